This design comes from an exercise in tuning for small area on the open sky130 flow, not from production work. Where RTL was checked, it was by simulation tests only, not by an equivalence proof against the original. Order is by start time. A run may have started before the one above it ended, and the first run may already hold edits. Not every run is shown, and edits may drop behaviour that the tests do not exercise. For runs 3 to 5, only the layout was checked, not whether the RTL still works. The clock port is modelled as an ideal driver; clocking choices that lean on that would not hold on a real chip. No activity file was given, so power comes from the tool's default toggle rates.

===== run.sh =====
#!/bin/bash
# synth_recipe.tcl (not shown) runs the flow's synth.tcl, then flattens the netlist and writes it again
# the make line also repeats each setting of config.mk as NAME=value (left out here)
make -C /OpenROAD-flow-scripts/flow DESIGN_CONFIG=/design/flow/config.mk WORK_HOME=/design/flow/orfs CLKGATE_MAP_FILE= SYNTH_SCRIPT=/design/flow/synth_recipe.tcl finish

===== config.mk =====
export PLATFORM = sky130hd
export DESIGN_NAME = zcs8_core
export DESIGN_NICKNAME = zcs8_core
export VERILOG_FILES = /design/flow/design.v
export SDC_FILE = /design/flow/constraint.sdc
export NUM_CORES = 4
export LEC_CHECK = 0
export ABC_AREA = 1
export CAP_MARGIN = 20
export CORE_MARGIN = 2
export CORE_UTILIZATION = 40
export SLEW_MARGIN = 20

===== constraint.sdc =====
create_clock -name core_clock -period 10.0 [get_ports {clk}]
set_input_delay 2.0000 -clock core_clock [delete_from_list [all_inputs] [get_ports {clk}]]
set_output_delay 2.0000 -clock core_clock [all_outputs]
set_load 0.01 [all_outputs]

===== design.v =====
module zcs8_core (
    input  wire        clk,
    input  wire        rst,
    output wire        imem_req,
    output wire [15:0] imem_addr,
    input  wire        imem_ack,
    input  wire [7:0]  imem_rdata,
    input  wire        imem_err,
    output wire        dmem_req,
    output wire        dmem_we,
    output wire [15:0] dmem_addr,
    output wire [7:0]  dmem_wdata,
    input  wire        dmem_ack,
    input  wire [7:0]  dmem_rdata,
    input  wire        dmem_err,
    output wire        halted,
    output wire        faulted,
    output wire [1:0]  fault_code,
    output wire        fault_ram,
    output wire        fault_write,
    output wire [15:0] fault_info,
    output wire [7:0]  reg_a,
    output wire [7:0]  reg_b,
    output wire [7:0]  reg_c,
    output wire [7:0]  reg_d,
    output wire [7:0]  reg_e,
    output wire [7:0]  reg_h,
    output wire [7:0]  reg_l,
    output wire [7:0]  reg_t,
    output wire [15:0] reg_sp,
    output wire [15:0] reg_pc,
    output wire        flag_z,
    output wire        flag_s,
    output wire        flag_p,
    output wire        flag_cy
);
    localparam [3:0] S_CLR  = 4'd0,     
                     S_F    = 4'd1,     
                     S_FW   = 4'd2,     
                     S_IL   = 4'd3,     
                     S_IH   = 4'd4,     
                     S_E    = 4'd5,     
                     S_E2   = 4'd6,     
                     S_SL   = 4'd7,     
                     S_SH   = 4'd8,     
                     S_DQ   = 4'd9,     
                     S_DW   = 4'd10,    
                     S_HALT = 4'd11,
                     S_FP   = 4'd12,    
                     S_FD   = 4'd13,    
                     S_FM   = 4'd14;    
    reg  [3:0]  st;
    reg         imm;                    
    reg         tc;                     
    reg  [7:0]  r0, r1, r2, r3, r4, r5, r6;    
    reg  [7:0]  t;
    reg  [7:0]  spl, sph, pcl, pch;
    reg         fz, fs, fp, fcy;
    reg  [7:0]  ir;
    wire s_clr = (st == S_CLR);
    wire s_f   = (st == S_F);
    wire s_fw  = (st == S_FW);
    wire s_il  = (st == S_IL);
    wire s_ih  = (st == S_IH);
    wire s_e   = (st == S_E);
    wire s_e2  = (st == S_E2);
    wire s_sl  = (st == S_SL);
    wire s_sh  = (st == S_SH);
    wire s_dq  = (st == S_DQ);
    wire s_dw  = (st == S_DW);
    wire s_hlt = (st == S_HALT);
    wire s_fp  = (st == S_FP);
    wire s_fd  = (st == S_FD);
    wire s_fm  = (st == S_FM);
    wire [1:0] hi  = ir[7:6];
    wire [2:0] src = ir[5:3];
    wire [2:0] ctl = ir[2:0];
    wire c7 = (ctl == 3'd7);
    wire s7 = (src == 3'd7);
    wire is_ldi  = (hi == 2'd0) && (src == 3'd0) && !c7;
    wire is_push = (hi == 2'd0) && c7 && !s7;
    wire is_pop  = (hi == 2'd0) && s7 && !c7;
    wire is_lsp  = (ir == 8'h3F);
    wire is_lpc  = (ir == 8'h24);
    wire is_mov  = (hi == 2'd1) && !s7 && !c7;
    wire is_mem  = (hi == 2'd1) && (c7 ^ s7);           
    wire is_jmp  = (hi == 2'd3) && (ctl == 3'd4);
    wire is_hlt  = (ir == 8'hFF);
    wire is_alu  = hi[1] && !s7 && !is_jmp;
    wire is_not  = (ctl == 3'd7);
    wire to_acc  = !hi[0];
    wire stack   = (hi == 2'd0);                         
    reg jflag;
    always @(*) begin
        case (ir[5:4])
            2'd0: jflag = fz;
            2'd1: jflag = fs;
            2'd2: jflag = fp;
            default: jflag = fcy;
        endcase
    end
    wire taken  = is_lpc || (is_jmp && (jflag == ir[3]));
    wire copy16 = is_lsp || taken;                       
    wire alu_e   = s_e  && is_alu && !is_not;
    wire alu_e2  = s_e2 && is_alu;                       
    wire aluex   = alu_e || alu_e2;
    wire rd_src  = (s_e && (is_mov || is_alu)) || s_dq;
    wire rd_l    = s_e  && copy16;
    wire rd_h    = s_e2 && copy16;
    wire [2:0] rsel = rd_h ? 3'd5 : rd_l ? 3'd6 : src;
    wire rd_reg  = rd_src || rd_l || rd_h;
    wire rd_imem = s_fw && imm;
    wire rd_dmem = s_dw;
    reg [7:0] xr;
    always @(*) begin
        case (rsel)
            3'd0: xr = r0;
            3'd1: xr = r1;
            3'd2: xr = r2;
            3'd3: xr = r3;
            3'd4: xr = r4;
            3'd5: xr = r5;
            default: xr = r6;
        endcase
    end
    wire [7:0] x = ({8{rd_reg}} & xr)
                 | ({8{s_il}} & pcl) | ({8{s_ih}} & pch)
                 | ({8{s_sl}} & spl) | ({8{s_sh}} & sph)
                 | ({8{rd_imem}} & imem_rdata)
                 | ({8{rd_dmem}} & dmem_rdata);
    wire [2:0] op = ctl;
    wire inv   = aluex && (op == 3'd2 || op == 3'd3 || op == 3'd7);
    wire dec   = (s_sl || s_sh) && is_push;
    wire m_and = aluex && (op == 3'd4);
    wire m_or  = aluex && (op == 3'd5);
    wire arith = !aluex || !op[2];
    wire cin   = aluex ? ((op == 3'd1) ? fcy : (op == 3'd2) ? 1'b1 : (op == 3'd3) ? !fcy : 1'b0)
                       : ((s_il || (s_sl && !is_push)) ? 1'b1 : (s_ih || s_sh || s_e2) ? tc : 1'b0);
    wire [7:0] p = x ^ {8{inv}};
    wire [7:0] q = ({8{aluex}} & r0) | {8{dec}};
    wire [8:0] c;
    wire [7:0] k;
    wire [7:0] res;
    assign c[0] = cin;
    genvar gi;
    generate
        for (gi = 0; gi < 8; gi = gi + 1) begin : g_alu
            assign k[gi]     = (arith & c[gi]) | (m_and & (p[gi] | q[gi])) | (m_or & p[gi] & q[gi]);
            assign res[gi]   = p[gi] ^ q[gi] ^ k[gi];
            assign c[gi + 1] = (p[gi] & q[gi]) | (p[gi] & c[gi]) | (q[gi] & c[gi]);
        end
    endgenerate
    wire sub    = (op == 3'd2) || (op == 3'd3);
    wire cy_new = !op[2] && (c[8] ^ sub);
    wire z_new  = (res == 8'd0) && !cy_new;
    wire ld_imem = s_fw && imm && imem_ack && !imem_err;
    wire ld_dmem = s_dw && dmem_ack && !dmem_err && !c7;
    wire wr_r    = (s_e && is_mov) || ld_imem || ld_dmem || (aluex && to_acc);
    wire [2:0] dsel = hi[1] ? 3'd0 : ctl;
    wire we_pcl = s_il || (s_e  && taken);
    wire we_pch = s_ih || (s_e2 && taken);
    wire we_spl = s_sl || (s_e  && is_lsp);
    wire we_sph = s_sh || (s_e2 && is_lsp);
    wire we_t   = s_e && (is_mov || is_alu);
    always @(posedge clk) begin
        tc <= c[8];
        if (s_clr || (wr_r && dsel == 3'd0)) r0 <= res;
        if (s_clr || (wr_r && dsel == 3'd1)) r1 <= res;
        if (s_clr || (wr_r && dsel == 3'd2)) r2 <= res;
        if (s_clr || (wr_r && dsel == 3'd3)) r3 <= res;
        if (s_clr || (wr_r && dsel == 3'd4)) r4 <= res;
        if (s_clr || (wr_r && dsel == 3'd5)) r5 <= res;
        if (s_clr || (wr_r && dsel == 3'd6)) r6 <= res;
        if (s_clr || we_pcl) pcl <= res;
        if (s_clr || we_pch) pch <= res;
        if (s_clr || we_spl) spl <= res;
        if (s_clr || we_sph) sph <= res;
        if (s_clr || we_t)   t   <= x;
        if (s_clr || aluex) begin
            fz  <= z_new  && !s_clr;
            fs  <= res[7];
            fp  <= !res[0] && !s_clr;
            fcy <= cy_new && !s_clr;
        end
        if (s_fw && !imm) ir <= imem_rdata;
    end
    always @(posedge clk) begin
        if (rst) begin
            st  <= S_CLR;
            imm <= 1'b0;
        end else begin
            case (st)
                S_CLR: st <= S_F;
                S_F:   st <= S_FW;
                S_FW:  if (imem_ack) st <= imem_err ? S_FP : S_IL;
                S_IL:  st <= S_IH;
                S_IH: begin
                    if (imm) begin
                        imm <= 1'b0;
                        st  <= S_F;
                    end else if (is_ldi) begin
                        imm <= 1'b1;
                        st  <= S_F;
                    end else begin
                        st <= S_E;
                    end
                end
                S_E: begin
                    if (is_hlt)                     st <= S_HALT;
                    else if (is_pop)                st <= S_SL;
                    else if (is_push || is_mem)     st <= S_DQ;
                    else if (copy16 || (is_alu && is_not)) st <= S_E2;
                    else if (is_mov || is_alu || is_jmp)   st <= S_F;
                    else                            st <= S_FD;
                end
                S_E2:  st <= S_F;
                S_SL:  st <= S_SH;
                S_SH:  st <= is_push ? S_F : S_DQ;
                S_DQ:  st <= S_DW;
                S_DW:  if (dmem_ack) st <= dmem_err ? S_FM : (is_push ? S_SL : S_F);
                default: ;
            endcase
        end
    end
    wire dph = s_dq || s_dw || s_fm;
    wire [15:0] addr = s_fd ? {8'h00, ir}
                     : s_hlt ? 16'h0000
                     : dph ? (stack ? {sph, spl} : {r5, r6})
                     : {pch, pcl};
    assign imem_req   = s_f;
    assign imem_addr  = addr;
    assign dmem_req   = s_dq;
    assign dmem_we    = c7;
    assign dmem_addr  = addr;
    assign dmem_wdata = x;
    assign halted      = s_hlt;
    assign faulted     = s_fp || s_fd || s_fm;
    assign fault_code  = {s_fd, s_fp || s_fm};
    assign fault_ram   = s_fm;
    assign fault_write = s_fm && c7;
    assign fault_info  = addr;
    assign reg_a  = r0;
    assign reg_b  = r1;
    assign reg_c  = r2;
    assign reg_d  = r3;
    assign reg_e  = r4;
    assign reg_h  = r5;
    assign reg_l  = r6;
    assign reg_t  = t;
    assign reg_sp = {sph, spl};
    assign reg_pc = {pch, pcl};
    assign flag_z  = fz;
    assign flag_s  = fs;
    assign flag_p  = fp;
    assign flag_cy = fcy;
endmodule

==> flow_metrics.py, run 1 <==
metrics = {
    "global_routing": {
        "grt_usage": 0.288,
        "grt_start_max_net_pins": 31,
        "grt_antenna_before_repair": 0,
        "grt_pass1_vias": 6186,
        "grt-ovfl-total": 0,
        "grt_pass1_wl_um": 38200,
    },
    "cts": {
        "h-tree-depth": 4,
        "clk_pin_slew_ns": 0.06,
        "postCtsSetupBuffers": 0,
        "clkLatencyLatePin_ns": 0.42,
        "clock_sinks": 114,
        "cts_buffers": 17,
        "cts_hold_buf": 0,
        "cts_buffer_depth": 2,
        "cts-root-buf": "clkbuf_16",
        "cts_tree": "done",
        "cts.repair.resized": 0,
    },
    "worst_setup_path": {
        "rrSetupSlack_ns": 4.77,
        "cp_num_buf_inv": 3,
        "slowest_delay_ns": 0.61,
        "reg2reg_from": "ir[7]",
        "reg2regPathDepth": 30,
        "path_max_fanout": 28,
        "crit_required_ns": 8.00,
        "critical_path_class": "flop to output port",
        "cp-start-kind": "flop",
        "crit_chain": "nor2_4 > nand2_1 > nor2_1 > inv_2 > nand3_4 > nand2_8 > nand2_4 > nand2_8 > inv_4 > nor2_4 > a22o_1 > a221oi_1 > o2111ai_1 > nand2_1 > nand4_1 > clkdlybuf4s50_1",
        "crit_path_end_kind": "output port",
        "cp.arrival_ns": 4.20,
        "timing.rr.end": "fz",
        "crit_path_top_delay_cell": "edfxtp_1",
        "path_delay_family": "simple AND/OR/NAND/NOR gates",
    },
    "die": {
        "ios": 187,
        "die_area_um2": 18100,
        "rows": 47,
        "start_util": 0.410,
        "core_area_um2": 16600,
        "die_y_um": 135,
        "die_w_um": 135,
    },
    "layout": {
        "syn_to_final_growth_pct": 37.2,
        "nets": 964,
        "fillers": 1478,
        "multiInputGateArea_um2": 2720,
        "antennaDiodeCount": 0,
        "drive_gt1_frac": 0.114,
        "instances_no_fill": 1159,
        "seq_area_um2": 3360,
    },
    "power_and_ir_drop": {
        "power_density_nw_per_um2": 373,
        "pwr-share-comb": 0.493,
        "ir_drop_mv": 0.227,
        "internal_power_mw": 2.05,
        "power.clock.fraction": 0.188,
        "swShare": 0.413,
        "leakage_nw": 3.76,
        "p_sw_mw": 1.44,
        "p_seq_frac": 0.319,
    },
    "placed_design": {
        "place_hpwl_um": 19900,
        "gp_congestion": 0.962,
        "place_inst": 1127,
        "port_buffers": 186,
    },
    "min_path": {
        "hold_class": "flop to flop",
        "min_from": "imm",
        "min_path_cells": 2,
        "min_to": "imm",
    },
    "timing": {
        "slew_headroom": 0.227,
        "fin_crit_sh": 0.620,
        "hold_viol_final": 0,
        "tightest_slew_ns": 1.16,
        "fmax_mhz": 161,
        "fin_worst_skew_ns": 0.0102,
        "finalMaxSlewViolations": 0,
        "setup_viol": 0,
        "post-route-min-period_ns": 6.20,
        "setup_tns_ns": 0,
        "rsz0062_at_grt": "no",
    },
    "synth": {
        "seq_area_frac_synth": 0.493,
        "synth_flop_cell": "edfxtp_1",
        "synth_cell_type_count": 50,
        "async_flop_share": 0,
        "synth_top_cell_area_share": 0.476,
        "synthCells": 758,
        "netlist_area_um2": 6820,
        "syn_area_per_cell_um2": 8.99,
        "synth_nets": 796,
        "yosysTopAreaCell": "edfxtp_1",
        "synth-seq-cells": 114,
        "yosysWarnings": 1,
        "synth_edf_count": 108,
        "synth_area_leaders": "edfxtp_1 (48%), nand2_1 (7.9%), inv_1 (5.2%), nor2_1 (4.6%), buf_4 (3.9%)",
    },
    "job": {
        "drv_cap": 0,
    },
    "detailed_routing": {
        "vias": 6392,
        "drt-pass1-iter-count": 5,
        "drt_drc_violations_left": 0,
        "postRouteWirelength_um": 26000,
        "via_per_inst": 5.52,
        "post_drt_wl_per_cell_um": 22.4,
        "first_iter_violations": 618,
        "drtAntennaViolNets": 0,
    },
    "outcome": {
        "status": "finished clean",
    },
}
==> cells by family after synthesis <==
kind of cell    synth area share
simple gates               0.240
buf+inv                    0.109
compound gates             0.120
flops                      0.493
fa+ha+maj                 0.0294
xor+xnor                 0.00771
==> layer usage <==
| layer | GRT usage | part of all wire |
|---|---|---|
| met5 | 0 | 0 |
| met4 | 0.0708 | 0.018 |
| met3 | 0.0612 | 0.067 |
| met2 | 0.467 | 0.48 |
| met1 | 0.396 | 0.44 |
==> flip-flops by register name, indices dropped and copies added (netlist names) <==
name / count
tc: 1
ir: 8
r0: 8
sph: 8
r3: 8
st: 4
fz: 1
imm: 1
spl: 8
pch: 8
fcy: 1
t: 8
r4: 8
pcl: 8
r5: 8
r2: 8
r1: 8
fp: 1
r6: 8
fs: 1
==> through the flow <==
step / hold slack [ns] / setup WS, ns / utilization / instance area [um^2] / power (mW)
after floorplan: 0.466 / 5.19 / - / 6820 / 1.89
after global placement: 0.483 / 3.85 / 0.524 / 8710 / 2.81
after detailed placement: 0.499 / 3.82 / 0.524 / 8730 / 2.82
after CTS: 0.507 / 3.78 / 0.562 / 9350 / 3.49
after global routing: 0.537 / 3.54 / 0.562 / 9350 / 3.64
final: 0.505 / 3.80 / 0.562 / 9350 / 3.49
==> how the worst max path moves through the flow <==
stage / from / end / slack [ns] / depth (start not counted)
2_1_floorplan: dmem_rdata[1] / dmem_wdata[1] / 5.19 / 3
3_3_place_gp: imem_rdata[3] / dmem_wdata[3] / 3.85 / 5
3_5_place_dp: dmem_rdata[3] / dmem_wdata[3] / 3.82 / 5
4_1_cts: imem_rdata[3] / dmem_wdata[3] / 3.78 / 5
5_1_grt: ir[7] / dmem_wdata[7] / 3.54 / 16
6_report: ir[7] / dmem_wdata[7] / 3.80 / 16
==> layout by cell type, fill, tap and decap left out, types with 3 or more instances in the layout <==
master / Yosys / layout
a31oi_1: 5 / 5
clkdlybuf4s50_1: 0 / 186
o32ai_1: 8 / 8
nand3_2: 5 / 5
clkbuf_16: 0 / 17
o21ai_1: 6 / 7
xor2_1: 5 / 5
nor2_1: 83 / 83
inv_1: 95 / 95
nand2_8: 3 / 3
bufinv_16: 0 / 3
a2111oi_0: 3 / 3
nand2_2: 14 / 14
inv_2: 17 / 17
a311oi_1: 6 / 6
nor3_1: 9 / 9
o211ai_1: 4 / 4
buf_4: 35 / 9
o21ai_0: 45 / 44
nand4_1: 11 / 11
a221oi_1: 12 / 12
o31ai_2: 0 / 3
edfxtp_1: 108 / 108
a21oi_1: 11 / 11
inv_6: 0 / 6
dfxtp_1: 6 / 6
nand2_4: 5 / 5
nand2_1: 143 / 143
a211oi_1: 5 / 5
nor2_4: 5 / 5
ha_1: 16 / 16
nor2_2: 4 / 4
a22o_1: 6 / 6
nand3_1: 44 / 44
==> power groups by stage <==
stage / Clock (mW) / Sequential (mW) / Combinational, mW
after floorplan: 0 / 1.13 / 0.762
after global routing: 0.681 / 1.13 / 1.83
after detailed placement: 0 / 1.12 / 1.71
after global placement: 0 / 1.13 / 1.69
after CTS: 0.657 / 1.11 / 1.72
final: 0.654 / 1.11 / 1.72
==> worst register-to-register path, delay by kind of cell (launching register included) <==
kind	cells	cell delay, ns
and+or+nand+nor	26	3.07
DFF	1	0.61
adders and majority gates	1	0.19
xor gates and xnor gates	1	0.91
buffers and inverters	1	0.08
AOI/OAI and AO/OA	1	0.11
==> area by class of cell <==
type                       count  share of cell area
inverter                     115              0.0467
timing repair buffer         196               0.207
clock inverter                15              0.0209
sequential                   114               0.360
multi-input combinational    482               0.291
tap                          220              0.0294
clock buffer                  17              0.0455
==> Yosys cell counts (11+ instances only) <==
cell	number
buf_4	35
inv_1	95
a221oi_1	12
nand2_1	143
nand2_2	14
clkbuf_1	11
nor2_1	83
ha_1	16
nand3_1	44
a21oi_1	11
nand4_1	11
o21ai_0	45
inv_2	17
edfxtp_1	108
==> run 2: changes to the inputs <==
==> flow/run.sh (new file) <==
#!/bin/bash
# Standard layout, with the port buffers made of the smallest buffer cell.
cp standard.sh standard_copy.log
export BUFFER_PORTS_ARGS="-buffer_cell sky130_fd_sc_hd__buf_1"
bash standard.sh > standard.log 2>&1
==> standard.sh (new file) <==
#!/bin/bash
# synth_recipe.tcl (not shown) runs the flow's synth.tcl, then flattens the netlist and writes it again
# the make line also repeats each setting of config.mk as NAME=value (left out here)
make -C /OpenROAD-flow-scripts/flow DESIGN_CONFIG=/design/flow/config.mk WORK_HOME=/design/flow/orfs CLKGATE_MAP_FILE= SYNTH_SCRIPT=/design/flow/synth_recipe.tcl "${@:-finish}"
removed: run.sh
==> run 2 against run 1 <==
Net effect: still clean; core utilization down 7.2 points; clock power down 8.9%; via count down 2.7%; critical path type unchanged; highest routed layer unchanged.
==> flow_metrics.py, run 2 <==
metrics = {
    "worst_setup_path": {
        "cp.arrival_ns": 3.78,
        "reg2reg_from": "ir[7]",
        "path_max_fanout": 28,
        "crit_chain": "nor2_4 > nand2_1 > nor2_1 > inv_2 > nand3_4 > nand2_8 > nand2_4 > nand2_8 > inv_4 > nor2_4 > a22o_1 > a221oi_1 > o2111ai_1 > nand2_1 > nand4_1 > buf_1",
        "slowest_delay_ns": 0.59,
        "critical_path_class": "flop to output port",
        "cp-start-kind": "flop",
        "cp_num_buf_inv": 3,
        "crit_required_ns": 8.00,
        "rrSetupSlack_ns": 4.96,
        "crit_path_top_delay_cell": "edfxtp_1",
        "startpoint": "ir[7]",
        "crit_path_end_kind": "output port",
        "path_delay_family": "simple AND/OR/NAND/NOR gates",
    },
    "layout": {
        "design_area_um2": 8150,
        "syn_to_final_growth_pct": 19.6,
        "final_common_cell": "buf_1",
        "fillers": 1660,
        "drive_gt1_frac": 0.111,
        "nets": 966,
        "layout_common_cells": "buf_1 (186), nand2_1 (143), edfxtp_1 (108)",
        "antennaDiodeCount": 0,
    },
    "placed_design": {
        "placed_area_um2": 7580,
        "gp_congestion": 0.987,
        "place_hpwl_um": 17900,
        "port_buffers": 186,
    },
    "die": {
        "start_util": 0.410,
        "die_w_um": 135,
        "ios": 187,
        "die_y_um": 135,
        "die_area_um2": 18100,
        "core_area_um2": 16600,
        "rows": 47,
    },
    "global_routing": {
        "grt-ovfl-total": 0,
        "grt_pass1_vias": 5785,
        "grt_pass1_wl_um": 34600,
        "grt_start_max_net_pins": 31,
        "grt_antenna_before_repair": 0,
        "grt_usage": 0.260,
    },
    "power_and_ir_drop": {
        "ir_drop_mv": 0.198,
        "power_density_nw_per_um2": 369,
        "leakage_nw": 3.26,
        "power_mw": 3.01,
    },
    "detailed_routing": {
        "drtAntennaViolNets": 0,
        "postRouteWirelength_um": 23600,
        "post_drt_wl_per_cell_um": 20.4,
        "drt_drc_violations_left": 0,
        "drt-pass1-iter-count": 6,
        "first_iter_violations": 765,
        "via_per_inst": 5.36,
        "vias": 6222,
    },
    "synth": {
        "yosysWarnings": 1,
        "synth_area_leaders": "edfxtp_1 (48%), nand2_1 (7.9%), inv_1 (5.2%), nor2_1 (4.6%), buf_4 (3.9%)",
        "seq_area_frac_synth": 0.493,
        "yosys-top-cells-count": "nand2_1 (143), edfxtp_1 (108), inv_1 (95), nor2_1 (83), o21ai_0 (45)",
        "synth_top_cell_area_share": 0.476,
        "synth-seq-cells": 114,
        "yosysTopAreaCell": "edfxtp_1",
        "synthCells": 758,
        "synth_most_common_cell": "nand2_1",
        "async_flop_share": 0,
        "synth_edf_count": 108,
        "synth_cell_type_count": 50,
        "netlist_area_um2": 6820,
        "synth_nets": 796,
        "syn_area_per_cell_um2": 8.99,
        "synth_flop_cell": "edfxtp_1",
    },
    "timing": {
        "hold_viol_final": 0,
        "slew_headroom": 0.280,
        "fmax_mhz": 173,
        "post-route-min-period_ns": 5.78,
        "fin_crit_sh": 0.578,
        "setup_tns_ns": 0,
        "setup_viol": 0,
        "rsz0062_at_grt": "no",
        "hold_slack_ns": 0.502,
        "finalMaxSlewViolations": 0,
        "tightest_slew_ns": 1.08,
        "fin_worst_skew_ns": 0.0113,
    },
    "cts": {
        "cts_hold_buf": 0,
        "cts-root-buf": "clkbuf_16",
        "clkLatencyLatePin_ns": 0.42,
        "h-tree-depth": 4,
        "cts_buffers": 17,
        "cts_tree": "done",
        "cts.repair.resized": 0,
        "postCtsSetupBuffers": 0,
        "clock_sinks": 114,
        "clk_pin_slew_ns": 0.06,
        "cts_buffer_depth": 2,
    },
    "job": {
        "drv_cap": 0,
    },
    "min_path": {
        "min_from": "imm",
        "hold_class": "flop to flop",
    },
    "outcome": {
        "status": "finished clean",
    },
}
[run 2: per-layer routing]
layer,up-vias,GRT usage,part of all wire
met5,-,0,0
met4,0,0.0813,0.022
met3,42,0.0484,0.083
met2,343,0.409,0.46
met1,2927,0.365,0.44
li1,2910,-,-
[run 2: cell type report]
| type | count | area (um^2) | share of cell area |
|---|---|---|---|
| Sequential cell | 114 | 3360 | 0.413 |
| Timing Repair Buffer | 198 | 788 | 0.0967 |
| Clock buffer | 18 | 429 | 0.0527 |
| Inverter | 115 | 437 | 0.0536 |
| Multi-Input combinational cell | 482 | 2720 | 0.334 |
| Tap cell | 220 | 275 | 0.0338 |
| Clock inverter | 13 | 136 | 0.0167 |
[run 2: stage by stage]
| stage | setup slack [ns] | utilization | instances |
|---|---|---|---|
| floorplan | 5.19 | - | 758 |
| global placement | 4.58 | 0.455 | 1129 |
| detailed placement | 4.51 | 0.456 | 1129 |
| CTS | 4.23 | 0.490 | 1160 |
| global route | 3.98 | 0.490 | 1160 |
| finish | 4.22 | 0.490 | 1160 |
[run 2: kinds of logic (layout without fill, tap and decap cells)]
kind of cell	count (synthesis)	count (layout)	synth area share
AOI/OAI and AO/OA	124	124	0.120
xor gates and xnor gates	6	6	0.00771
adders and majority gates	16	16	0.0294
buffers and inverters	162	344	0.109
DFF	114	114	0.493
and+or+nand+nor	336	336	0.240
[run 2: path summary, 6_finish.rpt]
| path | endpoint | cells past startpoint |
|---|---|---|
| min | imm | 2 |
| max reg2reg | fz | 26 |
| max | dmem_wdata[7] | 16 |
| min reg2reg | imm | 2 |
[run 2: power by group]
group	internal [mW]	leakage [nW]	switching (mW)
combinational	0.353	1.83	0.953
sequential	0.910	1.17	0.195
clock	0.364	0.260	0.231
[run 2: tightest hold or removal path: stages, from the launching register on]
cell and delay [ns]:
dfxtp_1 0.33, nand2_1 0.07, a21oi_1 0.05
==> run 3: changes to the inputs <==
--- a/design.v
+++ b/design.v
@@ -111,19 +111,10 @@
     wire rd_reg  = rd_src || rd_l || rd_h;
     wire rd_imem = s_fw && imm;
     wire rd_dmem = s_dw;
-    reg [7:0] xr;
-    always @(*) begin
-        case (rsel)
-            3'd0: xr = r0;
-            3'd1: xr = r1;
-            3'd2: xr = r2;
-            3'd3: xr = r3;
-            3'd4: xr = r4;
-            3'd5: xr = r5;
-            default: xr = r6;
-        endcase
-    end
-    wire [7:0] x = ({8{rd_reg}} & xr)
+    wire [6:0] rs = {7{rd_reg}} & (7'd1 << rsel);
+    wire [7:0] x = ({8{rs[0]}} & r0) | ({8{rs[1]}} & r1) | ({8{rs[2]}} & r2)
+                 | ({8{rs[3]}} & r3) | ({8{rs[4]}} & r4) | ({8{rs[5]}} & r5)
+                 | ({8{rs[6]}} & r6)
                  | ({8{s_il}} & pcl) | ({8{s_ih}} & pch)
                  | ({8{s_sl}} & spl) | ({8{s_sh}} & sph)
                  | ({8{rd_imem}} & imem_rdata)
@@ -223,10 +214,11 @@
         end
     end
     wire dph = s_dq || s_dw || s_fm;
-    wire [15:0] addr = s_fd ? {8'h00, ir}
-                     : s_hlt ? 16'h0000
-                     : dph ? (stack ? {sph, spl} : {r5, r6})
-                     : {pch, pcl};
+    wire a_pc = !(dph || s_fd || s_hlt);
+    wire a_sp = dph && stack;
+    wire a_hl = dph && !stack;
+    wire [15:0] addr = ({16{a_pc}} & {pch, pcl}) | ({16{a_sp}} & {sph, spl})
+                     | ({16{a_hl}} & {r5, r6}) | ({16{s_fd}} & {8'h00, ir});
     assign imem_req   = s_f;
     assign imem_addr  = addr;
     assign dmem_req   = s_dq;
==> flow/run.sh (replaced) <==
#!/bin/bash
# The standard layout (standard.sh), with two changes:
#  - synthesis maps the logic with an area-only ABC script (flow/abc_area.script);
#    everything else in synthesis, registers included, is the standard synthesis;
#  - port buffers are sky130_fd_sc_hd__buf_1 cells.
set -euo pipefail
W=$PWD
rm -rf "$W/scripts_local"
cp -r "$FLOW_HOME/scripts" "$W/scripts_local"
cp "$W/flow/abc_area.script" "$W/scripts_local/abc_area.script"
printf 'set ::env(SCRIPTS_DIR) %s\nsource %s\n' "$W/scripts_local" "$W/synth_recipe.tcl" > "$W/my_synth.tcl"
sed "s#SYNTH_SCRIPT=[^ ]*#SYNTH_SCRIPT=$W/my_synth.tcl#" "$W/standard.sh" > "$W/my_standard.sh"
bash "$W/my_standard.sh" "BUFFER_PORTS_ARGS=-buffer_cell sky130_fd_sc_hd__buf_1" finish > "$W/flow_make.log" 2>&1
==> flow/abc_area.script (new file) <==
strash
dch -f
amap
topo
--- a/config.mk
+++ b/config.mk
@@ -8,5 +8,6 @@
 export ABC_AREA = 1
 export CAP_MARGIN = 20
 export CORE_MARGIN = 2
-export CORE_UTILIZATION = 40
+export CORE_UTILIZATION = 60
+export CTS_BUF_LIST = sky130_fd_sc_hd__clkbuf_4
 export SLEW_MARGIN = 20
==> run 3 against run 2 <==
Net effect: sequential cell count unchanged; non-clock buffer count up 4; fmax down 26%; count of clock-buffer cells in the layout down 1; wire length down 11%; via count down 7.2%; worst hold slack better by 0.055 ns; total power down 18%; global-route usage up 12 points; combinational power down 21%; die area down 41%.
==> flow_metrics.py, run 3 <==
metrics = {
    "placed_design": {
        "port_buffers": 186,
        "gp_congestion": 1.03,
        "place_hpwl_um": 15500,
    },
    "synth": {
        "synthSimpleGateAreaFrac": 0.112,
        "yosysTopAreaCell": "edfxtp_1",
        "seq_area_frac_synth": 0.565,
        "synth_edf_count": 108,
        "synth_cell_type_count": 38,
        "synthXorXnorAreaFrac": 0,
        "synth_most_common_cell": "edfxtp_1",
        "yosysWarnings": 1,
        "synth_comb_area_leader": "compound AO/OA/AOI/OAI gates",
        "muxShareOfSynthArea": 0,
        "synth-seq-cells": 114,
        "synthCells": 569,
        "synth_top_cell_area_share": 0.545,
        "synth_compound_area_frac": 0.200,
        "syn_area_per_cell_um2": 10.5,
        "synth_flop_cell": "edfxtp_1",
        "yosys-top-cells-count": "edfxtp_1 (108), nor2_1 (82), clkinv_1 (77), o21ai_0 (45), nand2_1 (38)",
        "yosys.area_share.adder": 0.0336,
        "netlist_area_um2": 5950,
        "async_flop_share": 0,
        "synth_nets": 607,
        "synth_area_leaders": "edfxtp_1 (54%), nor2_1 (5.2%), clkinv_1 (4.9%), buf_4 (4.2%), o21ai_0 (3.8%)",
    },
    "global_routing": {
        "grt_pass1_vias": 5490,
        "met3_usage": 0.0856,
        "grtUsageMet2": 0.609,
        "grt_start_max_net_pins": 17,
        "use_met1": 0.506,
        "grt_antenna_before_repair": 0,
        "grt_usage": 0.384,
        "grt_pass1_wl_um": 30800,
        "grt-ovfl-total": 0,
        "top_usage_layer": "met2",
    },
    "layout": {
        "antennaDiodeCount": 0,
        "layout_common_cells": "buf_1 (186), edfxtp_1 (108), nor2_1 (82)",
        "nets": 795,
        "seq_area_um2": 3360,
        "syn_to_final_growth_pct": 18.2,
        "final_common_cell": "buf_1",
        "drive_gt1_frac": 0.0662,
        "multiInputGateArea_um2": 2070,
        "fillers": 710,
    },
    "die": {
        "rows": 36,
        "core_area_um2": 9680,
        "die_area_um2": 10700,
        "die_w_um": 104,
        "ios": 187,
        "start_util": 0.615,
        "die_y_um": 104,
    },
    "worst_setup_path": {
        "cp-start-kind": "flop",
        "timing.rr.end": "fz",
        "reg2regPathDepth": 42,
        "cp.arrival_ns": 8.06,
        "reg2reg_from": "ir[5]",
        "crit_path_end_kind": "flop",
        "path_common_cell": "nor2_1",
        "path_max_fanout": 13,
        "critical_path_class": "flop to flop",
        "crit_required_ns": 10.27,
        "rrSetupSlack_ns": 2.20,
        "slowest_delay_ns": 0.96,
        "crit_path_top_delay_cell": "nor3_1",
    },
    "cts": {
        "clk_pin_slew_ns": 0.12,
        "postCtsSetupBuffers": 0,
        "h-tree-depth": 4,
        "cts-root-buf": "clkbuf_4",
        "clkLatencyLatePin_ns": 0.55,
        "cts_buffer_depth": 2,
        "clock_sinks": 114,
        "cts_hold_buf": 0,
        "cts_tree": "done",
        "cts_buffers": 17,
        "cts.repair.resized": 0,
    },
    "detailed_routing": {
        "postRouteWirelength_um": 21000,
        "post_drt_wl_per_cell_um": 23.2,
        "first_iter_violations": 922,
        "drt-pass1-iter-count": 6,
        "via_per_inst": 6.40,
        "vias": 5775,
        "drt_drc_violations_left": 0,
        "drtAntennaViolNets": 0,
    },
    "power_and_ir_drop": {
        "power_density_nw_per_um2": 350,
        "power_mw": 2.46,
        "leakage_nw": 2.40,
        "ir_drop_mv": 0.236,
    },
    "timing": {
        "fmax_mhz": 128,
        "tightest_slew_ns": 1.21,
        "rsz0062_at_grt": "no",
        "slew_headroom": 0.194,
        "hold_viol_final": 0,
        "fin_crit_sh": 0.780,
        "fin_worst_skew_ns": 0.0187,
        "post-route-min-period_ns": 7.80,
        "setup_tns_ns": 0,
        "finalMaxSlewViolations": 0,
        "setup_viol": 0,
    },
    "min_path": {
        "min_path_cells": 2,
        "min_to": "st[0]",
        "hold_class": "flop to flop",
        "min_from": "st[0]",
    },
    "job": {
        "drv_cap": 0,
    },
    "outcome": {
        "status": "finished clean",
    },
}
-- run 3: stage by stage --
step                      hold slack, ns   util  area, um^2  instances  setup slack [ns]
after global placement             0.542  0.691        6690        871              2.77
after floorplan                    0.504      -        5950        569              3.83
after detailed placement           0.550  0.691        6690        871              2.49
after global routing               0.606  0.727        7040        903              1.53
final                              0.557  0.727        7040        903              2.20
after CTS                          0.565  0.725        7020        903              2.42
-- run 3: worst max path at each step --
stage	from	to	slack [ns]	depth (start not counted)
6_report	ir[5]	fz	2.20	42
5_1_grt	ir[5]	fz	1.53	42
4_1_cts	ir[5]	fz	2.42	42
3_5_place_dp	ir[5]	fz	2.49	42
3_3_place_gp	ir[1]	fz	2.77	31
2_1_floorplan	ir[5]	fz	3.83	38
-- run 3: logic make-up (layout without fill, tap and decap cells) --
group,count (synthesis),after routing
AO/OA/AOI/OAI,171,171
adder cells (fa/ha/maj),16,16
buffers and inverters,110,311
AND/OR/NAND/NOR,158,158
flip-flops,114,114
-- run 3: cell type report --
| class | instances | share of cell area |
|---|---|---|
| timing repair buffer | 202 | 0.116 |
| multi-input combinational | 345 | 0.294 |
| inverter | 77 | 0.0411 |
| clock inverter | 15 | 0.0292 |
| sequential | 114 | 0.478 |
| clock buffer | 17 | 0.0181 |
| tap | 133 | 0.0236 |
-- run 3: power breakdown --
group | internal [mW] | switching, mW | leakage [nW] | total [mW]
sequential | 0.868 | 0.151 | 1.17 | 1.02
clock | 0.200 | 0.200 | 0.169 | 0.400
combinational | 0.272 | 0.773 | 1.06 | 1.04
-- run 3: worst max-delay path: cells and delay by family (launching register included) --
kind	cells	cell delay [ns]
AND/OR/NAND/NOR	18	2.74
buffers and inverters	3	0.47
flip-flops	1	0.47
AO/OA/AOI/OAI	21	3.84
-- run 3: per-layer routing --
metal / part of all wire / vias to the layer above
li1: - / 2507
met1: 0.36 / 2686
met2: 0.47 / 485
met3: 0.13 / 97
met4: 0.044 / 0
met5: 0 / -
==> run 4: changes to the inputs <==
==> flow/run.sh (replaced) <==
#!/bin/bash
# The standard layout (standard.sh), with these changes:
#  - synthesis maps the logic with an area-only ABC script (flow/abc_area.script);
#    everything else in synthesis, registers included, is the standard synthesis;
#  - port buffers are sky130_fd_sc_hd__buf_1 cells;
#  - clock tree synthesis without dummy loads, with small clock buffers.
set -euo pipefail
W=$PWD
rm -rf "$W/scripts_local"
cp -r "$FLOW_HOME/scripts" "$W/scripts_local"
cp "$W/flow/abc_area.script" "$W/scripts_local/abc_area.script"
printf 'set ::env(SCRIPTS_DIR) %s\nsource %s\n' "$W/scripts_local" "$W/synth_recipe.tcl" > "$W/my_synth.tcl"
sed "s#SYNTH_SCRIPT=[^ ]*#SYNTH_SCRIPT=$W/my_synth.tcl#" "$W/standard.sh" > "$W/my_standard.sh"
CTS="-sink_clustering_enable -repair_clock_nets -dont_use_dummy_load -sink_clustering_size 20 -buf_list {sky130_fd_sc_hd__clkbuf_4 sky130_fd_sc_hd__clkbuf_8}"
bash "$W/my_standard.sh" "BUFFER_PORTS_ARGS=-buffer_cell sky130_fd_sc_hd__buf_1" "CTS_ARGS=$CTS" finish > "$W/flow_make.log" 2>&1
--- a/config.mk
+++ b/config.mk
@@ -9,5 +9,4 @@
 export CAP_MARGIN = 20
 export CORE_MARGIN = 2
 export CORE_UTILIZATION = 60
-export CTS_BUF_LIST = sky130_fd_sc_hd__clkbuf_4
 export SLEW_MARGIN = 20
==> run 4 against run 3 <==
Net effect: sequential power about the same; worst setup slack got worse by 0.012 ns; clock power decreased by 24%; via count decreased by 0.38%; cell area decreased by 1.3%; register-to-register slack about the same; first-iteration DRC count decreased by 6.7%; sequential cell count unchanged; die area unchanged.
==> flow_metrics.py, run 4 <==
metrics = {
    "outcome": {
        "status": "finished clean",
    },
    "synth": {
        "synth_nets": 607,
        "synthSimpleGateAreaFrac": 0.112,
        "synthCells": 569,
        "seq_area_frac_synth": 0.565,
        "synth_edf_count": 108,
        "netlist_area_um2": 5950,
        "synth_most_common_cell": "edfxtp_1",
        "async_flop_share": 0,
        "yosysTopAreaCell": "edfxtp_1",
        "yosys.area_share.adder": 0.0336,
        "muxShareOfSynthArea": 0,
        "yosys-top-cells-count": "edfxtp_1 (108), nor2_1 (82), clkinv_1 (77), o21ai_0 (45), nand2_1 (38)",
        "syn_area_per_cell_um2": 10.5,
        "synth_area_leaders": "edfxtp_1 (54%), nor2_1 (5.2%), clkinv_1 (4.9%), buf_4 (4.2%), o21ai_0 (3.8%)",
        "yosysWarnings": 1,
        "synth-seq-cells": 114,
        "synth_top_cell_area_share": 0.545,
        "synthXorXnorAreaFrac": 0,
        "synth_compound_area_frac": 0.200,
        "synth_flop_cell": "edfxtp_1",
        "synth_cell_type_count": 38,
        "synth_comb_area_leader": "compound AO/OA/AOI/OAI gates",
    },
    "min_path": {
        "hold_class": "flop to flop",
        "min_from": "st[0]",
        "min_to": "st[0]",
        "min_path_cells": 2,
    },
    "timing": {
        "post-route-min-period_ns": 7.81,
        "finalMaxSlewViolations": 0,
        "setup_viol": 0,
        "fmax_mhz": 128,
        "fin_worst_skew_ns": 0.0283,
        "tightest_slew_ns": 1.19,
        "fin_crit_sh": 0.781,
        "rsz0062_at_grt": "no",
        "setup_tns_ns": 0,
        "hold_viol_final": 0,
        "slew_headroom": 0.207,
    },
    "worst_setup_path": {
        "critical_path_class": "flop to flop",
        "reg2reg_from": "ir[5]",
        "path_max_fanout": 13,
        "cp.arrival_ns": 7.93,
        "crit_required_ns": 10.12,
        "timing.rr.end": "fz",
        "slowest_delay_ns": 0.92,
        "cp-start-kind": "flop",
        "path_common_cell": "nor2_1",
        "path_delay_family": "compound AO/OA/AOI/OAI gates",
        "reg2regPathDepth": 42,
        "crit_path_top_delay_cell": "nor3_1",
        "rrSetupSlack_ns": 2.19,
        "crit_path_end_kind": "flop",
        "cp_num_buf_inv": 3,
    },
    "detailed_routing": {
        "drt_drc_violations_left": 0,
        "drtAntennaViolNets": 0,
        "postRouteWirelength_um": 20800,
        "via_per_inst": 6.47,
        "drt-pass1-iter-count": 7,
        "vias": 5753,
        "first_iter_violations": 860,
        "post_drt_wl_per_cell_um": 23.4,
    },
    "die": {
        "die_area_um2": 10700,
        "rows": 36,
        "start_util": 0.615,
        "die_w_um": 104,
        "ios": 187,
        "core_area_um2": 9680,
        "die_y_um": 104,
    },
    "cts": {
        "clkLatencyLatePin_ns": 0.43,
        "cts_hold_buf": 0,
        "cts_buffer_depth": 2,
        "cts_tree": "done",
        "postCtsSetupBuffers": 0,
        "cts-root-buf": "clkbuf_8",
        "cts.repair.resized": 0,
        "cts_buffers": 17,
        "h-tree-depth": 4,
        "clock_sinks": 114,
        "clk_pin_slew_ns": 0.06,
    },
    "placed_design": {
        "port_buffers": 186,
        "place_hpwl_um": 15500,
        "gp_congestion": 1.03,
        "place_inst": 871,
    },
    "layout": {
        "drive_gt1_frac": 0.0489,
        "antennaDiodeCount": 0,
        "final_common_cell": "buf_1",
        "layout_common_cells": "buf_1 (186), edfxtp_1 (108), nor2_1 (82)",
        "nets": 796,
        "instances_no_fill": 889,
        "syn_to_final_growth_pct": 16.7,
    },
    "global_routing": {
        "grt_usage": 0.384,
        "grt_start_max_net_pins": 17,
        "grt_antenna_before_repair": 0,
        "grt_pass1_wl_um": 30700,
        "grt_pass1_vias": 5442,
        "grt-ovfl-total": 0,
    },
    "power_and_ir_drop": {
        "power_density_nw_per_um2": 342,
        "leakage_nw": 2.36,
        "ir_drop_mv": 0.237,
    },
    "job": {
        "drv_cap": 0,
    },
}
## run 4: cell types whose count changed in the layout (fill, tap and decap cells not counted), sizes merged
cell	before	now
bufinv	4	0
clkbuf	17	18
clkinv	82	77
clkinvlp	3	0
inv	3	0
## run 4: worst register-to-register path: cells and delay by family, from the launching register on
family / cells / cell delay, ns
flip-flops: 1 / 0.45
buffers and inverters: 3 / 0.47
AND/OR/NAND/NOR: 18 / 2.67
AO/OA/AOI/OAI: 21 / 3.92
## run 4: power breakdown
| part | switching (mW) | internal, mW | total [mW] |
|---|---|---|---|
| Clock | 0.158 | 0.149 | 0.306 |
| Combinational | 0.774 | 0.274 | 1.05 |
| Sequential | 0.152 | 0.871 | 1.02 |
| Total | 1.08 | 1.29 | 2.38 |
## run 4: stage by stage
| step | total power, mW | hold slack [ns] | utilization | cell area [um^2] | setup WS, ns |
|---|---|---|---|---|---|
| global route | 2.48 | 0.598 | 0.717 | 6950 | 1.47 |
| finish | 2.38 | 0.549 | 0.717 | 6950 | 2.19 |
| CTS | 2.35 | 0.557 | 0.715 | 6930 | 2.47 |
| detailed placement | 2.04 | 0.550 | 0.691 | 6690 | 2.49 |
| global placement | 2.02 | 0.542 | 0.691 | 6690 | 2.77 |
| floorplan | 1.64 | 0.504 | - | 5950 | 3.83 |
## run 4: worst max path at each step
stage	to	slack (ns)	from	cells after the start
finish	fz	2.19	ir[5]	42
CTS	fz	2.47	ir[5]	42
global placement	fz	2.77	ir[1]	31
global route	fz	1.47	ir[4]	42
floorplan	fz	3.83	ir[5]	38
detailed placement	fz	2.49	ir[5]	42
## run 4: layer usage
metal | share of wire | vias up | global-route usage | wire length, um
li1 | - | 2497 | - | -
met1 | 0.35 | 2670 | 0.516 | 7300
met2 | 0.48 | 515 | 0.598 | 9910
met3 | 0.13 | 71 | 0.0806 | 2780
met4 | 0.041 | 0 | 0.190 | 848
met5 | 0 | - | 0 | 0
## run 4: layout make-up
type | count | area, um^2
Timing Repair Buffer | 203 | 826
Tap cell | 133 | 166
Multi-Input combinational cell | 345 | 2070
Sequential cell | 114 | 3360
Clock buffer | 17 | 234
Fill cell | 713 | 2740
Inverter | 77 | 289
## run 4: logic make-up (layout without fill, tap and decap cells)
kind of cell,after synthesis,in the layout
and+or+nand+nor,158,158
buffers and inverters,110,297
adders and majority gates,16,16
AOI/OAI and AO/OA,171,171
DFF,114,114
==> run 5: changes to the inputs <==
--- a/config.mk
+++ b/config.mk
@@ -6,7 +6,7 @@
 export NUM_CORES = 4
 export LEC_CHECK = 0
 export ABC_AREA = 1
-export CAP_MARGIN = 20
+export CAP_MARGIN = 5
 export CORE_MARGIN = 2
 export CORE_UTILIZATION = 60
-export SLEW_MARGIN = 20
+export SLEW_MARGIN = 5
==> run 5 against run 4 <==
Net effect: still clean; critical path depth did not move; core utilization down 0.22 points; first-iteration DRC count increased by 3.3%; critical endpoint unchanged; largest cell class unchanged; highest routed layer unchanged.
==> flow_metrics.py, run 5 <==
metrics = {
    "cts": {
        "cts_hold_buf": 0,
        "clk_pin_slew_ns": 0.06,
        "cts-root-buf": "clkbuf_8",
        "postCtsSetupBuffers": 0,
        "clock_sinks": 114,
        "clkLatencyLatePin_ns": 0.43,
        "cts_tree": "done",
        "cts.repair.resized": 0,
        "cts_buffer_depth": 2,
        "cts_buffers": 17,
        "h-tree-depth": 4,
    },
    "synth": {
        "synthSimpleGateAreaFrac": 0.112,
        "syn_area_per_cell_um2": 10.5,
        "yosysWarnings": 1,
        "synth_cell_type_count": 38,
        "synth_top_cell_area_share": 0.545,
        "synth-seq-cells": 114,
        "netlist_area_um2": 5950,
        "synth_most_common_cell": "edfxtp_1",
        "async_flop_share": 0,
        "yosys.area_share.adder": 0.0336,
        "yosysTopAreaCell": "edfxtp_1",
        "synthCells": 569,
        "seq_area_frac_synth": 0.565,
        "yosys-top-cells-count": "edfxtp_1 (108), nor2_1 (82), clkinv_1 (77), o21ai_0 (45), nand2_1 (38)",
        "muxShareOfSynthArea": 0,
        "synth_area_leaders": "edfxtp_1 (54%), nor2_1 (5.2%), clkinv_1 (4.9%), buf_4 (4.2%), o21ai_0 (3.8%)",
        "synth_flop_cell": "edfxtp_1",
        "synth_nets": 607,
        "synth_compound_area_frac": 0.200,
        "synth_comb_area_leader": "compound AO/OA/AOI/OAI gates",
        "synth_edf_count": 108,
        "synthXorXnorAreaFrac": 0,
    },
    "power_and_ir_drop": {
        "power_density_nw_per_um2": 342,
        "ir_drop_mv": 0.237,
        "leakage_nw": 2.35,
    },
    "die": {
        "start_util": 0.615,
        "die_y_um": 104,
        "core_area_um2": 9680,
        "rows": 36,
        "die_w_um": 104,
        "die_area_um2": 10700,
        "ios": 187,
    },
    "detailed_routing": {
        "drt_drc_violations_left": 0,
        "drt-pass1-iter-count": 5,
        "postRouteWirelength_um": 20800,
        "first_iter_violations": 888,
        "via_per_inst": 6.41,
        "vias": 5696,
        "post_drt_wl_per_cell_um": 23.4,
        "drtAntennaViolNets": 0,
    },
    "worst_setup_path": {
        "rrSetupSlack_ns": 2.22,
        "slowest_delay_ns": 0.91,
        "critical_path_class": "flop to flop",
        "crit_path_end_kind": "flop",
        "reg2regPathDepth": 42,
        "timing.rr.end": "fz",
        "path_common_cell": "nor2_1",
        "reg2reg_from": "ir[4]",
        "path_max_fanout": 13,
        "cp-start-kind": "flop",
        "cp.arrival_ns": 7.90,
        "startpoint": "ir[4]",
        "crit_required_ns": 10.12,
        "crit_end": "fz",
        "crit_path_top_delay_cell": "nor3_1",
    },
    "layout": {
        "drive_gt1_frac": 0.0437,
        "layout_common_cells": "buf_1 (186), edfxtp_1 (108), nor2_1 (82)",
        "design_area_um2": 6930,
        "syn_to_final_growth_pct": 16.3,
        "final_common_cell": "buf_1",
        "nets": 795,
        "antennaDiodeCount": 0,
    },
    "placed_design": {
        "gp_congestion": 1.03,
        "placed_area_um2": 6690,
        "port_buffers": 186,
        "place_hpwl_um": 15500,
    },
    "min_path": {
        "hold_class": "flop to flop",
    },
    "timing": {
        "slew_headroom": 0.142,
        "setup_tns_ns": 0,
        "post-route-min-period_ns": 7.78,
        "rsz0062_at_grt": "no",
        "setup_viol": 0,
        "fin_crit_sh": 0.778,
        "fmax_mhz": 129,
        "hold_viol_final": 0,
        "fin_worst_skew_ns": 0.0276,
        "tightest_slew_ns": 1.29,
        "finalMaxSlewViolations": 0,
    },
    "global_routing": {
        "grt_antenna_before_repair": 0,
        "grt_usage": 0.384,
        "grt-ovfl-total": 0,
        "grt_pass1_wl_um": 30700,
        "grt_pass1_vias": 5442,
        "grt_start_max_net_pins": 17,
    },
    "outcome": {
        "status": "finished clean",
    },
    "job": {
        "drv_cap": 0,
    },
}
## run 5: logic make-up (layout without fill, tap and decap cells)
logic type | Yosys count | in the layout
AOI/OAI and AO/OA | 171 | 171
and+or+nand+nor | 158 | 158
DFF | 114 | 114
buffers and inverters | 110 | 296
adders and majority gates | 16 | 16
## run 5: critical path, delay by kind of cell (launching register included)
kind / cells / cell delay, ns
AOI/OAI and AO/OA: 21 / 3.84
and+or+nand+nor: 18 / 2.66
DFF: 1 / 0.48
buffers and inverters: 3 / 0.48
## run 5: cell type report
class	instances	area, um^2
Sequential cell	114	3360
Fill cell	716	2760
Tap cell	133	166
Clock buffer	17	234
Inverter	77	289
Timing Repair Buffer	202	818
Multi-Input combinational cell	345	2050
## run 5: metrics by stage
step | cells | hold WS [ns] | worst slack, ns | power, mW | util
2_1_floorplan | 569 | 0.504 | 3.83 | 1.64 | -
3_3_place_gp | 871 | 0.542 | 2.77 | 2.02 | 0.691
3_5_place_dp | 871 | 0.550 | 2.49 | 2.04 | 0.691
4_1_cts | 888 | 0.557 | 2.47 | 2.35 | 0.715
5_1_grt | 888 | 0.598 | 1.49 | 2.47 | 0.715
6_report | 888 | 0.549 | 2.22 | 2.37 | 0.715
## run 5: layer usage
layer | up-vias | GRT usage | share of wire
met5 | - | 0 | 0
met4 | 0 | 0.190 | 0.042
met3 | 73 | 0.0806 | 0.13
met2 | 486 | 0.598 | 0.47
met1 | 2639 | 0.516 | 0.36
li1 | 2498 | - | -
## run 5: power by group
group          switching [mW]  internal (mW)
Combinational           0.767          0.270
Sequential              0.152          0.872
Clock                   0.159          0.149
Total                    1.08           1.29
## run 5: worst min path at each step
stage | start | to | cells past startpoint
after floorplan | st[1] | st[1] | 2
after global placement | st[0] | st[0] | 2
after detailed placement | st[0] | st[0] | 2
after CTS | st[0] | st[0] | 2
after global routing | st[0] | st[0] | 2
final | st[0] | st[0] | 2
==> run 6: changes to the inputs <==
--- a/design.v
+++ b/design.v
@@ -101,22 +101,26 @@
     end
     wire taken  = is_lpc || (is_jmp && (jflag == ir[3]));
     wire copy16 = is_lsp || taken;                       
+    wire dph  = s_dq || s_dw || s_fm;
+    wire a_sp = (dph && stack) || s_sl || s_sh;
+    wire a_hl = (dph && !stack) || ((s_e || s_e2) && copy16);
+    wire a_pc = s_f || s_fw || s_il || s_ih || s_fp;
+    wire [15:0] addr = ({16{a_pc}} & {pch, pcl}) | ({16{a_sp}} & {sph, spl})
+                     | ({16{a_hl}} & {r5, r6}) | ({16{s_fd}} & {8'h00, ir});
     wire alu_e   = s_e  && is_alu && !is_not;
     wire alu_e2  = s_e2 && is_alu;                       
     wire aluex   = alu_e || alu_e2;
-    wire rd_src  = (s_e && (is_mov || is_alu)) || s_dq;
-    wire rd_l    = s_e  && copy16;
-    wire rd_h    = s_e2 && copy16;
-    wire [2:0] rsel = rd_h ? 3'd5 : rd_l ? 3'd6 : src;
-    wire rd_reg  = rd_src || rd_l || rd_h;
+    wire rd_reg  = (s_e && (is_mov || is_alu)) || s_dq;
+    wire [2:0] rsel = src;
+    wire rd_lo   = s_il || s_sl || (s_e  && copy16);     
+    wire rd_hi   = s_ih || s_sh || (s_e2 && copy16);     
     wire rd_imem = s_fw && imm;
     wire rd_dmem = s_dw;
     wire [6:0] rs = {7{rd_reg}} & (7'd1 << rsel);
     wire [7:0] x = ({8{rs[0]}} & r0) | ({8{rs[1]}} & r1) | ({8{rs[2]}} & r2)
                  | ({8{rs[3]}} & r3) | ({8{rs[4]}} & r4) | ({8{rs[5]}} & r5)
                  | ({8{rs[6]}} & r6)
-                 | ({8{s_il}} & pcl) | ({8{s_ih}} & pch)
-                 | ({8{s_sl}} & spl) | ({8{s_sh}} & sph)
+                 | ({8{rd_lo}} & addr[7:0]) | ({8{rd_hi}} & addr[15:8])
                  | ({8{rd_imem}} & imem_rdata)
                  | ({8{rd_dmem}} & dmem_rdata);
     wire [2:0] op = ctl;
@@ -129,16 +133,16 @@
                        : ((s_il || (s_sl && !is_push)) ? 1'b1 : (s_ih || s_sh || s_e2) ? tc : 1'b0);
     wire [7:0] p = x ^ {8{inv}};
     wire [7:0] q = ({8{aluex}} & r0) | {8{dec}};
+    wire [7:0] t_ = p ^ q;                  
+    wire [7:0] g_ = p & q;                  
     wire [8:0] c;
-    wire [7:0] k;
     wire [7:0] res;
     assign c[0] = cin;
     genvar gi;
     generate
         for (gi = 0; gi < 8; gi = gi + 1) begin : g_alu
-            assign k[gi]     = (arith & c[gi]) | (m_and & (p[gi] | q[gi])) | (m_or & p[gi] & q[gi]);
-            assign res[gi]   = p[gi] ^ q[gi] ^ k[gi];
-            assign c[gi + 1] = (p[gi] & q[gi]) | (p[gi] & c[gi]) | (q[gi] & c[gi]);
+            assign c[gi + 1] = g_[gi] | (t_[gi] & c[gi]);
+            assign res[gi]   = ((t_[gi] & !m_and) ^ (c[gi] & arith)) | (g_[gi] & (m_and | m_or));
         end
     endgenerate
     wire sub    = (op == 3'd2) || (op == 3'd3);
@@ -213,12 +217,6 @@
             endcase
         end
     end
-    wire dph = s_dq || s_dw || s_fm;
-    wire a_pc = !(dph || s_fd || s_hlt);
-    wire a_sp = dph && stack;
-    wire a_hl = dph && !stack;
-    wire [15:0] addr = ({16{a_pc}} & {pch, pcl}) | ({16{a_sp}} & {sph, spl})
-                     | ({16{a_hl}} & {r5, r6}) | ({16{s_fd}} & {8'h00, ir});
     assign imem_req   = s_f;
     assign imem_addr  = addr;
     assign dmem_req   = s_dq;
==> flow/run.sh (replaced) <==
#!/bin/bash
# The standard layout (standard.sh), with these changes:
#  - synthesis maps the logic with an area-only ABC script (flow/abc_area.script)
#    and without the full-adder extraction step (ADDER_MAP_FILE empty);
#    everything else in synthesis, registers included, is the standard synthesis;
#  - port buffers are sky130_fd_sc_hd__buf_1 cells;
#  - clock tree synthesis without dummy loads, with clkbuf_4 clock buffers.
# Each tool's output is in orfs/logs/; make's own output is in flow_make.log.
set -euo pipefail
W=$PWD
rm -rf "$W/scripts_local"
cp -r "$FLOW_HOME/scripts" "$W/scripts_local"
cp "$W/flow/abc_area.script" "$W/scripts_local/abc_area.script"
printf 'set ::env(SCRIPTS_DIR) %s\nsource %s\n' "$W/scripts_local" "$W/synth_recipe.tcl" > "$W/my_synth.tcl"
sed "s#SYNTH_SCRIPT=[^ ]*#SYNTH_SCRIPT=$W/my_synth.tcl#" "$W/standard.sh" > "$W/my_standard.sh"
CTS="-sink_clustering_enable -repair_clock_nets -dont_use_dummy_load -buf_list sky130_fd_sc_hd__clkbuf_4"
bash "$W/my_standard.sh" "ADDER_MAP_FILE=" "BUFFER_PORTS_ARGS=-buffer_cell sky130_fd_sc_hd__buf_1" "CTS_ARGS=$CTS" finish > "$W/flow_make.log" 2>&1
==> flow/abc_area.script (replaced) <==
strash
dch -f
amap -F 10 -A 30
topo
--- a/config.mk
+++ b/config.mk
@@ -6,7 +6,7 @@
 export NUM_CORES = 4
 export LEC_CHECK = 0
 export ABC_AREA = 1
-export CAP_MARGIN = 5
+export CAP_MARGIN = 20
 export CORE_MARGIN = 2
 export CORE_UTILIZATION = 60
-export SLEW_MARGIN = 5
+export SLEW_MARGIN = 20
==> run 6 against run 5 <==
Net effect: cell count shrank 8.4%; worst hold slack better by 0.010 ns; via count is 3.6% lower; die area fell by 6.1%; core utilization is 0.85 points lower; clock power down 26%; non-clock buffer count up 2; global-route usage grew 1.5 points; clock skew increased by 0.018 ns; cell area fell by 7.1%; wire length shrank 2.5%; critical endpoint is now dmem_wdata[5].
==> flow_metrics.py, run 6 <==
metrics = {
    "outcome": {
        "status": "finished clean",
    },
    "placed_design": {
        "placed_area_um2": 6290,
        "place_hpwl_um": 14800,
        "port_buffers": 186,
        "place_inst": 795,
        "gp_congestion": 1.01,
        "dp_slack_ns": 4.15,
    },
    "die": {
        "die_area_um2": 10100,
        "ios": 187,
        "die_y_um": 100,
        "start_util": 0.612,
        "die_w_um": 100,
        "rows": 35,
        "core_area_um2": 9110,
    },
    "layout": {
        "layout_common_cells": "buf_1 (186), edfxtp_1 (108), nor2_1 (73)",
        "syn_to_final_growth_pct": 15.5,
        "fillers": 703,
        "seq_area_um2": 3360,
        "antennaDiodeCount": 0,
        "final_util": 0.707,
        "multiInputGateArea_um2": 1780,
        "instances_no_fill": 813,
        "design_area_um2": 6440,
        "drive_gt1_frac": 0.0527,
        "nets": 726,
        "final_common_cell": "buf_1",
    },
    "timing": {
        "setup_tns_ns": 0,
        "tightest_slew_ns": 1.09,
        "finalMaxSlewViolations": 0,
        "fmax_mhz": 160,
        "hold_viol_final": 0,
        "setup_viol": 0,
        "fin_crit_sh": 0.626,
        "hold_slack_ns": 0.559,
        "post-route-min-period_ns": 6.26,
        "worst_slack_ns": 3.74,
        "slew_headroom": 0.271,
        "rsz0062_at_grt": "no",
        "fin_worst_skew_ns": 0.0453,
    },
    "power_and_ir_drop": {
        "swShare": 0.471,
        "power_mw": 2.24,
        "power.clock.fraction": 0.101,
        "pwr-share-comb": 0.440,
        "p_sw_mw": 1.06,
        "ir_drop_mv": 0.200,
        "power_density_nw_per_um2": 348,
        "leakage_nw": 2.15,
        "p_seq_frac": 0.459,
        "internal_power_mw": 1.19,
    },
    "synth": {
        "synth_top_cell_area_share": 0.582,
        "netlist_area_um2": 5570,
        "yosysTopAreaCell": "edfxtp_1",
        "seq_area_frac_synth": 0.603,
        "synth_most_common_cell": "edfxtp_1",
        "synth_edf_count": 108,
        "synth_cell_type_count": 36,
        "synthCells": 514,
        "synth-seq-cells": 114,
        "synth_nets": 536,
        "yosysWarnings": 1,
        "synth_area_leaders": "edfxtp_1 (58%), a222oi_1 (5.6%), nor2_1 (4.9%), buf_4 (4.4%), nand2_1 (3.8%)",
        "synth_flop_cell": "edfxtp_1",
        "yosys-top-cells-count": "edfxtp_1 (108), nor2_1 (73), nand2_1 (57), clkinv_1 (51), o21ai_0 (42)",
        "syn_area_per_cell_um2": 10.8,
        "async_flop_share": 0,
    },
    "min_path": {
        "min_path_cells": 2,
        "hold_class": "flop to flop",
        "min_to": "st[1]",
        "min_from": "st[1]",
    },
    "global_routing": {
        "grt_antenna_before_repair": 0,
        "grt_start_max_net_pins": 17,
        "grt_pass1_vias": 4894,
        "grt-ovfl-total": 0,
        "grt_pass1_wl_um": 28800,
        "grt_usage": 0.398,
    },
    "worst_setup_path": {
        "crit_required_ns": 8.00,
        "cp-start-kind": "flop",
        "critical_path_class": "flop to output port",
        "reg2regPathDepth": 29,
        "crit_path_end_kind": "output port",
        "cp.arrival_ns": 4.26,
        "timing.rr.end": "fz",
        "reg2reg_from": "ir[1]",
        "path_max_fanout": 16,
        "rrSetupSlack_ns": 3.84,
    },
    "cts": {
        "postCtsSetupBuffers": 0,
        "cts.repair.resized": 0,
        "h-tree-depth": 4,
        "cts_buffer_depth": 2,
        "cts-root-buf": "clkbuf_4",
        "clkLatencyLatePin_ns": 0.52,
        "cts_tree": "done",
        "clk_pin_slew_ns": 0.09,
        "cts_hold_buf": 0,
        "cts_buffers": 17,
        "clock_sinks": 114,
    },
    "detailed_routing": {
        "drtAntennaViolNets": 0,
        "postRouteWirelength_um": 20200,
        "first_iter_violations": 820,
        "post_drt_wl_per_cell_um": 24.9,
        "vias": 5493,
        "drt-pass1-iter-count": 7,
        "drt_drc_violations_left": 0,
        "via_per_inst": 6.76,
    },
    "job": {
        "drv_cap": 0,
    },
}
==> run 6: cell types whose count changed after synthesis, sizes merged, moves of 4 or more <==
cell	previous run	this run
a21o	0	4
a21oi	27	15
a221o	5	0
a221oi	7	3
a222oi	14	31
a31o	7	0
clkinv	77	51
ha	16	0
nand2	38	57
nor2	82	73
o2111ai	6	2
o22ai	12	5
==> run 6: cells by family (layout without fill, tap and decap cells) <==
| family | Yosys count | in the layout | share of synthesized area |
|---|---|---|---|
| AND/OR/NAND/NOR | 171 | 171 | 0.130 |
| AO/OA/AOI/OAI | 145 | 145 | 0.188 |
| buffers and inverters | 84 | 272 | 0.0788 |
| flip-flops | 114 | 114 | 0.603 |
==> run 6: final cells by class <==
cell class | count | share of cell area
sequential | 114 | 0.523
multi-input combinational | 316 | 0.277
timing repair buffer | 204 | 0.129
inverter | 51 | 0.0297
tap | 111 | 0.0216
clock buffer | 17 | 0.0198
==> run 6: worst max-delay path by stage <==
stage	startpoint	end	cells past startpoint
after floorplan	ir[1]	fz	25
after global placement	ir[1]	fz	29
after detailed placement	ir[1]	fz	29
after CTS	ir[2]	dmem_wdata[4]	14
after global routing	ir[2]	fz	30
final	ir[2]	dmem_wdata[5]	15
==> run 6: worst max-delay path: stages (launching register included) <==
cell      delay [ns]
edfxtp_1        0.46
clkinv_1        0.27
nor3_1          0.31
clkinv_1        0.25
nor2_1          0.20
clkinv_1        0.11
o32a_1          0.23
nand2_1         0.13
o21ai_0         0.10
o21ai_1         0.09
buf_4           0.30
a222oi_1        0.12
o21ai_0         0.29
clkinv_1        0.16
o221ai_1        0.50
buf_1           0.21
==> run 6: power by group through the flow <==
stage	sequential [mW]	combinational, mW	clock (mW)
global placement	1.02	0.952	0
global route	1.04	1.05	0.244
finish	1.03	0.986	0.227
detailed placement	1.03	0.959	0
CTS	1.02	0.963	0.223
floorplan	1.06	0.522	0
==> run 6: metal layers <==
| metal | up-vias | part of all wire | GRT usage |
|---|---|---|---|
| li1 | 2337 | - | - |
| met1 | 2501 | 0.34 | 0.511 |
| met2 | 552 | 0.45 | 0.621 |
| met3 | 103 | 0.15 | 0.134 |
| met4 | 0 | 0.051 | 0.175 |
| met5 | - | 0 | 0 |
==> run 7: changes to the inputs <==
==> flow/run.sh (replaced) <==
#!/bin/bash
# The standard layout (standard.sh), with these changes:
#  - synthesis maps the logic with an area-only ABC script (flow/abc_area.script)
#    and without the full-adder extraction step (ADDER_MAP_FILE empty);
#    everything else in synthesis, registers included, is the standard synthesis;
#  - port buffers are sky130_fd_sc_hd__buf_1 cells;
#  - clock tree synthesis without dummy loads, with clkbuf_4 clock buffers,
#    then flow/post_cts.tcl upsizes the clock buffers whose sinks see the
#    slowest clock edges to clkbuf_8.
# Each tool's output is in orfs/logs/; make's own output is in flow_make.log.
set -euo pipefail
W=$PWD
rm -rf "$W/scripts_local"
cp -r "$FLOW_HOME/scripts" "$W/scripts_local"
cp "$W/flow/abc_area.script" "$W/scripts_local/abc_area.script"
printf 'set ::env(SCRIPTS_DIR) %s\nsource %s\n' "$W/scripts_local" "$W/synth_recipe.tcl" > "$W/my_synth.tcl"
sed "s#SYNTH_SCRIPT=[^ ]*#SYNTH_SCRIPT=$W/my_synth.tcl#" "$W/standard.sh" > "$W/my_standard.sh"
CTS="-sink_clustering_enable -repair_clock_nets -dont_use_dummy_load -buf_list sky130_fd_sc_hd__clkbuf_4"
bash "$W/my_standard.sh" "ADDER_MAP_FILE=" "BUFFER_PORTS_ARGS=-buffer_cell sky130_fd_sc_hd__buf_1" "CTS_ARGS=$CTS" "POST_CTS_TCL=$W/flow/post_cts.tcl" finish > "$W/flow_make.log" 2>&1
==> flow/post_cts.tcl (new file) <==
estimate_parasitics -placement
set upsized 0
foreach inst [get_cells clkbuf_*] {
  if {[get_property [get_property $inst liberty_cell] name] ne "sky130_fd_sc_hd__clkbuf_4"} { continue }
  set out [get_pins -of_objects $inst -filter "direction == output"]
  set worst 0
  foreach p [get_pins -of_objects [get_nets -of_objects $out] -filter "direction == input"] {
    set s [get_property $p slew_max]
    if {$s > $worst} { set worst $s }
  }
  if {$worst > 0.075} {
    replace_cell $inst sky130_fd_sc_hd__clkbuf_8
    incr upsized
  }
}
puts "post_cts: upsized $upsized clock buffers"
detailed_placement
check_placement -verbose
estimate_parasitics -placement
==> run 7 against run 6 <==
Net effect: still clean; combinational power barely moved; fmax rose by 1.8%; via count barely moved; critical path type is now flop to flop; count of clock-buffer cells in the layout did not move; clock skew fell by 0.019 ns.
==> flow_metrics.py, run 7 <==
metrics = {
    "worst_setup_path": {
        "critical_path_class": "flop to flop",
        "crit_path_end_kind": "flop",
        "crit_required_ns": 10.28,
        "cp.arrival_ns": 6.43,
        "crit_path_top_delay_cell": "nor2_1",
        "cp-start-kind": "flop",
        "path_max_fanout": 13,
        "startpoint": "ir[1]",
        "path_common_cell": "nor2_1",
        "slowest_delay_ns": 0.63,
        "reg2reg_from": "ir[1]",
    },
    "layout": {
        "instances_no_fill": 812,
        "antennaDiodeCount": 0,
        "final_common_cell": "buf_1",
        "syn_to_final_growth_pct": 16.6,
        "layout_common_cells": "buf_1 (186), edfxtp_1 (108), nor2_1 (73)",
        "nets": 725,
        "drive_gt1_frac": 0.0528,
    },
    "synth": {
        "yosysWarnings": 1,
        "async_flop_share": 0,
        "synth_edf_count": 108,
        "seq_area_frac_synth": 0.603,
        "synth_cell_type_count": 36,
        "yosys-top-cells-count": "edfxtp_1 (108), nor2_1 (73), nand2_1 (57), clkinv_1 (51), o21ai_0 (42)",
        "synth_nets": 536,
        "synth_top_cell_area_share": 0.582,
        "netlist_area_um2": 5570,
        "syn_area_per_cell_um2": 10.8,
        "synth_area_leaders": "edfxtp_1 (58%), a222oi_1 (5.6%), nor2_1 (4.9%), buf_4 (4.4%), nand2_1 (3.8%)",
        "synth-seq-cells": 114,
        "synth_flop_cell": "edfxtp_1",
        "synthCells": 514,
        "synth_most_common_cell": "edfxtp_1",
        "yosysTopAreaCell": "edfxtp_1",
    },
    "global_routing": {
        "grt_start_max_net_pins": 17,
        "grt_pass1_vias": 4903,
        "grt-ovfl-total": 0,
        "grt_antenna_before_repair": 0,
        "grt_pass1_wl_um": 28800,
        "grt_usage": 0.401,
    },
    "die": {
        "die_y_um": 100,
        "rows": 35,
        "ios": 187,
        "start_util": 0.612,
        "die_w_um": 100,
        "die_area_um2": 10100,
        "core_area_um2": 9110,
    },
    "timing": {
        "fin_crit_sh": 0.615,
        "hold_viol_final": 0,
        "finalMaxSlewViolations": 0,
        "tightest_slew_ns": 1.19,
        "fin_worst_skew_ns": 0.0260,
        "setup_viol": 0,
        "fmax_mhz": 163,
        "worst_slack_ns": 3.85,
        "slew_headroom": 0.204,
        "rsz0062_at_grt": "no",
        "post-route-min-period_ns": 6.15,
        "setup_tns_ns": 0,
    },
    "placed_design": {
        "place_hpwl_um": 14800,
        "gp_congestion": 1.01,
        "place_inst": 795,
        "dp_slack_ns": 4.15,
        "port_buffers": 186,
    },
    "detailed_routing": {
        "top_layer_used": "met4",
        "drtAntennaViolNets": 0,
        "dr_wl_met2_um": 9390,
        "vias": 5490,
        "post_drt_wl_per_cell_um": 25.0,
        "postRouteWirelength_um": 20300,
        "first_iter_violations": 1005,
        "via_per_inst": 6.76,
        "drt_drc_violations_left": 0,
        "met1_length_um": 6790,
        "drt-pass1-iter-count": 6,
        "wl_met3_um": 3220,
    },
    "power_and_ir_drop": {
        "ir_drop_mv": 0.212,
        "leakage_nw": 2.17,
        "power_mw": 2.29,
        "power_density_nw_per_um2": 353,
    },
    "cts": {
        "clk_pin_slew_ns": 0.08,
        "cts_tree": "done",
        "clock_sinks": 114,
        "clkLatencyLatePin_ns": 0.42,
    },
    "outcome": {
        "status": "finished clean",
    },
    "min_path": {
        "hold_class": "flop to flop",
        "min_from": "st[1]",
    },
    "job": {
        "drv_cap": 0,
    },
}
==> run 7: cell counts after synthesis <==
Identical to the previous run, type by type.
==> run 7: power breakdown <==
| group | internal [mW] | switching (mW) |
|---|---|---|
| Clock | 0.120 | 0.155 |
| Combinational | 0.253 | 0.733 |
| Sequential | 0.856 | 0.175 |
| Total | 1.23 | 1.06 |
==> run 7: final cells by class <==
type                       instances  area [um^2]
fill                             691         2610
tap                              111          139
multi-input combinational        316         1790
inverter                          51          191
sequential                       114         3360
timing repair buffer             203          826
clock buffer                      17          190
==> run 7: final timing paths <==
kind,to,depth (start not counted),slack [ns]
worst max-delay path,fz,29,3.85
worst min-delay path,st[1],2,0.56
worst max register to register,fz,29,3.85
worst min register to register,st[1],2,0.56
==> run 7: routing by layer <==
layer,GRT usage,vias up
met3,0.133,104
met2,0.619,550
met5,0,-
met1,0.518,2503
met4,0.181,0
li1,-,2333
==> run 7: worst max-delay path, delay by kind of cell, from the launching register on <==
kind	cells	cell delay (ns)
DFF	1	0.51
and+or+nand+nor	15	2.89
AOI/OAI and AO/OA	11	1.97
buffers and inverters	3	0.64
==> run 7: cell families after synthesis <==
family / synth area share
simple gates: 0.130
compound gates: 0.188
flops: 0.603
buf+inv: 0.0788
==> run 7: metrics by stage <==
step	hold WS, ns	util	area [um^2]
3_5_place_dp	0.546	0.691	6290
3_3_place_gp	0.527	0.691	6290
6_report	0.562	0.714	6500
5_1_grt	0.590	0.714	6500
2_1_floorplan	0.496	-	5570
==> run 8: changes to the inputs <==
==> flow/run.sh (replaced) <==
#!/bin/bash
# The standard layout (standard.sh), with these changes:
#  - synthesis maps the logic with an area-only ABC script (flow/abc_area.script)
#    and without the full-adder extraction step (ADDER_MAP_FILE empty);
#    everything else in synthesis, registers included, is the standard synthesis,
#    except that pass-through wires get no buffer (SYNTH_INSBUF=0): the port
#    buffers are added in placement as usual;
#  - port buffers are sky130_fd_sc_hd__buf_1 cells;
#  - clock tree synthesis without dummy loads, with clkbuf_4 clock buffers,
#    then flow/post_cts.tcl upsizes the clock buffers whose sinks see the
#    slowest clock edges to clkbuf_8.
# Each tool's output is in orfs/logs/; make's own output is in flow_make.log.
set -euo pipefail
W=$PWD
rm -rf "$W/scripts_local"
cp -r "$FLOW_HOME/scripts" "$W/scripts_local"
cp "$W/flow/abc_area.script" "$W/scripts_local/abc_area.script"
printf 'set ::env(SCRIPTS_DIR) %s\nsource %s\n' "$W/scripts_local" "$W/synth_recipe.tcl" > "$W/my_synth.tcl"
sed "s#SYNTH_SCRIPT=[^ ]*#SYNTH_SCRIPT=$W/my_synth.tcl#" "$W/standard.sh" > "$W/my_standard.sh"
CTS="-sink_clustering_enable -repair_clock_nets -dont_use_dummy_load -buf_list sky130_fd_sc_hd__clkbuf_4"
bash "$W/my_standard.sh" "ADDER_MAP_FILE=" "SYNTH_INSBUF=0" "BUFFER_PORTS_ARGS=-buffer_cell sky130_fd_sc_hd__buf_1" "CTS_ARGS=$CTS" "POST_CTS_TCL=$W/flow/post_cts.tcl" finish > "$W/flow_make.log" 2>&1
--- a/config.mk
+++ b/config.mk
@@ -9,4 +9,5 @@
 export CAP_MARGIN = 20
 export CORE_MARGIN = 2
 export CORE_UTILIZATION = 60
+export GPL_TIMING_DRIVEN = 0
 export SLEW_MARGIN = 20
==> run 8 against run 7 <==
Net effect: fmax decreased by 10%; still clean; core utilization up 3.1 points; synthesized cell count decreased by 6.4%; clock skew rose by 0.0037 ns; first-iteration DRC count fell by 16%; count of clock-buffer cells in the layout unchanged; sequential power barely moved; via count is 1.2% lower; highest routed layer unchanged; worst setup slack lost 0.70 ns; non-clock buffer count shrank 11.
==> flow_metrics.py, run 8 <==
metrics = {
    "timing": {
        "setup_viol": 0,
        "hold_viol_final": 0,
        "fmax_mhz": 146,
        "fin_worst_skew_ns": 0.0297,
        "setup_tns_ns": 0,
        "slew_headroom": 0.159,
        "rsz0062_at_grt": "no",
        "finalMaxSlewViolations": 0,
        "post-route-min-period_ns": 6.85,
        "tightest_slew_ns": 1.26,
        "fin_crit_sh": 0.685,
    },
    "detailed_routing": {
        "drt-pass1-iter-count": 9,
        "postRouteWirelength_um": 19300,
        "first_iter_violations": 844,
        "via_per_inst": 6.80,
        "drt_drc_violations_left": 0,
        "vias": 5423,
        "drtAntennaViolNets": 0,
        "post_drt_wl_per_cell_um": 24.2,
    },
    "die": {
        "rows": 34,
        "start_util": 0.614,
        "die_y_um": 98.2,
        "die_area_um2": 9650,
        "ios": 187,
        "die_w_um": 98.2,
        "core_area_um2": 8680,
    },
    "synth": {
        "synth_top_cell_area_share": 0.609,
        "async_flop_share": 0,
        "synth_flop_cell": "edfxtp_1",
        "seq_area_frac_synth": 0.631,
        "synth_most_common_cell": "edfxtp_1",
        "syn_area_per_cell_um2": 11.1,
        "yosys-top-cells-count": "edfxtp_1 (108), nor2_1 (73), nand2_1 (57), clkinv_1 (51), o21ai_0 (42)",
        "netlist_area_um2": 5330,
        "synthCells": 481,
        "synth_edf_count": 108,
        "yosysTopAreaCell": "edfxtp_1",
        "synth_nets": 503,
        "yosysWarnings": 1,
        "synth_cell_type_count": 35,
        "synth-seq-cells": 114,
        "synth_area_leaders": "edfxtp_1 (61%), a222oi_1 (5.8%), nor2_1 (5.1%), nand2_1 (4.0%), o21ai_0 (3.9%)",
    },
    "min_path": {
        "hold_class": "flop to flop",
    },
    "cts": {
        "clk_pin_slew_ns": 0.08,
        "clock_sinks": 114,
        "cts_tree": "done",
        "clkLatencyLatePin_ns": 0.43,
    },
    "placed_design": {
        "place_hpwl_um": 14400,
        "place_inst": 780,
        "gp_congestion": 0.914,
        "port_buffers": 186,
    },
    "global_routing": {
        "grt_antenna_before_repair": 0,
        "grt-ovfl-total": 0,
        "grt_pass1_vias": 5052,
        "grt_start_max_net_pins": 17,
        "grt_usage": 0.395,
        "grt_pass1_wl_um": 28100,
    },
    "power_and_ir_drop": {
        "power_density_nw_per_um2": 351,
        "ir_drop_mv": 0.237,
        "leakage_nw": 2.13,
    },
    "worst_setup_path": {
        "crit_path_end_kind": "flop",
        "cp-start-kind": "flop",
        "path_delay_family": "compound AO/OA/AOI/OAI gates",
        "path_max_fanout": 13,
        "crit_path_top_delay_cell": "o221ai_1",
        "cp_num_buf_inv": 2,
        "critical_path_class": "flop to flop",
        "path_common_cell": "nor2_1",
        "slowest_delay_ns": 0.88,
        "crit_required_ns": 10.15,
        "cp.arrival_ns": 7.00,
    },
    "outcome": {
        "status": "finished clean",
    },
    "layout": {
        "drive_gt1_frac": 0.0493,
        "layout_common_cells": "buf_1 (186), edfxtp_1 (108), nor2_1 (73)",
        "antennaDiodeCount": 0,
        "nets": 714,
        "instances_no_fill": 798,
        "syn_to_final_growth_pct": 21.4,
        "final_common_cell": "buf_1",
    },
    "job": {
        "drv_cap": 0,
    },
}
[run 8: cell type report]
| type | count | area, um^2 |
|---|---|---|
| flip-flops and latches | 114 | 3360 |
| fillers | 637 | 2210 |
| multi-input cells | 316 | 1830 |
| repair buffers | 192 | 752 |
| inverters | 51 | 191 |
| clock buffers | 17 | 190 |
| well taps | 108 | 135 |
[run 8: cells by family (layout without fill, tap and decap cells)]
family                 Yosys count  after routing  share of synthesized area
AND/OR/NAND/NOR                171            171                      0.136
flip-flops                     114            114                      0.631
buffers and inverters           51            260                     0.0359
AO/OA/AOI/OAI                  145            145                      0.197
[run 8: worst paths after layout]
check	start	to	slack, ns	cells past startpoint
max	ir[2]	fz	3.15	28
min	st[1]	st[1]	0.54	2
max reg2reg	ir[2]	fz	3.15	28
min reg2reg	st[1]	st[1]	0.54	2
[run 8: worst register-to-register path: cells and delay by family, from the launching register on]
family | cells | cell delay, ns
AOI/OAI and AO/OA | 11 | 3.08
buffers and inverters | 2 | 0.56
DFF | 1 | 0.46
and+or+nand+nor | 15 | 2.44
[run 8: stage by stage]
step	cell area [um^2]	setup slack (ns)	power, mW	hold slack [ns]	util
after detailed placement	6240	3.30	1.96	0.537	0.719
final	6460	3.15	2.27	0.544	0.745
after global routing	6460	2.67	2.36	0.595	0.745
after floorplan	5330	4.15	1.49	0.496	-
after global placement	6160	2.27	1.91	0.522	0.710
[run 8: where the power goes]
| group | total [mW] | leakage (nW) | switching [mW] | internal (mW) |
|---|---|---|---|---|
| clock network | 0.279 | 0.104 | 0.159 | 0.121 |
| logic | 0.974 | 0.862 | 0.731 | 0.243 |
| registers | 1.02 | 1.16 | 0.159 | 0.857 |
| total | 2.27 | 2.13 | 1.05 | 1.22 |
[run 8: layer usage]
layer,share of wire,track usage
met2,0.46,0.610
met1,0.33,0.511
met4,0.061,0.210
met3,0.16,0.115
met5,0,0
==> run 9: changes to the inputs <==
--- a/flow/post_cts.tcl
+++ b/flow/post_cts.tcl
@@ -8,7 +8,7 @@
     set s [get_property $p slew_max]
     if {$s > $worst} { set worst $s }
   }
-  if {$worst > 0.075} {
+  if {$worst > 0.085} {
     replace_cell $inst sky130_fd_sc_hd__clkbuf_8
     incr upsized
   }
--- a/config.mk
+++ b/config.mk
@@ -8,6 +8,6 @@
 export ABC_AREA = 1
 export CAP_MARGIN = 20
 export CORE_MARGIN = 2
-export CORE_UTILIZATION = 60
+export CORE_UTILIZATION = 50
 export GPL_TIMING_DRIVEN = 0
 export SLEW_MARGIN = 20
==> run 9 against run 8 <==
Net effect: still clean on timing, DRC and antenna; clock skew rose by 0.0026 ns; non-clock buffer count rose by 1; fmax rose by 0.88%; synthesized area did not move; worst setup slack improved by 0.060 ns; count of clock-buffer cells in the layout did not move; critical endpoint unchanged.
==> flow_metrics.py, run 9 <==
metrics = {
    "die": {
        "die_y_um": 107,
        "core_area_um2": 10300,
        "die_area_um2": 11500,
        "die_w_um": 107,
        "ios": 187,
        "rows": 37,
        "start_util": 0.516,
    },
    "global_routing": {
        "grt_pass1_vias": 4990,
        "grt-ovfl-total": 0,
        "grt_pass1_wl_um": 29000,
        "grt_antenna_before_repair": 0,
        "grt_usage": 0.353,
        "grt_start_max_net_pins": 17,
    },
    "power_and_ir_drop": {
        "power_mw": 2.25,
        "leakage_nw": 2.12,
        "internal_power_mw": 1.21,
        "ir_drop_mv": 0.221,
        "pwr-share-comb": 0.434,
        "p_seq_frac": 0.453,
        "p_sw_mw": 1.04,
        "swShare": 0.462,
        "power_density_nw_per_um2": 347,
        "power.clock.fraction": 0.114,
    },
    "synth": {
        "seq_area_frac_synth": 0.631,
        "synth_area_leaders": "edfxtp_1 (61%), a222oi_1 (5.8%), nor2_1 (5.1%), nand2_1 (4.0%), o21ai_0 (3.9%)",
        "synth_cell_type_count": 35,
        "synth-seq-cells": 114,
        "synth_edf_count": 108,
        "synth_most_common_cell": "edfxtp_1",
        "async_flop_share": 0,
        "synth_flop_cell": "edfxtp_1",
        "netlist_area_um2": 5330,
        "synth_top_cell_area_share": 0.609,
        "yosysWarnings": 1,
        "yosysTopAreaCell": "edfxtp_1",
        "synthCells": 481,
        "yosys-top-cells-count": "edfxtp_1 (108), nor2_1 (73), nand2_1 (57), clkinv_1 (51), o21ai_0 (42)",
        "synth_nets": 503,
        "syn_area_per_cell_um2": 11.1,
    },
    "cts": {
        "cts_tree": "done",
        "clock_sinks": 114,
        "clkLatencyLatePin_ns": 0.43,
        "clk_pin_slew_ns": 0.07,
    },
    "timing": {
        "hold_viol_final": 0,
        "setup_tns_ns": 0,
        "finalMaxSlewViolations": 0,
        "fmax_mhz": 147,
        "fin_worst_skew_ns": 0.0323,
        "setup_viol": 0,
        "fin_crit_sh": 0.679,
        "hold_slack_ns": 0.542,
        "post-route-min-period_ns": 6.79,
        "slew_headroom": 0.176,
        "rsz0062_at_grt": "no",
        "worst_slack_ns": 3.21,
        "tightest_slew_ns": 1.24,
    },
    "worst_setup_path": {
        "critical_path_class": "flop to flop",
        "cp.arrival_ns": 6.95,
        "cp_num_buf_inv": 1,
        "crit_path_top_delay_cell": "o221ai_1",
        "reg2regPathDepth": 26,
        "path_max_fanout": 13,
        "crit_path_end_kind": "flop",
        "crit_cells": 26,
        "slowest_delay_ns": 0.97,
        "path_delay_family": "compound AO/OA/AOI/OAI gates",
        "path_common_cell": "nor2_1",
        "crit_required_ns": 10.16,
        "cp-start-kind": "flop",
    },
    "job": {
        "drv_cap": 0,
    },
    "detailed_routing": {
        "post_drt_wl_per_cell_um": 24.3,
        "postRouteWirelength_um": 20100,
        "via_per_inst": 6.50,
        "first_iter_violations": 895,
        "drtAntennaViolNets": 0,
        "drt-pass1-iter-count": 9,
        "vias": 5374,
        "drt_drc_violations_left": 0,
    },
    "layout": {
        "layout_common_cells": "buf_1 (186), edfxtp_1 (108), nor2_1 (73)",
        "final_util": 0.628,
        "drive_gt1_frac": 0.0492,
        "antennaDiodeCount": 0,
        "final_common_cell": "buf_1",
        "syn_to_final_growth_pct": 21.6,
        "nets": 715,
    },
    "min_path": {
        "hold_class": "flop to flop",
        "min_path_cells": 2,
    },
    "placed_design": {
        "dp_slack_ns": 3.23,
        "gp_congestion": 0.920,
        "port_buffers": 186,
        "place_hpwl_um": 15000,
    },
    "outcome": {
        "status": "finished clean",
    },
}
## run 9: cell count changes in the layout (fill, tap and decap cells not counted)
cell / change
buf_2: -1
buf_4: +3
clkbuf_4: +3
clkbuf_8: -4
o22ai_1: +1
o22ai_2: -1
## run 9: logic make-up after synthesis
| logic type | share of synthesized area |
|---|---|
| AOI/OAI and AO/OA | 0.197 |
| and+or+nand+nor | 0.136 |
| buffers and inverters | 0.0359 |
| DFF | 0.631 |
## run 9: worst min-delay path: cells and delay by family (launching register included)
kind	cells	cell delay, ns
flip-flops	1	0.35
AO/OA/AOI/OAI	1	0.05
AND/OR/NAND/NOR	1	0.11
## run 9: routing by layer
metal | up-vias | global-route usage | routed length [um]
met1 | 2543 | 0.446 | 7110
met4 | 0 | 0.178 | 1010
met5 | - | 0 | 0
met3 | 71 | 0.119 | 2580
met2 | 439 | 0.542 | 9360
li1 | 2321 | - | -
## run 9: metrics by stage
stage,instances,area [um^2]
floorplan,481,5330
global placement,803,6190
detailed placement,810,6310
global route,827,6480
finish,827,6480
## run 9: path summary, 6_finish.rpt
check	from	end	slack (ns)
worst max register to register	ir[1]	fz	3.21
worst max-delay path	ir[1]	fz	3.21
worst min register to register	st[1]	st[1]	0.54
worst min-delay path	st[1]	st[1]	0.54
## run 9: cell type report
type | count | area (um^2)
well taps | 136 | 170
fillers | 871 | 3840
repair buffers | 193 | 762
clock buffers | 17 | 165
inverters | 51 | 191
multi-input cells | 316 | 1830
flip-flops and latches | 114 | 3360
## run 9: power groups by stage
stage | sequential, mW | clock (mW) | combinational (mW)
after floorplan | 1.06 | 0 | 0.425
after global routing | 1.03 | 0.277 | 1.04
final | 1.02 | 0.255 | 0.974
after global placement | 1.01 | 0 | 0.920
after detailed placement | 1.02 | 0 | 0.963
==> run 10: changes to the inputs <==
--- a/config.mk
+++ b/config.mk
@@ -6,8 +6,8 @@
 export NUM_CORES = 4
 export LEC_CHECK = 0
 export ABC_AREA = 1
-export CAP_MARGIN = 20
+export CAP_MARGIN = 10
 export CORE_MARGIN = 2
 export CORE_UTILIZATION = 50
 export GPL_TIMING_DRIVEN = 0
-export SLEW_MARGIN = 20
+export SLEW_MARGIN = 10
==> run 10 against run 9 <==
Net effect: still clean on timing, DRC and antenna; critical path depth unchanged; synthesized cell count unchanged; worst setup slack worse by 0.47 ns; register-to-register slack worse by 0.47 ns; cell count down 0.36%; cell area down 0.39%; wire length up 0.31%; critical path type unchanged; critical endpoint unchanged; largest power group unchanged.
==> flow_metrics.py, run 10 <==
metrics = {
    "min_path": {
        "hold_class": "flop to flop",
        "min_path_cells": 2,
    },
    "timing": {
        "setup_tns_ns": 0,
        "fin_worst_skew_ns": 0.0317,
        "fin_crit_sh": 0.726,
        "setup_viol": 0,
        "finalMaxSlewViolations": 0,
        "rsz0062_at_grt": "no",
        "fmax_mhz": 138,
        "tightest_slew_ns": 1.40,
        "hold_viol_final": 0,
        "post-route-min-period_ns": 7.26,
        "slew_headroom": 0.0652,
        "hold_slack_ns": 0.558,
    },
    "detailed_routing": {
        "met1_length_um": 7060,
        "top_layer_used": "met4",
        "dr_wl_met2_um": 9380,
        "vias": 5373,
        "post_drt_wl_per_cell_um": 24.4,
        "drtAntennaViolNets": 0,
        "drt_drc_violations_left": 0,
        "drt-pass1-iter-count": 9,
        "wl_met3_um": 2690,
        "postRouteWirelength_um": 20100,
        "via_per_inst": 6.52,
        "first_iter_violations": 904,
    },
    "placed_design": {
        "place_inst": 807,
        "gp_congestion": 0.920,
        "place_hpwl_um": 14900,
        "placed_area_um2": 6260,
        "port_buffers": 186,
    },
    "power_and_ir_drop": {
        "leakage_nw": 2.11,
        "power_density_nw_per_um2": 348,
        "ir_drop_mv": 0.200,
    },
    "layout": {
        "syn_to_final_growth_pct": 21.2,
        "instances_no_fill": 824,
        "antennaDiodeCount": 0,
        "final_common_cell": "buf_1",
        "nets": 712,
        "drive_gt1_frac": 0.0436,
        "fillers": 888,
        "final_util": 0.625,
        "design_area_um2": 6450,
        "layout_common_cells": "buf_1 (186), edfxtp_1 (108), nor2_1 (73)",
    },
    "global_routing": {
        "grt_start_max_net_pins": 17,
        "grt_pass1_vias": 4910,
        "grt_antenna_before_repair": 0,
        "grt_pass1_wl_um": 28800,
        "grt-ovfl-total": 0,
        "grt_usage": 0.351,
    },
    "die": {
        "rows": 37,
        "die_y_um": 107,
        "die_w_um": 107,
        "ios": 187,
        "die_area_um2": 11500,
        "start_util": 0.516,
        "core_area_um2": 10300,
    },
    "worst_setup_path": {
        "crit_required_ns": 10.15,
        "cp-start-kind": "flop",
        "path_max_fanout": 13,
        "critical_path_class": "flop to flop",
        "reg2regPathDepth": 26,
        "cp.arrival_ns": 7.41,
        "crit_path_end_kind": "flop",
    },
    "cts": {
        "cts_tree": "done",
        "clkLatencyLatePin_ns": 0.44,
        "clock_sinks": 114,
        "clk_pin_slew_ns": 0.07,
    },
    "synth": {
        "synth_most_common_cell": "edfxtp_1",
        "syn_area_per_cell_um2": 11.1,
        "synth_nets": 503,
        "yosysWarnings": 1,
        "synth_area_leaders": "edfxtp_1 (61%), a222oi_1 (5.8%), nor2_1 (5.1%), nand2_1 (4.0%), o21ai_0 (3.9%)",
        "synth_flop_cell": "edfxtp_1",
        "seq_area_frac_synth": 0.631,
        "netlist_area_um2": 5330,
        "async_flop_share": 0,
        "synth-seq-cells": 114,
        "synth_cell_type_count": 35,
        "yosysTopAreaCell": "edfxtp_1",
        "synth_top_cell_area_share": 0.609,
        "yosys-top-cells-count": "edfxtp_1 (108), nor2_1 (73), nand2_1 (57), clkinv_1 (51), o21ai_0 (42)",
        "synth_edf_count": 108,
        "synthCells": 481,
    },
    "job": {
        "drv_cap": 0,
    },
    "outcome": {
        "status": "finished clean",
    },
}
==> run 10: cell counts after synthesis <==
Identical to the previous run, type by type.
==> run 10: path summary, 6_finish.rpt <==
| check | startpoint | to | slack [ns] |
|---|---|---|---|
| worst min-delay path | st[1] | st[1] | 0.56 |
| worst max register to register | ir[1] | fz | 2.74 |
| worst min register to register | st[1] | st[1] | 0.56 |
| worst max-delay path | ir[1] | fz | 2.74 |
==> run 10: layout make-up <==
class,count,area [um^2],area share
well taps,136,170,0.0264
inverters,51,191,0.0297
clock buffers,17,171,0.0266
repair buffers,190,736,0.114
flip-flops and latches,114,3360,0.521
multi-input cells,316,1820,0.282
==> run 10: cell families after synthesis <==
family	after synthesis	synth area share
buf+inv	51	0.0359
flops	114	0.631
compound gates	145	0.197
simple gates	171	0.136
==> run 10: layer usage <==
layer,vias up,global-route usage
li1,2300,-
met3,77,0.0997
met5,-,0
met4,0,0.166
met2,483,0.544
met1,2513,0.456
==> run 10: through the flow <==
stage | setup WS [ns] | power, mW
after global placement | 2.12 | 1.93
after global routing | 2.32 | 2.34
final | 2.74 | 2.24
after detailed placement | 3.18 | 1.97
after floorplan | 4.15 | 1.49
==> run 10: power breakdown <==
part / total [mW] / leakage [nW] / switching [mW] / internal [mW]
Combinational: 0.963 / 0.849 / 0.728 / 0.235
Sequential: 1.02 / 1.16 / 0.162 / 0.858
Clock: 0.260 / 0.0963 / 0.153 / 0.108
Total: 2.24 / 2.11 / 1.04 / 1.20
==> run 10: worst max-delay path, cell delays in order, from the launching register on <==
cell and delay [ns]:
edfxtp_1 0.50, clkinv_1 0.32, nor3_1 0.98, nor4_1 0.19, nor2_1 0.23, nor2_1 0.06, nor2_1 0.37, or3_1 0.20
nor2_1 0.16, a222oi_1 0.42, and3_1 0.21, o221ai_1 0.26, o21ai_0 0.33, nor2_1 0.10, o21ai_0 0.25, nand2_1 0.09
o21ai_0 0.13, a21o_1 0.20, a21o_1 0.15, a21o_1 0.15, a21oi_1 0.08, o21ai_0 0.23, nor2_1 0.08, o221ai_1 1.00
nor4_1 0.12, nand3_1 0.13, nor2_1 0.04
==> run 11: changes to the inputs <==
--- a/config.mk
+++ b/config.mk
@@ -8,6 +8,6 @@
 export ABC_AREA = 1
 export CAP_MARGIN = 10
 export CORE_MARGIN = 2
-export CORE_UTILIZATION = 50
+export CORE_UTILIZATION = 60
 export GPL_TIMING_DRIVEN = 0
 export SLEW_MARGIN = 10
==> run 11 against run 10 <==
Net effect: synthesized area is the same; register-to-register slack is essentially flat; critical path depth shrank 1; sequential cell count is the same; worst setup slack lost 0.0090 ns; core utilization grew 11 points; clock power is essentially flat; count of clock-buffer cells in the layout is the same; combinational power shrank 0.5%; synthesized cell count is the same; critical path type unchanged; critical endpoint unchanged; largest cell class unchanged.
==> flow_metrics.py, run 11 <==
metrics = {
    "outcome": {
        "status": "finished clean",
    },
    "detailed_routing": {
        "drtAntennaViolNets": 0,
        "postRouteWirelength_um": 19400,
        "first_iter_violations": 870,
        "drt_drc_violations_left": 0,
        "via_per_inst": 6.78,
        "post_drt_wl_per_cell_um": 24.4,
        "vias": 5387,
        "drt-pass1-iter-count": 9,
    },
    "layout": {
        "design_area_um2": 6400,
        "drive_gt1_frac": 0.0408,
        "layout_common_cells": "buf_1 (186), edfxtp_1 (108), nor2_1 (73)",
        "nets": 711,
        "final_common_cell": "buf_1",
        "syn_to_final_growth_pct": 20.1,
        "antennaDiodeCount": 0,
        "final_util": 0.737,
    },
    "worst_setup_path": {
        "cp-start-kind": "flop",
        "path_max_fanout": 16,
        "cp.arrival_ns": 7.54,
        "crit_path_end_kind": "flop",
        "crit_required_ns": 10.27,
        "critical_path_class": "flop to flop",
    },
    "synth": {
        "synth_nets": 503,
        "synth_area_leaders": "edfxtp_1 (61%), a222oi_1 (5.8%), nor2_1 (5.1%), nand2_1 (4.0%), o21ai_0 (3.9%)",
        "synth_cell_type_count": 35,
        "yosysTopAreaCell": "edfxtp_1",
        "seq_area_frac_synth": 0.631,
        "synth_top_cell_area_share": 0.609,
        "netlist_area_um2": 5330,
        "synth-seq-cells": 114,
        "synth_flop_cell": "edfxtp_1",
        "synth_edf_count": 108,
        "syn_area_per_cell_um2": 11.1,
        "yosysWarnings": 1,
        "yosys-top-cells-count": "edfxtp_1 (108), nor2_1 (73), nand2_1 (57), clkinv_1 (51), o21ai_0 (42)",
        "async_flop_share": 0,
        "synth_most_common_cell": "edfxtp_1",
        "synthCells": 481,
    },
    "cts": {
        "clock_sinks": 114,
        "clkLatencyLatePin_ns": 0.41,
        "cts_tree": "done",
        "clk_pin_slew_ns": 0.08,
    },
    "timing": {
        "fmax_mhz": 138,
        "fin_worst_skew_ns": 0.0228,
        "post-route-min-period_ns": 7.27,
        "rsz0062_at_grt": "no",
        "setup_tns_ns": 0,
        "slew_headroom": 0.0579,
        "finalMaxSlewViolations": 0,
        "setup_viol": 0,
        "tightest_slew_ns": 1.41,
        "fin_crit_sh": 0.727,
        "hold_viol_final": 0,
    },
    "global_routing": {
        "grt_pass1_wl_um": 28000,
        "grt_start_max_net_pins": 17,
        "grt_usage": 0.396,
        "grt_pass1_vias": 5035,
        "grt-ovfl-total": 0,
        "grt_antenna_before_repair": 0,
    },
    "placed_design": {
        "placed_area_um2": 6200,
        "gp_congestion": 0.914,
        "port_buffers": 186,
        "place_hpwl_um": 14200,
    },
    "power_and_ir_drop": {
        "power_density_nw_per_um2": 350,
        "leakage_nw": 2.10,
        "ir_drop_mv": 0.221,
    },
    "job": {
        "drv_cap": 0,
    },
    "die": {
        "die_area_um2": 9650,
        "start_util": 0.614,
        "core_area_um2": 8680,
        "die_y_um": 98.2,
        "ios": 187,
        "die_w_um": 98.2,
        "rows": 34,
    },
    "min_path": {
        "hold_class": "flop to flop",
    },
}
## run 11: cell counts after synthesis
No cell type changed its count.
## run 11: logic make-up (layout without fill, tap and decap cells)
family,count (synthesis),count (layout),share of synthesized area
flops,114,114,0.631
buf+inv,51,257,0.0359
compound gates,145,145,0.197
simple gates,171,171,0.136
## run 11: final timing paths
path	start	cells after the start	slack, ns	endpoint
worst max register to register	ir[1]	25	2.73	fz
worst min register to register	st[1]	2	0.55	st[1]
worst max-delay path	ir[1]	25	2.73	fz
worst min-delay path	st[1]	2	0.55	st[1]
## run 11: stage by stage
step,hold WS (ns),setup slack [ns],power (mW),std cells
finish,0.552,2.73,2.24,795
floorplan,0.496,4.15,1.49,481
detailed placement,0.540,3.12,1.95,778
global route,0.601,2.28,2.33,795
global placement,0.522,2.27,1.91,775
## run 11: final cells by class
class	count	area, um^2
clock buffers	17	171
fillers	627	2280
inverters	51	191
multi-input cells	316	1820
flip-flops and latches	114	3360
well taps	108	135
repair buffers	189	721
## run 11: per-layer routing
metal / track usage / wire, um / part of all wire
met3: 0.119 / 2830 / 0.15
met4: 0.197 / 1040 / 0.054
met1: 0.500 / 6520 / 0.34
met5: 0 / 0 / 0
met2: 0.628 / 9020 / 0.46
## run 11: where the power goes
group | switching, mW | internal, mW
Sequential | 0.162 | 0.858
Combinational | 0.725 | 0.233
Clock | 0.151 | 0.108
## run 11: worst max-delay path, cell delays in order, from the launching register on
cell and delay [ns]:
edfxtp_1 0.51, clkinv_1 0.31, nor3_1 1.03, nand3_1 0.31, nand2_1 0.25, o21ai_0 0.14
o21ai_2 0.38, a222oi_1 0.21, o21ai_0 0.37, clkinv_1 0.16, o221ai_1 0.47, o21ai_0 0.19
nor2_1 0.19, o21ai_0 0.15, nand2_1 0.09, o21ai_0 0.12, a21o_1 0.22, a21o_1 0.19
a21o_1 0.18, a21oi_1 0.16, o21ai_0 0.16, nor2_1 0.14, o221ai_1 0.52, nor4_1 0.44
nand3_1 0.11, nor2_1 0.11
==> run 12: changes to the inputs <==
--- a/config.mk
+++ b/config.mk
@@ -6,8 +6,8 @@
 export NUM_CORES = 4
 export LEC_CHECK = 0
 export ABC_AREA = 1
-export CAP_MARGIN = 10
+export CAP_MARGIN = 5
 export CORE_MARGIN = 2
 export CORE_UTILIZATION = 60
 export GPL_TIMING_DRIVEN = 0
-export SLEW_MARGIN = 10
+export SLEW_MARGIN = 5
==> run 12 against run 11 <==
Net effect: cell area decreased by 0.35%; clock skew fell by 0.0013 ns; non-clock buffer count fell by 1; synthesized cell count stayed put; critical path depth unchanged; worst hold slack got worse by 0.011 ns; sequential power is essentially flat; fmax fell by 0.71%; register-to-register slack worse by 0.05 ns; critical path type unchanged; critical endpoint unchanged; largest cell class unchanged; highest routed layer unchanged.
==> flow_metrics.py, run 12 <==
metrics = {
    "synth": {
        "netlist_area_um2": 5330,
        "synth_area_leaders": "edfxtp_1 (61%), a222oi_1 (5.8%), nor2_1 (5.1%), nand2_1 (4.0%), o21ai_0 (3.9%)",
        "synth_most_common_cell": "edfxtp_1",
        "syn_area_per_cell_um2": 11.1,
        "yosysWarnings": 1,
        "async_flop_share": 0,
        "synth-seq-cells": 114,
        "synthCells": 481,
        "seq_area_frac_synth": 0.631,
        "yosysTopAreaCell": "edfxtp_1",
        "synth_nets": 503,
        "synth_edf_count": 108,
        "yosys-top-cells-count": "edfxtp_1 (108), nor2_1 (73), nand2_1 (57), clkinv_1 (51), o21ai_0 (42)",
        "synth_cell_type_count": 35,
        "synth_top_cell_area_share": 0.609,
        "synth_flop_cell": "edfxtp_1",
    },
    "layout": {
        "multiInputGateArea_um2": 1800,
        "seq_area_um2": 3360,
        "final_common_cell": "buf_1",
        "fillers": 654,
        "nets": 710,
        "syn_to_final_growth_pct": 19.7,
        "drive_gt1_frac": 0.0364,
        "antennaDiodeCount": 0,
        "layout_common_cells": "buf_1 (186), edfxtp_1 (108), nor2_1 (73)",
    },
    "timing": {
        "finalMaxSlewViolations": 0,
        "hold_slack_ns": 0.541,
        "fin_crit_sh": 0.732,
        "slew_headroom": 0.0850,
        "fin_worst_skew_ns": 0.0215,
        "setup_tns_ns": 0,
        "setup_viol": 0,
        "post-route-min-period_ns": 7.32,
        "fmax_mhz": 137,
        "tightest_slew_ns": 1.37,
        "rsz0062_at_grt": "no",
        "hold_viol_final": 0,
    },
    "worst_setup_path": {
        "timing.rr.end": "fz",
        "path_max_fanout": 16,
        "reg2reg_from": "ir[1]",
        "crit_path_end_kind": "flop",
        "critical_path_class": "flop to flop",
        "reg2regPathDepth": 25,
        "crit_end": "fz",
        "cp-start-kind": "flop",
        "rrSetupSlack_ns": 2.68,
        "startpoint": "ir[1]",
        "crit_required_ns": 10.27,
        "cp.arrival_ns": 7.59,
    },
    "detailed_routing": {
        "drt_drc_violations_left": 0,
        "drt-pass1-iter-count": 9,
        "post_drt_wl_per_cell_um": 24.6,
        "vias": 5469,
        "via_per_inst": 6.89,
        "drtAntennaViolNets": 0,
        "first_iter_violations": 902,
        "postRouteWirelength_um": 19500,
    },
    "cts": {
        "clk_pin_slew_ns": 0.08,
        "cts_tree": "done",
        "clock_sinks": 114,
        "clkLatencyLatePin_ns": 0.41,
    },
    "global_routing": {
        "grt_antenna_before_repair": 0,
        "grt_pass1_vias": 5033,
        "grt_start_max_net_pins": 17,
        "grt_usage": 0.396,
        "grt-ovfl-total": 0,
        "grt_pass1_wl_um": 28300,
    },
    "power_and_ir_drop": {
        "ir_drop_mv": 0.213,
        "p_sw_mw": 1.04,
        "internal_power_mw": 1.20,
        "power_density_nw_per_um2": 351,
        "pwr-share-comb": 0.428,
        "power.clock.fraction": 0.117,
        "leakage_nw": 2.09,
        "p_seq_frac": 0.455,
        "swShare": 0.465,
    },
    "placed_design": {
        "gp_congestion": 0.914,
        "port_buffers": 186,
        "place_hpwl_um": 14300,
    },
    "die": {
        "die_area_um2": 9650,
        "die_w_um": 98.2,
        "core_area_um2": 8680,
        "die_y_um": 98.2,
        "rows": 34,
        "ios": 187,
        "start_util": 0.614,
    },
    "job": {
        "drv_cap": 0,
    },
    "min_path": {
        "hold_class": "flop to flop",
    },
    "outcome": {
        "status": "finished clean",
    },
}
==> run 12: area by class of cell <==
cell class | count | area share
clock buffers | 17 | 0.0269
inverters | 51 | 0.0300
multi-input cells | 316 | 0.283
flip-flops and latches | 114 | 0.528
well taps | 108 | 0.0212
repair buffers | 188 | 0.111
==> run 12: worst max-delay path, stage by stage, from the launching register on <==
cell and delay [ns]:
edfxtp_1 0.49, clkinv_1 0.30, nor3_1 1.04, nand3_1 0.31, nand2_1 0.25, o21ai_0 0.13, o21ai_2 0.38, a222oi_1 0.22
o21ai_0 0.36, clkinv_1 0.16, o221ai_1 0.45, o21ai_0 0.19, nor2_1 0.20, o21ai_0 0.16, nand2_1 0.09, o21ai_0 0.13
a21o_1 0.23, a21o_1 0.19, a21o_1 0.19, a21oi_1 0.17, o21ai_0 0.15, nor2_1 0.14, o221ai_1 0.54, nor4_1 0.47
nand3_1 0.11, nor2_1 0.11
==> run 12: power groups by stage <==
stage | Clock, mW | Sequential, mW | Combinational (mW)
2_1_floorplan | 0 | 1.06 | 0.425
5_1_grt | 0.277 | 1.03 | 1.01
3_3_place_gp | 0 | 1.01 | 0.905
3_5_place_dp | 0 | 1.02 | 0.930
6_report | 0.261 | 1.02 | 0.957
==> run 12: logic make-up (layout without fill, tap and decap cells) <==
family / Yosys count / after routing / synth area share
flip-flops: 114 / 114 / 0.631
AO/OA/AOI/OAI: 145 / 145 / 0.197
buffers and inverters: 51 / 256 / 0.0359
AND/OR/NAND/NOR: 171 / 171 / 0.136
==> run 12: how the worst min path moves through the flow <==
stage | to | slack, ns | cells after the start | from
2_1_floorplan | st[1] | 0.50 | 2 | st[1]
5_1_grt | st[1] | 0.58 | 2 | st[1]
6_report | st[1] | 0.54 | 2 | st[1]
3_5_place_dp | st[1] | 0.53 | 2 | st[1]
3_3_place_gp | st[1] | 0.52 | 2 | st[1]
==> run 12: metal layers <==
layer,global-route usage,up-vias,share of wire
li1,-,2302,-
met1,0.504,2511,0.33
met2,0.611,561,0.46
met3,0.128,95,0.16
met4,0.209,0,0.054
met5,0,-,0
==> run 12: per-stage QoR <==
| step | area (um^2) | instances | power, mW | worst slack [ns] | utilization |
|---|---|---|---|---|---|
| 2_1_floorplan | 5330 | 481 | 1.49 | 4.15 | - |
| 3_3_place_gp | 6160 | 775 | 1.91 | 2.27 | 0.710 |
| 3_5_place_dp | 6190 | 777 | 1.94 | 3.06 | 0.714 |
| 5_1_grt | 6370 | 794 | 2.33 | 2.14 | 0.735 |
| 6_report | 6370 | 794 | 2.24 | 2.68 | 0.735 |
==> run 13: changes to the inputs <==
--- a/design.v
+++ b/design.v
@@ -99,12 +99,11 @@
             default: jflag = fcy;
         endcase
     end
-    wire taken  = is_lpc || (is_jmp && (jflag == ir[3]));
-    wire copy16 = is_lsp || taken;                       
+    wire taken  = is_lpc || (is_jmp && (jflag == ir[3]));    
     wire dph  = s_dq || s_dw || s_fm;
-    wire a_sp = (dph && stack) || s_sl || s_sh;
-    wire a_hl = (dph && !stack) || ((s_e || s_e2) && copy16);
-    wire a_pc = s_f || s_fw || s_il || s_ih || s_fp;
+    wire a_sp = (dph && stack) || ((s_sl || s_sh) && !is_lsp);
+    wire a_hl = (dph && !stack) || ((s_sl || s_sh) && is_lsp) || ((s_il || s_ih) && taken);
+    wire a_pc = s_f || s_fw || ((s_il || s_ih) && !taken) || s_fp;
     wire [15:0] addr = ({16{a_pc}} & {pch, pcl}) | ({16{a_sp}} & {sph, spl})
                      | ({16{a_hl}} & {r5, r6}) | ({16{s_fd}} & {8'h00, ir});
     wire alu_e   = s_e  && is_alu && !is_not;
@@ -112,8 +111,8 @@
     wire aluex   = alu_e || alu_e2;
     wire rd_reg  = (s_e && (is_mov || is_alu)) || s_dq;
     wire [2:0] rsel = src;
-    wire rd_lo   = s_il || s_sl || (s_e  && copy16);     
-    wire rd_hi   = s_ih || s_sh || (s_e2 && copy16);     
+    wire rd_lo   = s_il || s_sl;                         
+    wire rd_hi   = s_ih || s_sh;                         
     wire rd_imem = s_fw && imm;
     wire rd_dmem = s_dw;
     wire [6:0] rs = {7{rd_reg}} & (7'd1 << rsel);
@@ -130,7 +129,7 @@
     wire m_or  = aluex && (op == 3'd5);
     wire arith = !aluex || !op[2];
     wire cin   = aluex ? ((op == 3'd1) ? fcy : (op == 3'd2) ? 1'b1 : (op == 3'd3) ? !fcy : 1'b0)
-                       : ((s_il || (s_sl && !is_push)) ? 1'b1 : (s_ih || s_sh || s_e2) ? tc : 1'b0);
+                       : (((s_il && !taken) || (s_sl && !is_push && !is_lsp)) ? 1'b1 : (s_ih || s_sh) ? tc : 1'b0);
     wire [7:0] p = x ^ {8{inv}};
     wire [7:0] q = ({8{aluex}} & r0) | {8{dec}};
     wire [7:0] t_ = p ^ q;                  
@@ -152,10 +151,10 @@
     wire ld_dmem = s_dw && dmem_ack && !dmem_err && !c7;
     wire wr_r    = (s_e && is_mov) || ld_imem || ld_dmem || (aluex && to_acc);
     wire [2:0] dsel = hi[1] ? 3'd0 : ctl;
-    wire we_pcl = s_il || (s_e  && taken);
-    wire we_pch = s_ih || (s_e2 && taken);
-    wire we_spl = s_sl || (s_e  && is_lsp);
-    wire we_sph = s_sh || (s_e2 && is_lsp);
+    wire we_pcl = s_il;
+    wire we_pch = s_ih;
+    wire we_spl = s_sl;
+    wire we_sph = s_sh;
     wire we_t   = s_e && (is_mov || is_alu);
     always @(posedge clk) begin
         tc <= c[8];
@@ -202,15 +201,15 @@
                 end
                 S_E: begin
                     if (is_hlt)                     st <= S_HALT;
-                    else if (is_pop)                st <= S_SL;
+                    else if (is_pop || is_lsp)      st <= S_SL;
                     else if (is_push || is_mem)     st <= S_DQ;
-                    else if (copy16 || (is_alu && is_not)) st <= S_E2;
-                    else if (is_mov || is_alu || is_jmp)   st <= S_F;
+                    else if (is_alu && is_not)      st <= S_E2;
+                    else if (is_mov || is_alu || is_jmp || is_lpc) st <= S_F;
                     else                            st <= S_FD;
                 end
                 S_E2:  st <= S_F;
                 S_SL:  st <= S_SH;
-                S_SH:  st <= is_push ? S_F : S_DQ;
+                S_SH:  st <= is_pop ? S_DQ : S_F;
                 S_DQ:  st <= S_DW;
                 S_DW:  if (dmem_ack) st <= dmem_err ? S_FM : (is_push ? S_SL : S_F);
                 default: ;
==> run 13 against run 12 <==
Net effect: still clean; clock power up 5%; first-iteration DRC count down 16%; critical path depth down 1; cell count down 1.3%; count of clock-buffer cells in the layout unchanged; clock skew up 0.0035 ns; critical path type unchanged; largest power group unchanged; highest routed layer unchanged.
==> flow_metrics.py, run 13 <==
metrics = {
    "timing": {
        "slew_headroom": 0.0687,
        "fin_crit_sh": 0.799,
        "rsz0062_at_grt": "no",
        "post-route-min-period_ns": 7.99,
        "setup_viol": 0,
        "finalMaxSlewViolations": 0,
        "fin_worst_skew_ns": 0.0249,
        "hold_viol_final": 0,
        "fmax_mhz": 125,
        "tightest_slew_ns": 1.38,
        "setup_tns_ns": 0,
    },
    "global_routing": {
        "grt_usage": 0.410,
        "grt_start_max_net_pins": 17,
        "grt_antenna_before_repair": 0,
        "grt_pass1_vias": 5137,
        "grt_pass1_wl_um": 29200,
        "grt-ovfl-total": 0,
    },
    "detailed_routing": {
        "drt-pass1-iter-count": 8,
        "vias": 5496,
        "top_layer_used": "met4",
        "wl_met3_um": 3040,
        "drtAntennaViolNets": 0,
        "first_iter_violations": 758,
        "drt_drc_violations_left": 0,
        "postRouteWirelength_um": 20000,
        "via_per_inst": 7.01,
        "met1_length_um": 6850,
        "dr_wl_met2_um": 8910,
        "post_drt_wl_per_cell_um": 25.5,
    },
    "synth": {
        "synth_area_leaders": "edfxtp_1 (61%), a222oi_1 (6.2%), nor2_1 (4.6%), o21ai_0 (3.3%), clkinv_1 (3.1%)",
        "yosysWarnings": 1,
        "synthCells": 467,
        "synth_most_common_cell": "edfxtp_1",
        "yosys-top-cells-count": "edfxtp_1 (108), nor2_1 (65), clkinv_1 (44), nand2_1 (43), o21ai_0 (35)",
        "synth_top_cell_area_share": 0.610,
        "syn_area_per_cell_um2": 11.4,
        "synth_nets": 489,
        "netlist_area_um2": 5320,
        "synth_cell_type_count": 33,
        "async_flop_share": 0,
        "yosysTopAreaCell": "edfxtp_1",
        "synth_flop_cell": "edfxtp_1",
        "synth-seq-cells": 114,
        "synth_edf_count": 108,
        "seq_area_frac_synth": 0.633,
    },
    "worst_setup_path": {
        "startpoint": "ir[1]",
        "crit_end": "fz",
        "cp.arrival_ns": 8.11,
        "cp-start-kind": "flop",
        "crit_chain": "clkinv_1 > nor3_1 > clkinv_1 > nor2_1 > o22ai_2 > a222oi_1 > o21ai_0 > a31oi_1 > o21ai_0 > nor2_1 > a21oi_1 > nor2_1 > clkinv_1 > a21oi_1 > o21ai_0 > a21oi_1 > o21ai_0 > a21oi_1 > o21ai_0 > or2_0 > o221ai_1 > nor4_1 > nand3_1 > nor2_1",
        "critical_path_class": "flop to flop",
        "rrSetupSlack_ns": 2.01,
        "timing.rr.end": "fz",
        "cp_num_buf_inv": 3,
        "crit_path_end_kind": "flop",
        "slowest_delay_ns": 0.93,
        "crit_required_ns": 10.13,
        "crit_cells": 24,
        "path_common_cell": "o21ai_0",
        "path_max_fanout": 16,
        "reg2reg_from": "ir[1]",
        "path_delay_family": "compound AO/OA/AOI/OAI gates",
        "reg2regPathDepth": 24,
        "crit_path_top_delay_cell": "o221ai_1",
    },
    "power_and_ir_drop": {
        "swShare": 0.462,
        "ir_drop_mv": 0.231,
        "power.clock.fraction": 0.122,
        "p_sw_mw": 1.03,
        "pwr-share-comb": 0.426,
        "power_density_nw_per_um2": 349,
        "p_seq_frac": 0.452,
        "power_mw": 2.24,
        "leakage_nw": 2.07,
        "internal_power_mw": 1.20,
    },
    "layout": {
        "drive_gt1_frac": 0.0429,
        "antennaDiodeCount": 0,
        "syn_to_final_growth_pct": 20.6,
        "fillers": 598,
        "final_common_cell": "buf_1",
        "design_area_um2": 6410,
        "layout_common_cells": "buf_1 (186), edfxtp_1 (108), nor2_1 (65)",
        "nets": 700,
        "final_util": 0.742,
    },
    "die": {
        "die_area_um2": 9630,
        "die_y_um": 98.1,
        "start_util": 0.616,
        "die_w_um": 98.1,
        "core_area_um2": 8640,
        "ios": 187,
        "rows": 34,
    },
    "min_path": {
        "hold_class": "flop to flop",
    },
    "placed_design": {
        "port_buffers": 186,
        "gp_congestion": 0.953,
        "placed_area_um2": 6210,
        "place_hpwl_um": 14600,
    },
    "cts": {
        "clock_sinks": 114,
        "cts_tree": "done",
        "clk_pin_slew_ns": 0.08,
        "clkLatencyLatePin_ns": 0.42,
    },
    "outcome": {
        "status": "finished clean",
    },
    "job": {
        "drv_cap": 0,
    },
}
-- run 13: cell types whose count changed in the layout (fill, tap and decap cells not counted), sizes merged, moves of 5 or more --
cell,change
nand2,-14
nor2,-8
a22oi,-7
a31o,+7
a31oi,+7
clkinv,-7
o21ai,-7
a21oi,+5
-- run 13: worst min path at each step --
stage,from,endpoint,slack [ns],depth (start not counted)
2_1_floorplan,st[0],st[0],0.51,2
6_report,st[0],st[0],0.55,2
3_5_place_dp,st[0],st[0],0.54,2
5_1_grt,st[0],st[0],0.59,2
3_3_place_gp,st[0],st[0],0.54,2
-- run 13: area by class of cell --
class | count | area, um^2 | area share
tap | 108 | 135 | 0.0211
inverter | 44 | 165 | 0.0258
clock buffer | 17 | 184 | 0.0287
multi-input combinational | 309 | 1830 | 0.285
timing repair buffer | 192 | 738 | 0.115
sequential | 114 | 3360 | 0.525
-- run 13: worst register-to-register path: stages (launching register included) --
cell      delay [ns]
edfxtp_1        0.53
clkinv_1        0.38
nor3_1          0.87
clkinv_1        0.43
nor2_1          0.35
o22ai_2         0.37
a222oi_1        0.56
o21ai_0         0.34
a31oi_1         0.25
o21ai_0         0.40
nor2_1          0.23
a21oi_1         0.08
nor2_1          0.19
clkinv_1        0.14
a21oi_1         0.18
o21ai_0         0.13
a21oi_1         0.19
o21ai_0         0.14
a21oi_1         0.23
o21ai_0         0.15
or2_0           0.24
o221ai_1        0.94
nor4_1          0.16
nand3_1         0.18
nor2_1          0.05
-- run 13: per-layer routing --
| metal | up-vias | track usage |
|---|---|---|
| met5 | - | 0 |
| met4 | 0 | 0.218 |
| met3 | 108 | 0.126 |
| met2 | 566 | 0.631 |
| met1 | 2533 | 0.529 |
| li1 | 2289 | - |
-- run 13: stage by stage --
stage / hold WS [ns] / setup slack, ns / cells
5_1_grt: 0.592 / 1.80 / 784
2_1_floorplan: 0.508 / 4.11 / 467
3_3_place_gp: 0.536 / 2.33 / 761
3_5_place_dp: 0.539 / 2.47 / 766
6_report: 0.549 / 2.01 / 784
-- run 13: cell families (layout without fill, tap and decap cells) --
group / count (synthesis) / count (layout) / synth area share
and+or+nand+nor: 164 / 164 / 0.138
AOI/OAI and AO/OA: 145 / 145 / 0.198
DFF: 114 / 114 / 0.633
buffers and inverters: 44 / 253 / 0.0311
-- run 13: power by group through the flow --
stage | registers (mW) | logic [mW] | clock network, mW
after floorplan | 1.06 | 0.423 | 0
after global placement | 0.994 | 0.897 | 0
after detailed placement | 1.01 | 0.924 | 0
after global routing | 1.02 | 1.01 | 0.289
final | 1.01 | 0.955 | 0.273
==> run 14: changes to the inputs <==
==> flow/abc_area.script (replaced) <==
strash
dch -f
amap -F 10 -A 30
strash
dch -f
amap -F 10 -A 30
strash
dch -f
amap -F 10 -A 30
topo
==> run 14 against run 13 <==
Net effect: the layout now fails its checks (max-capacitance violations, max-slew violations); total power fell by 1.4%; wire length decreased by 4.1%; worst hold slack got worse by 0.049 ns.
==> flow_metrics.py, run 14 <==
metrics = {
    "timing": {
        "finalMaxSlewViolations": 13,
        "post-route-min-period_ns": 8.20,
        "setup_tns_ns": 0,
        "hold_viol_final": 0,
        "tightest_slew_ns": 1.59,
        "fmax_mhz": 122,
        "fin_worst_skew_ns": 0.0316,
        "fin_crit_sh": 0.820,
        "rsz0062_at_grt": "no",
        "setup_viol": 0,
        "slew_headroom": -0.0625,
        "worst_slack_ns": 1.80,
    },
    "detailed_routing": {
        "via_per_inst": 6.87,
        "drtAntennaViolNets": 0,
        "vias": 5371,
        "first_iter_violations": 956,
        "post_drt_wl_per_cell_um": 24.5,
        "postRouteWirelength_um": 19200,
        "drt_drc_violations_left": 0,
        "drt-pass1-iter-count": 7,
    },
    "synth": {
        "synthCells": 464,
        "synth_nets": 486,
        "synth_cell_type_count": 31,
        "yosysTopAreaCell": "edfxtp_1",
        "synth_most_common_cell": "edfxtp_1",
        "synth_top_cell_area_share": 0.614,
        "yosysWarnings": 1,
        "yosys-top-cells-count": "edfxtp_1 (108), nor2_1 (69), clkinv_1 (47), nand2_1 (42), o21ai_0 (40)",
        "seq_area_frac_synth": 0.637,
        "syn_area_per_cell_um2": 11.4,
        "synth_flop_cell": "edfxtp_1",
        "netlist_area_um2": 5280,
        "synth_area_leaders": "edfxtp_1 (61%), a222oi_1 (7.0%), nor2_1 (4.9%), o21ai_0 (3.8%), clkinv_1 (3.3%)",
        "synth-seq-cells": 114,
        "synth_edf_count": 108,
        "async_flop_share": 0,
    },
    "job": {
        "drv_cap": 1,
    },
    "placed_design": {
        "gp_congestion": 0.968,
        "dp_slack_ns": 2.23,
        "port_buffers": 186,
        "place_hpwl_um": 14300,
    },
    "outcome": {
        "so.violations": "max-capacitance violations, max-slew violations",
        "status": "finished with violations",
    },
    "worst_setup_path": {
        "cp.arrival_ns": 8.34,
        "timing.rr.end": "fz",
        "reg2reg_from": "ir[1]",
        "path_delay_family": "compound AO/OA/AOI/OAI gates",
        "slowest_delay_ns": 1.12,
        "critical_path_class": "flop to flop",
        "crit_required_ns": 10.15,
        "cp-start-kind": "flop",
        "cp_num_buf_inv": 3,
        "rrSetupSlack_ns": 1.80,
        "path_max_fanout": 13,
        "crit_path_top_delay_cell": "o221ai_1",
        "crit_path_end_kind": "flop",
        "reg2regPathDepth": 25,
    },
    "layout": {
        "syn_to_final_growth_pct": 20.5,
        "layout_common_cells": "buf_1 (186), edfxtp_1 (108), nor2_1 (69)",
        "nets": 698,
        "drive_gt1_frac": 0.0445,
        "final_common_cell": "buf_1",
        "antennaDiodeCount": 0,
    },
    "cts": {
        "clock_sinks": 114,
        "clkLatencyLatePin_ns": 0.41,
        "clk_pin_slew_ns": 0.07,
        "cts_tree": "done",
    },
    "global_routing": {
        "grt_antenna_before_repair": 0,
        "grt_pass1_vias": 4971,
        "grt_pass1_wl_um": 28100,
        "grt_usage": 0.394,
        "grt_start_max_net_pins": 17,
        "grt-ovfl-total": 0,
    },
    "power_and_ir_drop": {
        "power_density_nw_per_um2": 347,
        "power_mw": 2.21,
        "leakage_nw": 2.06,
        "ir_drop_mv": 0.229,
    },
    "die": {
        "die_y_um": 97.8,
        "die_w_um": 97.8,
        "core_area_um2": 8640,
        "start_util": 0.612,
        "die_area_um2": 9570,
        "rows": 34,
        "ios": 187,
    },
    "min_path": {
        "min_from": "st[1]",
        "min_to": "st[1]",
        "min_path_cells": 2,
        "hold_class": "flop to flop",
    },
}
## run 14: changes by cell type in the layout (fill, tap and decap cells not counted), moves of 5 or more
cell      previous run  this run
a22oi_1              8         1
nand4_1              6         1
a21boi_0             6        11
a31o_1               7         0
## run 14: worst register-to-register path: cells and delay by family, from the launching register on
kind / cells / cell delay [ns]
compound gates: 15 / 4.72
buf+inv: 3 / 1.16
simple gates: 7 / 1.66
flops: 1 / 0.41
## run 14: worst max path at each step
stage,start,to,depth (start not counted)
floorplan,ir[1],fz,24
detailed placement,ir[1],fz,24
global route,ir[1],fz,25
global placement,ir[1],fz,23
finish,ir[1],fz,25
## run 14: cell families (layout without fill, tap and decap cells)
logic type / after synthesis / count (layout) / synth area share
and+or+nand+nor: 157 / 157 / 0.128
buffers and inverters: 47 / 257 / 0.0334
AOI/OAI and AO/OA: 146 / 146 / 0.202
DFF: 114 / 114 / 0.637
## run 14: routing by layer
| layer | global-route usage | wire [um] | vias up | share of wire |
|---|---|---|---|---|
| li1 | - | - | 2272 | - |
| met1 | 0.491 | 6350 | 2489 | 0.33 |
| met2 | 0.619 | 9100 | 522 | 0.47 |
| met3 | 0.122 | 2770 | 88 | 0.14 |
| met4 | 0.214 | 975 | 0 | 0.051 |
| met5 | 0 | 0 | - | 0 |
## run 14: layout make-up
class,instances,area [um^2]
inverter,47,176
fill,627,2270
timing repair buffer,193,752
tap,108,135
multi-input combinational,303,1780
sequential,114,3360
clock buffer,17,159
## run 14: through the flow
step | area (um^2) | hold WS, ns | utilization | std cells
detailed placement | 6190 | 0.494 | 0.716 | 764
global placement | 6120 | 0.482 | 0.708 | 758
global route | 6360 | 0.545 | 0.737 | 782
finish | 6360 | 0.500 | 0.737 | 782
floorplan | 5280 | 0.464 | - | 464
## run 14: where the power goes
part	switching (mW)	total, mW	internal, mW	leakage [nW]
Combinational	0.722	0.950	0.228	0.805
Sequential	0.154	1.01	0.855	1.17
Clock	0.148	0.247	0.0998	0.0912

-- separate check: timing with driven ports --
In the flow no input, the clock included, has a driving cell. The finished layouts below were timed again as built, in two steps.
Step 1 (the two cells are an assumption about what drives the block):
set clk [get_ports {clk}]
set_driving_cell -lib_cell sky130_fd_sc_hd__clkbuf_16 $clk
set_driving_cell -lib_cell sky130_fd_sc_hd__buf_2 [delete_from_list [all_inputs] $clk]
Step 2 moves the port delays by t, midway between the first and last clock arrival at a register: inputs arrive t later, outputs are due t later. That takes back most of the time a late clock gives input paths.
Three values: no drivers, after step 1, after step 2; two values: the first two.
run | t (ns) | setup WS [ns] | clock arrival spread, ns
run 1 | 0.464 | 3.798 / 3.751 / 3.784 | 0.010 / 0.010
run 2 | 0.459 | 4.222 / 4.179 / 4.529 | 0.011 / 0.012
run 3 | 0.575 | 2.204 / 2.204 / 2.204 | 0.019 / 0.019
run 4 | 0.454 | 2.192 / 2.192 / 2.192 | 0.028 / 0.028
run 5 | 0.457 | 2.224 / 2.224 / 2.224 | 0.028 / 0.028
run 6 | 0.534 | 3.742 / 3.708 / 3.842 | 0.045 / 0.045
run 7 | 0.444 | 3.854 / 3.854 / 3.854 | 0.026 / 0.026
run 8 | 0.443 | 3.150 / 3.150 / 3.150 | 0.030 / 0.030
run 9 | 0.455 | 3.210 / 3.210 / 3.210 | 0.033 / 0.033
run 10 | 0.460 | 2.739 / 2.739 / 2.739 | 0.031 / 0.031
run 11 | 0.439 | 2.730 / 2.730 / 2.730 | 0.023 / 0.023
run 12 | 0.439 | 2.679 / 2.679 / 2.679 | 0.021 / 0.022
run 13 | 0.443 | 2.012 / 2.013 / 2.013 | 0.025 / 0.025
run 14 | 0.425 | 1.801 / 1.801 / 1.801 | 0.031 / 0.031
The setup slack of run 1, which loses most, moves by -0.047 ns with the drivers and by -0.014 ns with both steps.
